This design comes from an exercise in tuning for small area on the open sky130 flow, not from production work.
At most, simulation tests tie the RTL to the original design; equivalence was not proved.
Order is by start time. A run may have started before the one above it ended, and the first run may already hold edits.
Some runs may be left out. An edit can pass the tests and still lose a function that they never use.
For run 4, only the layout was checked, not whether the RTL still works.
Power figures rest on the tool's default switching activity, not on a simulated workload.

[design/flow/constraint.sdc]
create_clock -name core_clock -period 13.0 [get_ports {clk}]
set_input_delay 2.6000 -clock core_clock [delete_from_list [all_inputs] [get_ports {clk}]]
set_output_delay 2.6000 -clock core_clock [all_outputs]
set_load 0.01 [all_outputs]
[design/flow/design.v]
module zec (
    input  wire        clk,
    input  wire        rst,
    input  wire        t_valid,
    input  wire [39:0] t_cmd,
    output wire        t_ready,
    output reg         t_rsp_valid,
    output reg  [39:0] t_rsp,
    input  wire        h_valid,
    input  wire [39:0] h_cmd,
    output wire        h_ready,
    output reg         h_rsp_valid,
    output reg  [39:0] h_rsp,
    output reg         hnote
);
    localparam integer RX_CAP = 16;
    localparam integer TX_CAP = 16;
    localparam [31:0] RX_BASE       = 32'h2000_0100;
    localparam [31:0] TX_BASE       = 32'h2000_0200;
    localparam [31:0] MAGIC_BASE    = 32'hBEEF_0100;
    localparam integer SEQ_BITS     = 8;
    localparam [31:0] PROTO_VERSION = 32'h0000_0001;
    localparam [7:0]  NOTE_ID       = 8'h00;
    localparam integer RXW = $clog2(RX_CAP);
    localparam integer TXW = $clog2(TX_CAP);
    localparam [7:0] ST_OK        = 8'h00;
    localparam [7:0] ST_EMPTY     = 8'h01;
    localparam [7:0] ST_FULL      = 8'h02;
    localparam [7:0] ST_NOT_READY = 8'h03;
    localparam [7:0] ST_VMISMATCH = 8'h04;
    localparam [7:0] ST_BAD_ARG   = 8'h05;
    localparam [7:0] ST_ILLEGAL   = 8'h06;
    localparam [7:0] OP_T_SETUP    = 8'h01;
    localparam [7:0] OP_T_GETB     = 8'h02;
    localparam [7:0] OP_T_PUTB     = 8'h03;
    localparam [7:0] OP_T_FLUSH    = 8'h04;
    localparam [7:0] OP_T_PUSH     = 8'h05;
    localparam [7:0] OP_T_POP      = 8'h06;
    localparam [7:0] OP_T_NEN      = 8'h07;
    localparam [7:0] OP_T_SIGNAL   = 8'h08;
    localparam [7:0] OP_T_RDSSR    = 8'h09;
    localparam [7:0] OP_T_RDSTAT   = 8'h0A;
    localparam [7:0] OP_H_RDSSR    = 8'h81;
    localparam [7:0] OP_H_NEGOTIATE= 8'h82;
    localparam [7:0] OP_H_RDDESC   = 8'h83;
    localparam [7:0] OP_H_PUSH     = 8'h84;
    localparam [7:0] OP_H_POP      = 8'h85;
    localparam [7:0] OP_H_PEEK     = 8'h86;
    localparam [7:0] OP_H_RDIDX    = 8'h87;
    localparam [7:0] OP_H_SIGNAL   = 8'h88;
    reg [1:0]            hs;
    reg [31:0]           ssr;
    reg [SEQ_BITS-1:0]   seq;
    reg                  nen;
    reg                  npend;
    reg [RXW-1:0]        rx_head, rx_tail;
    reg [TXW-1:0]        tx_head, tx_tail;
    reg [8*RX_CAP-1:0]   rx_mem;      
    reg [8*TX_CAP-1:0]   tx_mem;
    reg [7:0]            zrun;
    reg [7:0]            zrem;
    reg                  esc;
    reg [31:0]           txcount, rxcount;
    reg                  prio_t;      
    wire fire = npend && nen && (hs != 2'd0);
    assign t_ready = !rst && !fire && !(h_valid && !prio_t);
    assign h_ready = !rst && !fire && !(t_valid &&  prio_t);
    wire gnt_t = t_valid && t_ready;
    wire gnt_h = h_valid && h_ready;
    wire go    = gnt_t || gnt_h;
    wire [39:0] cmd = gnt_h ? h_cmd : t_cmd;
    wire [7:0]  op  = cmd[39:32];
    wire [31:0] arg = cmd[31:0];
    wire [7:0]  ab  = arg[7:0];
    wire [RXW:0] rx_count = (rx_head >= rx_tail) ? ({1'b0, rx_head} - {1'b0, rx_tail})
                                                 : ({1'b0, rx_head} + RX_CAP[RXW:0] - {1'b0, rx_tail});
    wire [TXW:0] tx_count = (tx_head >= tx_tail) ? ({1'b0, tx_head} - {1'b0, tx_tail})
                                                 : ({1'b0, tx_head} + TX_CAP[TXW:0] - {1'b0, tx_tail});
    wire [TXW:0] tx_free  = TX_CAP[TXW:0] - 1'b1 - tx_count;
    wire         rx_full  = (rx_count == RX_CAP - 1);
    function [RXW-1:0] rx_inc(input [RXW-1:0] i);
        rx_inc = (i == RX_CAP - 1) ? {RXW{1'b0}} : i + 1'b1;
    endfunction
    function [TXW-1:0] tx_inc(input [TXW-1:0] i);
        tx_inc = (i == TX_CAP - 1) ? {TXW{1'b0}} : i + 1'b1;
    endfunction
    reg [1:0]          n_hs;
    reg [31:0]         n_ssr;
    reg [SEQ_BITS-1:0] n_seq;
    reg                n_nen, n_npend;
    reg [RXW-1:0]      n_rx_head, n_rx_tail;
    reg [TXW-1:0]      n_tx_head, n_tx_tail;
    reg [8*RX_CAP-1:0] n_rx_mem;
    reg [8*TX_CAP-1:0] n_tx_mem;
    reg [7:0]          n_zrun, n_zrem;
    reg                n_esc;
    reg [31:0]         n_txcount, n_rxcount;
    reg [7:0]          st;           
    reg [31:0]         dat;          
    reg                do_note;
    reg [47:0]         el;
    reg [2:0]          elen;
    reg [2:0]          k;
    reg [TXW-1:0]      wi;
    reg [RXW-1:0]      rt;
    reg [RXW:0]        rc;
    reg [7:0]          v;
    reg                need_count;
    reg                legal;
    reg [1:0]          gate;
    always @(*) begin
        n_hs      = hs;
        n_ssr     = ssr;
        n_seq     = seq;
        n_nen     = nen;
        n_npend   = npend;
        n_rx_head = rx_head;
        n_rx_tail = rx_tail;
        n_tx_head = tx_head;
        n_tx_tail = tx_tail;
        n_rx_mem  = rx_mem;
        n_tx_mem  = tx_mem;
        n_zrun    = zrun;
        n_zrem    = zrem;
        n_esc     = esc;
        n_txcount = txcount;
        n_rxcount = rxcount;
        st         = ST_OK;
        dat        = 32'd0;
        do_note    = 1'b0;
        el         = 48'd0;
        elen       = 3'd0;
        wi         = {TXW{1'b0}};
        rt         = rx_tail;
        rc         = rx_count;
        v          = 8'd0;
        need_count = 1'b0;
        legal = 1'b0;
        gate  = 2'd0;
        if (!gnt_h) begin
            case (op)
                OP_T_SETUP, OP_T_SIGNAL, OP_T_RDSSR:
                    legal = (arg == 32'd0);
                OP_T_GETB, OP_T_FLUSH, OP_T_POP: begin
                    legal = (arg == 32'd0);
                    gate  = 2'd1;
                end
                OP_T_PUTB, OP_T_PUSH: begin
                    legal = (arg[31:8] == 24'd0);
                    gate  = 2'd1;
                end
                OP_T_NEN, OP_T_RDSTAT:
                    legal = (arg[31:8] == 24'd0);
                default:
                    legal = 1'b0;
            endcase
        end else begin
            case (op)
                OP_H_RDSSR, OP_H_SIGNAL:
                    legal = (arg == 32'd0);
                OP_H_NEGOTIATE: begin
                    legal = 1'b1;
                    gate  = 2'd1;
                end
                OP_H_RDDESC, OP_H_PUSH: begin
                    legal = (arg[31:8] == 24'd0);
                    gate  = 2'd2;
                end
                OP_H_POP: begin
                    legal = (arg == 32'd0);
                    gate  = 2'd2;
                end
                OP_H_PEEK:
                    legal = 1'b1;
                OP_H_RDIDX:
                    legal = (arg[31:8] == 24'd0);
                default:
                    legal = 1'b0;
            endcase
        end
        if (fire) begin
            n_npend = 1'b0;
            n_seq   = seq + 1'b1;
            n_ssr   = MAGIC_BASE + {{(32-SEQ_BITS){1'b0}}, seq + 1'b1};
        end else if (go) begin
            if (!legal) begin
                st = ST_ILLEGAL;
            end else if (hs < gate) begin
                st = ST_NOT_READY;
            end else begin
                case (op)
                    OP_T_SETUP: begin
                        n_rx_mem  = {8*RX_CAP{1'b0}};
                        n_tx_mem  = {8*TX_CAP{1'b0}};
                        n_rx_head = {RXW{1'b0}};
                        n_rx_tail = {RXW{1'b0}};
                        n_tx_head = {TXW{1'b0}};
                        n_tx_tail = {TXW{1'b0}};
                        n_zrun    = 8'd0;
                        n_zrem    = 8'd0;
                        n_esc     = 1'b0;
                        n_txcount = 32'd0;
                        n_rxcount = 32'd0;
                        n_npend   = 1'b0;
                        n_seq     = {SEQ_BITS{1'b0}};
                        n_ssr     = MAGIC_BASE;
                        n_hs      = 2'd1;
                    end
                    OP_T_GETB: begin
                        if (zrem != 8'd0) begin
                            n_zrem    = zrem - 1'b1;
                            n_rxcount = rxcount + 1'b1;
                            st        = ST_OK;
                            dat       = 32'd0;
                        end else begin
                            if (!esc) begin
                                if (rc == 0) begin
                                    st = ST_EMPTY;
                                end else begin
                                    v = rx_mem[8*rt +: 8];
                                    n_rx_mem[8*rt +: 8] = 8'h00;
                                    rt = rx_inc(rt);
                                    rc = rc - 1'b1;
                                    do_note = 1'b1;
                                    if (v != 8'h80) begin
                                        n_rxcount = rxcount + 1'b1;
                                        st  = ST_OK;
                                        dat = {24'd0, v};
                                    end else begin
                                        n_esc      = 1'b1;
                                        need_count = 1'b1;
                                    end
                                end
                            end else begin
                                need_count = 1'b1;
                            end
                            if (need_count) begin
                                if (rc == 0) begin
                                    st = ST_EMPTY;       
                                end else begin
                                    v = rx_mem[8*rt +: 8];
                                    n_rx_mem[8*rt +: 8] = 8'h00;
                                    rt = rx_inc(rt);
                                    do_note   = 1'b1;
                                    n_esc     = 1'b0;
                                    n_rxcount = rxcount + 1'b1;
                                    st        = ST_OK;
                                    if (v == 8'h80) begin
                                        dat = 32'h0000_0080;
                                    end else begin
                                        n_zrem = v - 1'b1;
                                        dat    = 32'd0;
                                    end
                                end
                            end
                            n_rx_tail = rt;
                        end
                    end
                    OP_T_PUTB, OP_T_FLUSH: begin
                        if (op == OP_T_PUTB && ab == 8'h00 && zrun != 8'd254) begin
                            n_zrun    = zrun + 1'b1;
                            n_txcount = txcount + 1'b1;
                            st        = ST_OK;
                        end else begin
                            if (op == OP_T_PUTB && ab == 8'h00) begin
                                el   = {32'd0, 8'hFF, 8'h80};
                                elen = 3'd2;
                            end else begin
                                if (zrun == 8'd128) begin
                                    el[31:0] = {8'h01, 8'h80, 8'h7F, 8'h80};
                                    elen     = 3'd4;
                                end else if (zrun != 8'd0) begin
                                    el[15:0] = {zrun, 8'h80};
                                    elen     = 3'd2;
                                end
                                if (op == OP_T_PUTB) begin
                                    if (ab == 8'h80) begin
                                        el[8*elen +: 8]     = 8'h80;
                                        el[8*(elen+1) +: 8] = 8'h80;
                                        elen = elen + 3'd2;
                                    end else begin
                                        el[8*elen +: 8] = ab;
                                        elen = elen + 3'd1;
                                    end
                                end
                            end
                            if ({{(TXW-2){1'b0}}, elen} > tx_free) begin
                                st = ST_FULL;
                            end else begin
                                wi = tx_head;
                                for (k = 3'd0; k < 3'd6; k = k + 3'd1) begin
                                    if (k < elen) begin
                                        n_tx_mem[8*wi +: 8] = el[8*k +: 8];
                                        wi = tx_inc(wi);
                                    end
                                end
                                n_tx_head = wi;
                                n_zrun    = 8'd0;
                                if (elen != 3'd0)
                                    do_note = 1'b1;
                                if (op == OP_T_PUTB)
                                    n_txcount = txcount + 1'b1;
                                st = ST_OK;
                            end
                        end
                    end
                    OP_T_PUSH: begin
                        if (ab == 8'h00) begin
                            st = ST_BAD_ARG;
                        end else if (tx_free == 0) begin
                            st = ST_FULL;
                        end else begin
                            n_tx_mem[8*tx_head +: 8] = ab;
                            n_tx_head = tx_inc(tx_head);
                            do_note   = 1'b1;
                            st        = ST_OK;
                        end
                    end
                    OP_T_POP: begin
                        if (rx_count == 0) begin
                            st = ST_EMPTY;
                        end else begin
                            dat = {24'd0, rx_mem[8*rx_tail +: 8]};
                            n_rx_mem[8*rx_tail +: 8] = 8'h00;
                            n_rx_tail = rx_inc(rx_tail);
                            do_note   = 1'b1;
                            st        = ST_OK;
                        end
                    end
                    OP_T_NEN: begin
                        if (ab != NOTE_ID) begin
                            st = ST_BAD_ARG;
                        end else begin
                            n_nen = 1'b1;
                            st    = ST_OK;
                        end
                    end
                    OP_T_SIGNAL, OP_H_SIGNAL: begin
                        n_npend = 1'b1;
                        st      = ST_OK;
                    end
                    OP_T_RDSSR, OP_H_RDSSR: begin
                        st  = ST_OK;
                        dat = ssr;
                    end
                    OP_T_RDSTAT: begin
                        if (ab == 8'd0) begin
                            dat = txcount;
                        end else if (ab == 8'd1) begin
                            dat = rxcount;
                        end else begin
                            st = ST_BAD_ARG;
                        end
                    end
                    OP_H_NEGOTIATE: begin
                        dat = ssr;
                        if (ssr[31:SEQ_BITS] == arg[31:SEQ_BITS]) begin
                            if (hs == 2'd1)
                                n_hs = 2'd2;
                            st = ST_OK;
                        end else begin
                            n_hs = 2'd1;
                            st   = ST_VMISMATCH;
                        end
                    end
                    OP_H_RDDESC: begin
                        case (ab)
                            8'd0:    dat = RX_BASE;
                            8'd1:    dat = RX_CAP;
                            8'd2:    dat = TX_BASE;
                            8'd3:    dat = TX_CAP;
                            8'd4:    dat = PROTO_VERSION;
                            default: st  = ST_BAD_ARG;
                        endcase
                    end
                    OP_H_PUSH: begin
                        if (ab == 8'h00) begin
                            st = ST_BAD_ARG;
                        end else begin
                            n_hs = 2'd3;
                            if (rx_full) begin
                                st = ST_FULL;
                            end else begin
                                n_rx_mem[8*rx_head +: 8] = ab;
                                n_rx_head = rx_inc(rx_head);
                                st = ST_OK;
                            end
                        end
                    end
                    OP_H_POP: begin
                        n_hs = 2'd3;
                        if (tx_count == 0) begin
                            st = ST_EMPTY;
                        end else begin
                            dat = {24'd0, tx_mem[8*tx_tail +: 8]};
                            n_tx_mem[8*tx_tail +: 8] = 8'h00;
                            n_tx_tail = tx_inc(tx_tail);
                            st = ST_OK;
                        end
                    end
                    OP_H_PEEK: begin
                        if (arg >= RX_BASE && arg < RX_BASE + RX_CAP) begin
                            dat = {24'd0, rx_mem[8*(arg - RX_BASE) +: 8]};
                        end else if (arg >= TX_BASE && arg < TX_BASE + TX_CAP) begin
                            dat = {24'd0, tx_mem[8*(arg - TX_BASE) +: 8]};
                        end else begin
                            st = ST_BAD_ARG;
                        end
                    end
                    OP_H_RDIDX: begin
                        case (ab)
                            8'd0:    dat = {{(32-RXW){1'b0}}, rx_head};
                            8'd1:    dat = {{(32-RXW){1'b0}}, rx_tail};
                            8'd2:    dat = {{(32-TXW){1'b0}}, tx_head};
                            8'd3:    dat = {{(32-TXW){1'b0}}, tx_tail};
                            default: st  = ST_BAD_ARG;
                        endcase
                    end
                    default: st = ST_ILLEGAL;
                endcase
            end
            if (do_note)
                n_npend = 1'b1;
        end
    end
    always @(posedge clk) begin
        if (rst) begin
            hs          <= 2'd0;
            ssr         <= 32'd0;
            seq         <= {SEQ_BITS{1'b0}};
            nen         <= 1'b0;
            npend       <= 1'b0;
            rx_head     <= {RXW{1'b0}};
            rx_tail     <= {RXW{1'b0}};
            tx_head     <= {TXW{1'b0}};
            tx_tail     <= {TXW{1'b0}};
            zrun        <= 8'd0;
            zrem        <= 8'd0;
            esc         <= 1'b0;
            txcount     <= 32'd0;
            rxcount     <= 32'd0;
            prio_t      <= 1'b1;
            t_rsp_valid <= 1'b0;
            h_rsp_valid <= 1'b0;
            hnote       <= 1'b0;
        end else begin
            hs          <= n_hs;
            ssr         <= n_ssr;
            seq         <= n_seq;
            nen         <= n_nen;
            npend       <= n_npend;
            rx_head     <= n_rx_head;
            rx_tail     <= n_rx_tail;
            tx_head     <= n_tx_head;
            tx_tail     <= n_tx_tail;
            zrun        <= n_zrun;
            zrem        <= n_zrem;
            esc         <= n_esc;
            txcount     <= n_txcount;
            rxcount     <= n_rxcount;
            if (gnt_t)
                prio_t <= 1'b0;
            else if (gnt_h)
                prio_t <= 1'b1;
            t_rsp_valid <= gnt_t;
            h_rsp_valid <= gnt_h;
            hnote       <= fire;
        end
    end
    always @(posedge clk) begin
        rx_mem <= n_rx_mem;
        tx_mem <= n_tx_mem;
        if (gnt_t)
            t_rsp <= {st, dat};
        if (gnt_h)
            h_rsp <= {st, dat};
    end
endmodule
[design/flow/run.sh]
#!/bin/bash
# synth_recipe.tcl (not shown) runs the flow's synth.tcl, then flattens the netlist and writes it again
# the make line also repeats each setting of config.mk as NAME=value (left out here)
make -C /OpenROAD-flow-scripts/flow DESIGN_CONFIG=/design/flow/config.mk WORK_HOME=/design/flow/orfs CLKGATE_MAP_FILE= SYNTH_SCRIPT=/design/flow/synth_recipe.tcl finish
[design/flow/config.mk]
export PLATFORM = sky130hd
export DESIGN_NAME = zec
export DESIGN_NICKNAME = zec
export VERILOG_FILES = /design/flow/design.v
export SDC_FILE = /design/flow/constraint.sdc
export NUM_CORES = 4
export LEC_CHECK = 0
export CAP_MARGIN = 20
export CORE_MARGIN = 2
export CORE_UTILIZATION = 40
export SLEW_MARGIN = 20
==> results of run 1 <==
==> worst min-delay path: stages, from the launching register on <==
cell and delay [ns]:
dfxtp_1 0.33, nand2_1 0.06, a21oi_1 0.05
==> flip-flops by register name, summed over array words and instances, names as in the netlist, 2 cells and up <==
| name | cells |
|---|---|
| tx_head | 4 |
| rx_tail | 4 |
| zrun | 8 |
| h_rsp | 35 |
| hs | 2 |
| t_rsp | 35 |
| tx_tail | 4 |
| rx_mem | 128 |
| rx_head | 4 |
| txcount | 32 |
| rxcount | 32 |
| seq | 7 |
| tx_mem | 128 |
| ssr | 2 |
| zrem | 8 |
==> layout make-up <==
class | count | area [um2] | area share (%)
sequential | 440 | 12100 | 28.0
clock inverter | 36 | 355 | 0.824
antenna | 7 | 17.5 | 0.0406
timing repair buffer | 295 | 2650 | 6.14
tap | 1265 | 1580 | 3.67
multi-input combinational | 3948 | 24600 | 57.1
inverter | 88 | 332 | 0.769
clock buffer | 69 | 1500 | 3.48
==> cells in the mapped netlist (27+ instances only) <==
cell type / number
and3_1: 72
o211ai_1: 48
nor3_1: 109
nor2_1: 455
mux4_2: 80
nand4_1: 66
buf_2: 28
xor2_1: 47
a221o_1: 31
nand2b_1: 30
mux2i_1: 146
o21ai_0: 441
edfxtp_1: 326
ha_1: 57
nor2b_1: 37
nand3_1: 266
clkbuf_1: 262
o22ai_1: 32
or3_1: 50
buf_1: 45
dfxtp_1: 114
a211oi_1: 27
o31ai_1: 36
nand2_1: 764
a21oi_1: 363
a31oi_1: 43
inv_1: 82
nor4_1: 36
a22oi_1: 181
xnor2_1: 32
a32o_1: 63
a221oi_1: 54
==> routing by layer <==
layer	global-route usage (%)	vias to the layer above	routed length [um]
met1	49.3	20700	71800
met3	14.2	1019	29600
met4	25.8	18	16500
met5	0	-	137
li1	-	18300	-
met2	56.4	3719	81300
==> how the worst max path moves through the flow <==
stage                     depth (start not counted)  startpoint                     to
after floorplan                                  17     h_valid    tx_mem[0]$_DFFE_PP_
after global placement                           37   t_cmd[33]  tx_mem[120]$_DFFE_PP_
after detailed placement                         37   t_cmd[33]  tx_mem[118]$_DFFE_PP_
after CTS                                        37   t_cmd[33]  tx_mem[110]$_DFFE_PP_
after global routing                             37   t_cmd[33]   tx_mem[58]$_DFFE_PP_
final                                            37   t_cmd[33]  tx_mem[118]$_DFFE_PP_
==> power groups by stage <==
stage                     Combinational [mW]  Sequential [mW]  Clock (mW)
after floorplan                        0.122             1.54           0
after global placement                 0.268             1.53           0
after detailed placement               0.270             1.53           0
after CTS                              0.271             1.50        1.62
after global routing                   0.289             1.50        1.68
final                                  0.286             1.50        1.64
==> kinds of logic (layout without fill, tap and decap cells) <==
logic type	count (synthesis)	after routing	share of synthesized area, %
compound gates	1534	1534	26.2
buf+inv	435	488	4.51
flops	440	440	31.7
fa+ha+maj	59	59	1.98
simple gates	2026	2026	24.7
xor+xnor	81	81	1.92
other cells	1	17	0.00986
mux	238	238	8.93
==> metrics by stage <==
step / power (mW) / area, um2
floorplan: 1.66 / 38100
global placement: 1.80 / 41100
detailed placement: 1.80 / 41200
CTS: 3.40 / 43100
global route: 3.47 / 43100
finish: 3.42 / 43100
==> results.txt, run 1 <==
- Fin util: 45.6%
- TritonCTS Buffers: 56
- # Post-CTS Setup Buffers: 0
- Headroom to the max-slew limit: 8.92%
- Worst path arrival time: roughly 12 ns
- Number of max-cap violations: 0
- Via count of the first global-routing pass: 39600
- Distinct cell type count after synthesis: 111
- DRC: 0
- # placed instances: a little over 6000
- Cell Area, Synth: 38000 um2
- Sequential area share after synthesis: a little under a third
- GRT overflow: 0
- Highest clock rate: 0.0842 GHz
- Top_reg_cell synth: edfxtp_1
- Setup TNS: 0 ns
- Iter 0 DRT Violations: a little under 8000
- Most frequent cells in the layout: 760 x nand2_1, 440 x o21ai_0, 426 x nor2_1, 363 x a21oi_1, 326 x edfxtp_1
- Critical path required time: roughly 13 ns
- Warnings, synthesis: 1
- Synth Instances: 4814
- Commonest non-fill, non-tap cell in the layout: nand2_1
- WP buf/inv: 7
- Starting Density: between 40% and 50%
- Antenna viol nets, final: 0
- Core area: 94600 um2
- Crit path max-delay family: compound AO/OA/AOI/OAI gates
- Seq cells post-synth: 440
- R2r startpoint: tx_head[0]$_SDFFE_PP0P_
- Drt first pass iters: 7
- Power Internal: 2.49 mW
- TritonCTS clock tree: built
- Reg power frac: between 40% and 50%
- Leading area contributor after synthesis: edfxtp_1
- Worst VDD drop: 0.000102 V
- Setup-failing EPs final: 0
- Psw: approximately 930 uW
- Min Hold Slack: 0.483 ns
- Via density: 7.11
- Reg2reg path depth: 34
- Critical path's largest stage delay: 0.88 ns
- Die Wd: 312 um
- HPWL after detailed placement: 141000 um
- RSZ-0062 raised after global routing: false
- Kind of critical path: in2reg
- Gate power share: under 10%
- Crit path time final: 11.87 ns
- Static leakage: 14.6 nW
- Die height: 312 um
- Period utilization: 91.3%
- Hold Crit Depth: 2
- Worst path most repeated cell: ha_1
- Post-CTS resize count: 0
- Final worst slack: 1.13 ns
- Clock Skew: 0.0179 ns
- Root buffer cell: clkbuf_16
- Worst flop-to-flop path endpoint: tx_mem[118]$_DFFE_PP_
- Largest net degree at the start of global routing: 129
- H-tree depth: 2
- CTS sink cnt: 440
- Routed wire length: 199000 um
- Clock share of power: between 40% and 50%
- Layout Nets: around 5000
- HP Class: reg2reg
- Worst-margin pin slew: between 1 and 1.5 ns
- Row cnt: 113
- CP Launch Type: input pin
- First-pass GRT wire length: 283000 um
- Die Area: a little under 100000 um2
- R2r setup slk: 3.12 ns
- Top-area cell type share of the netlist area: 25.7%
- Synthesized area per cell: 7.90 um2
- CP Capture Type: flip-flop
- Hold path start: zrem[0]$_SDFFE_PP0P_
- # fillers: around 9400
- Finished Layout Cells: 6148
- Post-synth ARST share: 0%
- Layout area overhead: 13.3%
- Share of layout cells above drive strength 1: 9.35%
- Post-synth EDFFs: 326
- Critical-path top delay cell: o21ai_0
- Clock Latency Late Sink: approximately 0.71 ns
- Antenna violations before repair: 17
- PwrDens: 79.4 nW/um2
- PortBufs: 158
- Total number of vias: 43700
- Switch share: 27.3%
- Gpl congestion: 1.11
- Dpl ws: ~0.76 ns
- Crit Path Max Fanout: 15
- Clock-pin slew on the worst setup and hold paths: 0.06 ns
- Final Hold Viols: 0
- Global Route Usage Sum: 39.2%
- Status: finished clean
- Hold EP: zrem[0]$_SDFFE_PP0P_
- Cts hold-fix bufs: 0
- Clock tree buffer depth: 3
- Final Max Tran Viols: 0
- # IOs: 169
- WL/cell: 32.4 um
- Area contributors post-synth: edfxtp_1 26%, nand2_1 7.5%, dfxtp_1 6.0%
==> inputs of run 2 (changes only) <==
==> design/flow/design.v (replaced) <==
module zec (
    input  wire        clk,
    input  wire        rst,
    input  wire        t_valid,
    input  wire [39:0] t_cmd,
    output wire        t_ready,
    output reg         t_rsp_valid,
    output wire [39:0] t_rsp,
    input  wire        h_valid,
    input  wire [39:0] h_cmd,
    output wire        h_ready,
    output reg         h_rsp_valid,
    output wire [39:0] h_rsp,
    output reg         hnote
);
    localparam [2:0] ST_OK        = 3'd0;
    localparam [2:0] ST_EMPTY     = 3'd1;
    localparam [2:0] ST_FULL      = 3'd2;
    localparam [2:0] ST_NOT_READY = 3'd3;
    localparam [2:0] ST_VMISMATCH = 3'd4;
    localparam [2:0] ST_BAD_ARG   = 3'd5;
    localparam [2:0] ST_ILLEGAL   = 3'd6;
    localparam [2:0] K_ZERO = 3'd0;
    localparam [2:0] K_BYTE = 3'd1;    
    localparam [2:0] K_PEEK = 3'd2;    
    localparam [2:0] K_CNT  = 3'd3;    
    localparam [2:0] K_SSR  = 3'd4;
    localparam [2:0] K_STAT = 3'd5;    
    localparam [2:0] K_DESC = 3'd6;    
    localparam [2:0] K_IDX  = 3'd7;    
    reg [1:0]   hs;
    reg [7:0]   seq;
    reg         nen, npend;
    reg [3:0]   rxh, rxt, txh, txt;
    reg [127:0] rxm, txm;            
    reg [7:0]   zrun;
    reg [7:0]   zk;                  
    reg         zload;               
    reg         esc;
    reg [31:0]  txc, rxc;
    reg         prio_t;
    reg [2:0]   r_st, r_kind;
    reg [4:0]   r_ptr;
    wire hs0  = (hs == 2'd0);
    wire fire = npend & nen & ~hs0;
    assign t_ready = ~rst & ~fire & ~(h_valid & ~prio_t);
    assign h_ready = ~rst & ~fire & ~(t_valid &  prio_t);
    wire gt = t_valid & t_ready;
    wire gh = h_valid & h_ready;
    wire [7:0] rd_rx = rxm[8*r_ptr[3:0] +: 8];
    wire [7:0] rd_tx = txm[8*r_ptr[3:0] +: 8];
    wire [7:0] rd    = r_ptr[4] ? rd_tx : rd_rx;
    wire       rd80  = (rd == 8'h80);
    wire [7:0] zeff = zload ? (rd80 ? 8'd0 : rd) : zk;
    wire       zpos = |zeff[7:1];
    wire [3:0] rxcnt    = rxh - rxt;
    wire [3:0] txcnt    = txh - txt;
    wire       rx_empty = (rxh == rxt);
    wire       tx_empty = (txh == txt);
    wire       rx_full  = (rxcnt == 4'd15);
    wire       rx_one   = (rxcnt == 4'd1);
    wire [3:0] rxt1     = rxt + 4'd1;
    wire [3:0] rxt2     = rxt + 4'd2;
    wire [15:0] rx80;
    genvar gi;
    generate
        for (gi = 0; gi < 16; gi = gi + 1) begin : g_rx80
            assign rx80[gi] = (rxm[8*gi +: 8] == 8'h80);
        end
    endgenerate
    wire t80 = rx80[rxt];
    wire [7:0] top  = t_cmd[39:32];
    wire       t_hi0 = ~|t_cmd[31:8];
    wire       t_lo0 = ~|t_cmd[7:0];
    wire [7:0] tb   = t_cmd[7:0];
    wire tS  = (top == 8'h01);
    wire tG  = (top == 8'h02);
    wire tP  = (top == 8'h03);
    wire tF  = (top == 8'h04);
    wire tU  = (top == 8'h05);
    wire tO  = (top == 8'h06);
    wire tN  = (top == 8'h07);
    wire tSg = (top == 8'h08);
    wire tR  = (top == 8'h09);
    wire tT  = (top == 8'h0A);
    wire t_legal = ((tS | tG | tF | tO | tSg | tR) & t_hi0 & t_lo0) |
                   ((tP | tU | tN | tT) & t_hi0);
    wire t_g1    = tG | tP | tF | tU | tO;
    wire t_ok    = t_legal & ~(t_g1 & hs0);
    wire [7:0] hop  = h_cmd[39:32];
    wire       h_hi0 = ~|h_cmd[31:8];
    wire       h_lo0 = ~|h_cmd[7:0];
    wire [7:0] hb   = h_cmd[7:0];
    wire hR  = (hop == 8'h81);
    wire hNg = (hop == 8'h82);
    wire hD  = (hop == 8'h83);
    wire hU  = (hop == 8'h84);
    wire hO  = (hop == 8'h85);
    wire hK  = (hop == 8'h86);
    wire hI  = (hop == 8'h87);
    wire hSg = (hop == 8'h88);
    wire h_legal = ((hR | hSg | hO) & h_hi0 & h_lo0) | hNg | hK |
                   ((hD | hU | hI) & h_hi0);
    wire h_ok    = h_legal & ~(hNg & hs0) & ~((hD | hU | hO) & ~hs[1]);
    wire eT = gt & t_ok;
    wire eH = gh & h_ok;
    wire z254 = (zrun == 8'd254);
    wire z128 = (zrun == 8'd128);
    wire znz  = |zrun;
    wire tb80 = (tb == 8'h80);
    wire absorb = tP & t_lo0 & ~z254;
    wire e255   = tP & t_lo0 &  z254;
    wire p2     = e255 | (~tU & znz & ~z128);
    wire p4     = ~tU & z128;
    wire x1     = tU | (tP & ~t_lo0 & ~tb80);
    wire x2     = tP & tb80;
    wire [2:0] elen = {p4, p2, 1'b0} + {1'b0, x2, x1};
    wire [7:0] zz   = {zrun[7:1], zrun[0] | e255};
    wire fit = ({1'b0, txcnt} + {2'b0, elen}) < 5'd16;
    wire [7:0] E0 = (p2 | p4) ? 8'h80 : tb;
    wire [7:0] E1 = p4 ? 8'h7F : p2 ? zz : 8'h80;
    wire [7:0] E2 = p2 ? tb : 8'h80;
    wire [7:0] E3 = p2 ? 8'h80 : 8'h01;
    wire [7:0] E4 = tb;
    wire [7:0] E5 = 8'h80;
    wire emit_cmd = (tP & ~absorb) | tF | (tU & ~t_lo0);
    wire tx_write = eT & emit_cmd & fit;
    wire rx_write = eH & hU & ~h_lo0 & ~rx_full;
    reg [2:0]  st, kind;
    reg [4:0]  ptr;
    reg        note;
    reg [1:0]  n_hs;
    reg        n_nen, n_npend, n_esc, n_zload;
    reg [7:0]  n_seq, n_zrun, n_zk;
    reg [3:0]  n_rxh, n_rxt, n_txh, n_txt;
    reg        inc_tx, inc_rx, clr;
    always @(*) begin
        st      = ST_OK;
        kind    = K_ZERO;
        ptr     = {1'b0, rxt};
        note    = 1'b0;
        n_hs    = hs;
        n_nen   = nen;
        n_npend = npend;
        n_esc   = esc;
        n_zload = 1'b0;
        n_seq   = seq;
        n_zrun  = zrun;
        n_zk    = zeff;
        n_rxh   = rxh;
        n_rxt   = rxt;
        n_txh   = txh;
        n_txt   = txt;
        inc_tx  = 1'b0;
        inc_rx  = 1'b0;
        clr     = 1'b0;
        if (fire) begin
            n_npend = 1'b0;
            n_seq   = seq + 8'd1;
        end else if (gt) begin
            if (!t_legal) begin
                st = ST_ILLEGAL;
            end else if (!t_ok) begin
                st = ST_NOT_READY;
            end else begin
                if (tS) begin
                    clr     = 1'b1;
                    n_rxh   = 4'd0;
                    n_rxt   = 4'd0;
                    n_txh   = 4'd0;
                    n_txt   = 4'd0;
                    n_zrun  = 8'd0;
                    n_zk    = 8'd0;
                    n_esc   = 1'b0;
                    n_npend = 1'b0;
                    n_seq   = 8'd0;
                    n_hs    = 2'd1;
                end
                if (tG) begin
                    if (zpos) begin
                        n_zk   = zeff - 8'd1;
                        inc_rx = 1'b1;
                    end else if (!esc) begin
                        if (rx_empty) begin
                            st = ST_EMPTY;
                        end else if (!t80) begin
                            kind   = K_BYTE;
                            ptr    = {1'b0, rxt};
                            n_rxt  = rxt1;
                            note   = 1'b1;
                            inc_rx = 1'b1;
                        end else if (rx_one) begin
                            st    = ST_EMPTY;
                            n_rxt = rxt1;
                            n_esc = 1'b1;
                            note  = 1'b1;
                        end else begin
                            kind    = K_CNT;
                            ptr     = {1'b0, rxt1};
                            n_rxt   = rxt2;
                            note    = 1'b1;
                            inc_rx  = 1'b1;
                            n_zload = 1'b1;
                        end
                    end else begin
                        if (rx_empty) begin
                            st = ST_EMPTY;
                        end else begin
                            kind    = K_CNT;
                            ptr     = {1'b0, rxt};
                            n_rxt   = rxt1;
                            note    = 1'b1;
                            n_esc   = 1'b0;
                            inc_rx  = 1'b1;
                            n_zload = 1'b1;
                        end
                    end
                end
                if (tP & absorb) begin
                    n_zrun = zrun + 8'd1;
                    inc_tx = 1'b1;
                end
                if (emit_cmd) begin
                    if (!fit) begin
                        st = ST_FULL;
                    end else begin
                        n_txh = txh + {1'b0, elen};
                        if (!tU)
                            n_zrun = 8'd0;
                        if (elen != 3'd0)
                            note = 1'b1;
                        if (tP)
                            inc_tx = 1'b1;
                    end
                end
                if (tU & t_lo0)
                    st = ST_BAD_ARG;
                if (tO) begin
                    if (rx_empty) begin
                        st = ST_EMPTY;
                    end else begin
                        kind  = K_BYTE;
                        ptr   = {1'b0, rxt};
                        n_rxt = rxt1;
                        note  = 1'b1;
                    end
                end
                if (tN) begin
                    if (!t_lo0)
                        st = ST_BAD_ARG;
                    else
                        n_nen = 1'b1;
                end
                if (tSg)
                    n_npend = 1'b1;
                if (tR)
                    kind = K_SSR;
                if (tT) begin
                    kind = K_STAT;
                    ptr  = {4'd0, tb[0]};
                    if (tb[7:1] != 7'd0)
                        st = ST_BAD_ARG;
                end
                if (note)
                    n_npend = 1'b1;
            end
        end else if (gh) begin
            if (!h_legal) begin
                st = ST_ILLEGAL;
            end else if (!h_ok) begin
                st = ST_NOT_READY;
            end else begin
                if (hR)
                    kind = K_SSR;
                if (hNg) begin
                    kind = K_SSR;
                    if (h_cmd[31:8] == 24'hBEEF01) begin
                        if (hs == 2'd1)
                            n_hs = 2'd2;
                    end else begin
                        n_hs = 2'd1;
                        st   = ST_VMISMATCH;
                    end
                end
                if (hD) begin
                    kind = K_DESC;
                    ptr  = {2'd0, hb[2:0]};
                    if (hb > 8'd4)
                        st = ST_BAD_ARG;
                end
                if (hU) begin
                    if (h_lo0) begin
                        st = ST_BAD_ARG;
                    end else begin
                        n_hs = 2'd3;
                        if (rx_full)
                            st = ST_FULL;
                        else
                            n_rxh = rxh + 4'd1;
                    end
                end
                if (hO) begin
                    n_hs = 2'd3;
                    if (tx_empty) begin
                        st = ST_EMPTY;
                    end else begin
                        kind  = K_BYTE;
                        ptr   = {1'b1, txt};
                        n_txt = txt + 4'd1;
                    end
                end
                if (hK) begin
                    kind = K_PEEK;
                    ptr  = {h_cmd[9], h_cmd[3:0]};
                    if (!((h_cmd[31:4] == 28'h2000010) || (h_cmd[31:4] == 28'h2000020)))
                        st = ST_BAD_ARG;
                end
                if (hI) begin
                    kind = K_IDX;
                    ptr  = {3'd0, hb[1:0]};
                    if (hb[7:2] != 6'd0)
                        st = ST_BAD_ARG;
                end
                if (hSg)
                    n_npend = 1'b1;
            end
        end
        if (st != ST_OK)
            kind = K_ZERO;
        if (st == ST_VMISMATCH)
            kind = K_SSR;
    end
    always @(posedge clk) begin
        if (rst) begin
            hs          <= 2'd0;
            seq         <= 8'd0;
            nen         <= 1'b0;
            npend       <= 1'b0;
            rxh         <= 4'd0;
            rxt         <= 4'd0;
            txh         <= 4'd0;
            txt         <= 4'd0;
            zrun        <= 8'd0;
            zk          <= 8'd0;
            zload       <= 1'b0;
            esc         <= 1'b0;
            txc         <= 32'd0;
            rxc         <= 32'd0;
            prio_t      <= 1'b1;
            t_rsp_valid <= 1'b0;
            h_rsp_valid <= 1'b0;
            hnote       <= 1'b0;
        end else begin
            hs          <= n_hs;
            seq         <= n_seq;
            nen         <= n_nen;
            npend       <= n_npend;
            rxh         <= n_rxh;
            rxt         <= n_rxt;
            txh         <= n_txh;
            txt         <= n_txt;
            zrun        <= n_zrun;
            zk          <= n_zk;
            zload       <= n_zload;
            esc         <= n_esc;
            if (clr)
                txc <= 32'd0;
            else if (inc_tx)
                txc <= txc + 32'd1;
            if (clr)
                rxc <= 32'd0;
            else if (inc_rx)
                rxc <= rxc + 32'd1;
            if (gt)
                prio_t <= 1'b0;
            else if (gh)
                prio_t <= 1'b1;
            t_rsp_valid <= gt;
            h_rsp_valid <= gh;
            hnote       <= fire;
        end
    end
    always @(posedge clk) begin
        r_st   <= st;
        r_kind <= kind;
        r_ptr  <= ptr;
    end
    generate
        for (gi = 0; gi < 16; gi = gi + 1) begin : g_slot
            wire [3:0] d = gi[3:0] - txh;
            always @(posedge clk) begin
                if (rx_write && rxh == gi[3:0])
                    rxm[8*gi +: 8] <= hb;
                if (tx_write && d < {1'b0, elen}) begin
                    case (d[2:0])
                        3'd0:    txm[8*gi +: 8] <= E0;
                        3'd1:    txm[8*gi +: 8] <= E1;
                        3'd2:    txm[8*gi +: 8] <= E2;
                        3'd3:    txm[8*gi +: 8] <= E3;
                        3'd4:    txm[8*gi +: 8] <= E4;
                        default: txm[8*gi +: 8] <= E5;
                    endcase
                end
            end
        end
    endgenerate
    wire [3:0] f_head = r_ptr[4] ? txh : rxh;
    wire [3:0] f_tail = r_ptr[4] ? txt : rxt;
    wire       occ    = (r_ptr[3:0] - f_tail) < (f_head - f_tail);
    reg [31:0] dat;
    always @(*) begin
        case (r_kind)
            K_BYTE: dat = {24'd0, rd};
            K_PEEK: dat = {24'd0, occ ? rd : 8'd0};
            K_CNT:  dat = {24'd0, rd80, 7'd0};
            K_SSR:  dat = {hs0 ? 24'd0 : 24'hBEEF01, seq};
            K_STAT: dat = r_ptr[0] ? rxc : txc;
            K_DESC: begin
                case (r_ptr[2:0])
                    3'd0:    dat = 32'h2000_0100;
                    3'd1:    dat = 32'd16;
                    3'd2:    dat = 32'h2000_0200;
                    3'd3:    dat = 32'd16;
                    default: dat = 32'h0000_0001;
                endcase
            end
            K_IDX: begin
                case (r_ptr[1:0])
                    2'd0:    dat = {28'd0, rxh};
                    2'd1:    dat = {28'd0, rxt};
                    2'd2:    dat = {28'd0, txh};
                    default: dat = {28'd0, txt};
                endcase
            end
            default: dat = 32'd0;
        endcase
    end
    assign t_rsp = {5'd0, r_st, dat};
    assign h_rsp = {5'd0, r_st, dat};
endmodule
==> run 2 against run 1 <==
  * Cell count is 52% lower
  * Synthesized cell count down 56%
  * Worst hold slack got worse by 0.0085 ns
  * Non-clock buffer count is 105 lower
  * Count of clock-buffer cells in the layout shrank 15
  * Via count is 59% lower
  * Utilization rose by 1.1 points
  * Register-to-register slack better by 4.4 ns
  * Setup slack better by 3.8 ns
  * Sequential power down 14%
  * Die area is 42% lower
  * Critical path type is now reg2out
  * Largest power group is now registers
==> results.txt, run 2 <==
- Row cnt: 85
- R2r startpoint: zrun[0]$_SDFFE_PP0P_
- Commonest non-fill, non-tap cell in the layout: edfxtp_1
- Layout Nets: 2353
- Final Hold Viols: 0
- Crit path time final: 8.05 ns
- Worst VDD drop: 0.0000972 V
- First-pass GRT wire length: 107000 um
- CP Capture Type: output port
- Gpl congestion: 0.951
- Highest clock rate: 0.124 GHz
- TritonCTS Buffers: 43
- Clock tree buffer depth: 3
- WL/cell: ~25 um
- Worst path most repeated cell: inv_1
- Routed wire length: ~72000 um
- Dominant cell by count in the synthesized netlist: edfxtp_1
- Worst path arrival time: 5.45 ns
- Clock-pin slew on the worst setup and hold paths: around 0.06 ns
- Crit Path Max Fanout: 17
- Status: finished clean
- Seq cells post-synth: 381
- CP Launch Type: flip-flop
- CTS sink cnt: about 380
- Clock share of power: a little under half
- Global Route Usage Sum: 24.8%
- Die Area: 56500 um2
- Setup-failing EPs final: 0
- Top flop regs: rxm (128), txm (128)
- Leading area contributor after synthesis: edfxtp_1
- Antenna viol nets, final: 0
- Post-CTS resize count: 0
- Worst path cell trace: inv_1 > o21ai_0 > ha_1 > inv_1 > fa_1 > inv_1 > ha_1 > a21o_1 > a21o_1 > a2111oi_0 > a21oi_1 > nor2_1 > a31oi_1 > o221ai_1 > clkdlybuf4s50_1
- Post-synth EDFFs: 256
- Reg power frac: around 50%
- RSZ-0062 raised after global routing: false
- HP Class: reg2reg
- Die Wd: 238 um
- Die height: 238 um
- Critical path required time: 10.40 ns
- Iter 0 DRT Violations: 1807
- # Post-CTS Setup Buffers: 0
- # fillers: 4961
- Synthesized area per cell: 10.4 um2
- Distinct cell type count after synthesis: slightly above 100
- Synth top cells by count: 256 x edfxtp_1, 243 x nor2_1, 143 x nand2_1
- Number of max-cap violations: 0
- Psw: 558 uW
- Dpl cell area: 23700 um2
- Period utilization: 61.9%
- Worst setup startpoint: rxt[0]$_SDFFE_PP0P_
- HPWL after detailed placement: approximately 54000 um
- Clock Skew: 0.0259 ns
- DRC: 0
- Static leakage: 8.17 nW
- Switch share: 21.3%
- Largest net degree at the start of global routing: 68
- Clock Latency Late Sink: 0.57 ns
- Power Internal: 2.06 mW
- PortBufs: 158
- Via density: a little over 6
- Top-area cell type share of the netlist area: 35.2%
- # diodes: 0
- Critical path's largest stage delay: between 0.8 and 0.9 ns
- Top_reg_cell synth: edfxtp_1
- Kind of critical path: reg2out
- Sequential area share after synthesis: 46.6%
- Setup TNS: 0 ns
- H-tree depth: 2
- Warnings, synthesis: 1
- TritonCTS clock tree: built
- Post-synth ARST share: 0%
- Critical-path top delay cell: dfxtp_1
- Cell Area, Synth: 21800 um2
- Starting Density: 40.5%
- Core area: 53900 um2
- Synth Instances: approximately 2100
- Final Instance Area: 25200 um2
- Via count of the first global-routing pass: about 17000
- # IOs: ~170
- Layout area overhead: 15.2%
- Final Max Tran Viols: 0
- Headroom to the max-slew limit: around 22%
- Drt first pass iters: 5
- Most frequent cells in the layout: 256 x edfxtp_1, 243 x nor2_1, 157 x clkdlybuf4s50_1, 143 x nand2_1, 122 x dfxtp_1
- Hold path start: nen$_SDFFE_PP0P_
- Share of layout cells above drive strength 1: 9.35%
- Gate power share: 3.6%
- Antenna violations before repair: 0
- PwrDens: roughly 100 nW/um2
- Total number of vias: approximately 18000
- GRT overflow: 0
- Worst-margin pin slew: 1.17 ns
- Root buffer cell: clkbuf_16
- Area contributors post-synth: edfxtp_1 35%, dfxtp_1 11%, mux2i_1 4.2%
- Cts hold-fix bufs: 0
-- run 2: changes by cell type after synthesis, moves of 131 or more --
cell	delta
nand2_1	-621
o21ai_0	-349
a21oi_1	-262
nor2_1	-212
nand3_1	-200
clkbuf_1	-190
a22oi_1	-131
-- run 2: cell families after synthesis --
logic type                 Yosys count  synth area share, %
adders and majority gates           75                 4.50
and+or+nand+nor                    744                 17.3
muxes                              145                 8.91
xor gates and xnor gates            69                 2.77
buffers and inverters              227                 5.17
other                                1               0.0172
AOI/OAI and AO/OA                  463                 14.7
DFF                                381                 46.6
-- run 2: path summary, 6_finish.rpt --
kind,slack (ns),endpoint,cells past startpoint
max,4.95,t_rsp[7],15
min,0.47,nen$_SDFFE_PP0P_,2
max reg2reg,7.54,txc[27]$_SDFFE_PP0P_,17
min reg2reg,0.47,nen$_SDFFE_PP0P_,2
-- run 2: final cells by class --
type                    count  area, um2  share of cell area, %
multi-input cells        1506      10600                   42.1
flip-flops and latches    381      10200                   40.5
repair buffers            190       1810                   7.20
clock buffers              54       1170                   4.64
well taps                 696        871                   3.46
inverters                  72        270                   1.07
clock inverters            22        251                  0.999
-- run 2: layer usage --
layer  track usage (%)  part of all wire (%)  wire length (um)  vias to the layer above
met2              40.2                    47             33500                      821
met4              6.92                   2.7              1960                        0
li1                  -                     -                 -                     8061
met1              34.9                    43             30900                     8772
met3              3.37                   7.5              5390                      111
met5                 0                     0                 0                        -
-- run 2: critical path: cells and delay by family, from the launching register on --
kind / cells / cell delay (ns)
flops: 1 / 0.82
compound gates: 7 / 1.64
simple gates: 1 / 0.32
fa+ha+maj: 3 / 0.94
buf+inv: 4 / 1.15
-- run 2: stage by stage --
| step | utilization [%] | cells | power [mW] | hold WS, ns | setup WS [ns] |
|---|---|---|---|---|---|
| final | 46.7 | 2921 | 2.62 | 0.474 | 4.95 |
| after global routing | 46.7 | 2921 | 2.69 | 0.486 | 4.72 |
| after CTS | 46.6 | 2920 | 2.64 | 0.476 | 4.94 |
| after detailed placement | 44.0 | 2844 | 1.41 | 0.460 | 4.84 |
| after global placement | 44.0 | 2843 | 1.41 | 0.455 | 5.05 |
| after floorplan | - | 2114 | 1.35 | 0.437 | 6.27 |
-- run 2: power groups by stage --
stage | clock network, mW | logic (mW) | registers [mW]
finish | 1.24 | 0.0951 | 1.29
global route | 1.30 | 0.101 | 1.29
CTS | 1.25 | 0.0943 | 1.29
detailed placement | 0 | 0.0939 | 1.31
global placement | 0 | 0.0928 | 1.31
floorplan | 0 | 0.0390 | 1.31
==> inputs of run 3 (changes only) <==
--- a/design/flow/config.mk
+++ b/design/flow/config.mk
@@ -8,4 +8,5 @@
 export CAP_MARGIN = 20
 export CORE_MARGIN = 2
 export CORE_UTILIZATION = 40
+export CTS_BUF_LIST = sky130_fd_sc_hd__clkbuf_8
 export SLEW_MARGIN = 20
==> run 3 against run 2 <==
  * Critical path depth is 1 higher
  * Register-to-register slack hardly changed
  * Clock power is 9.7% lower
  * Sequential cell count stayed put
  * Count of clock-buffer cells in the layout is 18 higher
  * Via count is 0.79% higher
  * Design area is 0.43% lower
  * Combinational power is 0.5% higher
  * Maximum frequency is 0.47% lower
  * Die area stayed put
  * Critical endpoint is now t_rsp[5]
  * Largest cell class unchanged
==> results.txt, run 3 <==
- CP Launch Type: flip-flop
- Post-synth ARST share: 0%
- Layout area overhead: 14.7%
- Critical path required time: 10.40 ns
- Final Hold Viols: 0
- Setup-failing EPs final: 0
- Die height: 238 um
- Switch share: 22.6%
- DRC: 0
- Final worst slack: 4.92 ns
- Headroom to the max-slew limit: 20.0%
- Seq cells post-synth: 381
- Cell Area, Synth: 21800 um2
- PortBufs: 158
- Critical path's largest stage delay: between 0.8 and 0.9 ns
- Kind of critical path: reg2out
- Dpl ws: 4.84 ns
- Synth top cells by count: 256 x edfxtp_1, 243 x nor2_1, 143 x nand2_1
- Psw: 564 uW
- Largest net degree at the start of global routing: 68
- Gate power share: 3.8%
- Final Instance Area: ~25000 um2
- Share of layout cells above drive strength 1: 10.3%
- TritonCTS Buffers: 67
- WL/cell: 24.4 um
- Gpl congestion: 0.951
- # fillers: around 5000
- Via density: 6.05
- Worst VDD drop: about 0.000093 V
- Worst path cell trace: inv_1 > o21ai_0 > ha_1 > inv_1 > fa_1 > inv_1 > ha_1 > a21o_1 > a21o_1 > a2111oi_0 > a21oi_1 > or2_2 > nor2_1 > o22a_1 > o22a_1 > clkdlybuf4s50_1
- Synthesized area per cell: 10.4 um2
- Layout Nets: 2376
- Dominant cell by count in the synthesized netlist: edfxtp_1
- PwrDens: approximately 100 nW/um2
- Starting Density: 40.5%
- Final Max Tran Viols: 0
- HPWL after detailed placement: 53500 um
- GRT overflow: 0
- Worst-margin pin slew: 1.20 ns
- Drt first pass iters: 6
- Via count of the first global-routing pass: 17000
- Total number of vias: about 18000
- Antenna violations before repair: 1
- Clock Latency Late Sink: 0.63 ns
- Sequential area share after synthesis: 46.6%
- HP Class: reg2reg
- Most frequent cells in the layout: 256 x edfxtp_1, 243 x nor2_1, 157 x clkdlybuf4s50_1, 143 x nand2_1, 122 x dfxtp_1
- Clock-pin slew on the worst setup and hold paths: 0.06 ns
- Top flop regs: rxm (128), txm (128)
- Die Area: 56500 um2
- Warnings, synthesis: 1
- Post-synth EDFFs: 256
- Setup TNS: 0 ns
- Synth Instances: 2105
- CP Capture Type: output port
- Crit path max-delay family: compound AO/OA/AOI/OAI gates
- WP buf/inv: 4
- Worst path most repeated cell: inv_1
- Iter 0 DRT Violations: 1771
- Crit Path Max Fanout: 17
- Highest clock rate: around 0.12 GHz
- # IOs: 169
- Root buffer cell: clkbuf_8
- Top-area cell type share of the netlist area: 35.2%
- Number of max-cap violations: 0
- TritonCTS clock tree: built
- Distinct cell type count after synthesis: between 100 and 150
- Antenna viol nets, final: 0
- Area contributors post-synth: edfxtp_1 35%, dfxtp_1 11%, mux2i_1 4.2%
- Global Route Usage Sum: 25.1%
- RSZ-0062 raised after global routing: false
- CTS sink cnt: 381
- Power Internal: between 1.5 and 2 mW
- First-pass GRT wire length: 107000 um
- Routed wire length: 72200 um
- Min Hold Slack: roughly 0.48 ns
- Clock Skew: 0.0270 ns
- Top_reg_cell synth: edfxtp_1
- Leading area contributor after synthesis: edfxtp_1
- Static leakage: approximately 8 nW
- Row cnt: 85
- Commonest non-fill, non-tap cell in the layout: edfxtp_1
- Clock tree buffer depth: 3
- Core area: roughly 54000 um2
- # Post-CTS Setup Buffers: 0
- # placed instances: 2844
- Clock share of power: 44.6%
- Fin util: 46.5%
- Overall power: around 2.5 mW
- Post-CTS resize count: 0
- Crit path time final: just over 8 ns
- H-tree depth: 3
- Critical-path top delay cell: dfxtp_1
- Dpl cell area: approximately 24000 um2
- Status: finished clean
- Worst path arrival time: 5.48 ns
- Reg power frac: 51.6%
- Period utilization: 62.2%
- Cts hold-fix bufs: 0
- Finished Layout Cells: 2962
- Die Wd: 238 um
[run 3: cell counts after synthesis]
Identical to the previous run, type by type.
[run 3: kinds of logic (layout without fill, tap and decap cells)]
kind of cell / after synthesis / after routing / share of synthesized area, %
other: 1 / 11 / 0.0172
and+or+nand+nor: 744 / 744 / 17.3
muxes: 145 / 145 / 8.91
adders and majority gates: 75 / 75 / 4.50
DFF: 381 / 381 / 46.6
buffers and inverters: 227 / 378 / 5.17
AOI/OAI and AO/OA: 463 / 463 / 14.7
xor gates and xnor gates: 69 / 69 / 2.77
[run 3: area by class of cell]
class	instances	area (um2)	share of cell area, %
multi-input cells	1506	10600	42.3
flip-flops and latches	381	10200	40.7
repair buffers	189	1810	7.21
clock buffers	72	991	3.95
well taps	696	871	3.47
clock inverters	45	318	1.27
inverters	72	270	1.08
diodes	1	2.50	0.00998
[run 3: metal layers]
layer / vias up / share of wire, % / track usage (%) / routed length (um)
met5: - / 0 / 0 / 0
met4: 0 / 2.7 / 7.59 / 1950
li1: 8123 / - / - / -
met3: 132 / 7.2 / 3.70 / 5230
met2: 809 / 47 / 40.4 / 33700
met1: 8842 / 43 / 34.9 / 31300
[run 3: power by group through the flow]
stage / sequential, mW / clock (mW) / combinational (mW)
final: 1.29 / 1.12 / 0.0956
after global routing: 1.29 / 1.19 / 0.101
after CTS: 1.29 / 1.13 / 0.0944
after detailed placement: 1.31 / 0 / 0.0939
after global placement: 1.31 / 0 / 0.0928
after floorplan: 1.31 / 0 / 0.0390
[run 3: path summary, 6_finish.rpt]
check | from | end | slack (ns) | depth (start not counted)
hold / removal | nen$_SDFFE_PP0P_ | nen$_SDFFE_PP0P_ | 0.48 | 2
hold reg to reg | nen$_SDFFE_PP0P_ | nen$_SDFFE_PP0P_ | 0.48 | 2
setup reg to reg | r_ptr[0]$_DFF_P_ | r_kind[1]$_SDFF_PP0_ | 7.53 | 12
setup / recovery | rxt[0]$_SDFFE_PP0P_ | t_rsp[5] | 4.92 | 16
[run 3: worst register-to-register path: cells and delay by family (launching register included)]
family	cells	cell delay [ns]
DFF	1	0.88
and+or+nand+nor	4	0.89
buffers and inverters	2	0.90
AOI/OAI and AO/OA	6	2.71
==> inputs of run 4 (changes only) <==
--- a/design/flow/design.v
+++ b/design/flow/design.v
@@ -22,7 +22,6 @@
     localparam [2:0] ST_ILLEGAL   = 3'd6;
     localparam [2:0] K_ZERO = 3'd0;
     localparam [2:0] K_BYTE = 3'd1;    
-    localparam [2:0] K_PEEK = 3'd2;    
     localparam [2:0] K_CNT  = 3'd3;    
     localparam [2:0] K_SSR  = 3'd4;
     localparam [2:0] K_STAT = 3'd5;    
@@ -102,6 +101,9 @@
     wire h_legal = ((hR | hSg | hO) & h_hi0 & h_lo0) | hNg | hK |
                    ((hD | hU | hI) & h_hi0);
     wire h_ok    = h_legal & ~(hNg & hs0) & ~((hD | hU | hO) & ~hs[1]);
+    wire [3:0] pk_head = h_cmd[9] ? txh : rxh;
+    wire [3:0] pk_tail = h_cmd[9] ? txt : rxt;
+    wire       pk_occ  = (h_cmd[3:0] - pk_tail) < (pk_head - pk_tail);
     wire eT = gt & t_ok;
     wire eH = gh & h_ok;
     wire z254 = (zrun == 8'd254);
@@ -310,7 +312,7 @@
                     end
                 end
                 if (hK) begin
-                    kind = K_PEEK;
+                    kind = pk_occ ? K_BYTE : K_ZERO;
                     ptr  = {h_cmd[9], h_cmd[3:0]};
                     if (!((h_cmd[31:4] == 28'h2000010) || (h_cmd[31:4] == 28'h2000020)))
                         st = ST_BAD_ARG;
@@ -404,14 +406,10 @@
             end
         end
     endgenerate
-    wire [3:0] f_head = r_ptr[4] ? txh : rxh;
-    wire [3:0] f_tail = r_ptr[4] ? txt : rxt;
-    wire       occ    = (r_ptr[3:0] - f_tail) < (f_head - f_tail);
     reg [31:0] dat;
     always @(*) begin
         case (r_kind)
             K_BYTE: dat = {24'd0, rd};
-            K_PEEK: dat = {24'd0, occ ? rd : 8'd0};
             K_CNT:  dat = {24'd0, rd80, 7'd0};
             K_SSR:  dat = {hs0 ? 24'd0 : 24'hBEEF01, seq};
             K_STAT: dat = r_ptr[0] ? rxc : txc;
==> design/flow/flow/run.sh (new file) <==
#!/bin/bash
# Layout flow: the standard flow (standard synthesis unchanged), with
# smaller port buffers and a clock tree without dummy loads.
set -euo pipefail
export BUFFER_PORTS_ARGS="-buffer_cell sky130_fd_sc_hd__buf_1"
export CTS_ARGS="-sink_clustering_enable -repair_clock_nets -dont_use_dummy_load"
bash standard.sh finish > standard.log 2>&1
==> design/flow/standard.sh (new file) <==
#!/bin/bash
# synth_recipe.tcl (not shown) runs the flow's synth.tcl, then flattens the netlist and writes it again
# the make line also repeats each setting of config.mk as NAME=value (left out here)
make -C /OpenROAD-flow-scripts/flow DESIGN_CONFIG=/design/flow/config.mk WORK_HOME=/design/flow/orfs CLKGATE_MAP_FILE= SYNTH_SCRIPT=/design/flow/synth_recipe.tcl "${@:-finish}"
--- a/design/flow/config.mk
+++ b/design/flow/config.mk
@@ -8,5 +8,4 @@
 export CAP_MARGIN = 20
 export CORE_MARGIN = 2
 export CORE_UTILIZATION = 40
-export CTS_BUF_LIST = sky130_fd_sc_hd__clkbuf_8
 export SLEW_MARGIN = 20
removed: design/flow/run.sh
==> run 4 against run 3 <==
  * Still clean
  * Design area down 4.3%
  * Count of clock-buffer cells in the layout down 29
  * Clock skew up 0.018 ns
  * Clock power down 8%
  * First-iteration DRC count up 9.1%
  * Setup slack better by 0.76 ns
  * Maximum frequency up 10%
  * Die area up 0.44%
  * Critical path type is now in2reg
==> results.txt, run 4 <==
- Final worst slack: 5.68 ns
- Crit path time final: 7.32 ns
- Crit Path Max Fanout: 17
- Die Area: 56800 um2
- Drt first pass iters: 6
- # fillers: 5050
- Warnings, synthesis: 1
- Top-area cell type share of the netlist area: around a third
- HPWL after detailed placement: 52500 um
- Commonest non-fill, non-tap cell in the layout: edfxtp_1
- Most frequent cells in the layout: 256 x edfxtp_1, 229 x nor2_1, 157 x buf_1, 133 x nand2_1, 129 x a21oi_1
- Gpl congestion: 0.961
- Final Max Tran Viols: 0
- HP Class: reg2reg
- # diodes: 0
- Row cnt: between 80 and 90
- Highest clock rate: 0.137 GHz
- Via density: slightly above 6
- Dpl cell area: 22900 um2
- Starting Density: between 40 and 50%
- Die Wd: 238 um
- TritonCTS Buffers: 43
- Number of max-cap violations: 0
- PwrDens: about 100 nW/um2
- Clock Skew: 0.0449 ns
- Final Instance Area: 24000 um2
- Clock Latency Late Sink: 0.58 ns
- Global Route Usage Sum: 24.5%
- Die height: about 240 um
- Routed wire length: 71000 um
- Setup-failing EPs final: 0
- Top_reg_cell synth: edfxtp_1
- Via count of the first global-routing pass: 17300
- Kind of critical path: in2reg
- Reg area: a little over 10000 um2
- First-pass GRT wire length: 106000 um
- Status: finished clean
- Period utilization: between 50% and 60%
- Clock tree buffer depth: 3
- Headroom to the max-slew limit: 24.6%
- DRC: 0
- Static leakage: roughly 7.6 nW
- Seq cells post-synth: between 300 and 400
- Critical path required time: 13.19 ns
- # Post-CTS Setup Buffers: 0
- WL/cell: about 24 um
- Dominant cell by count in the synthesized netlist: edfxtp_1
- Iter 0 DRT Violations: 1933
- H-tree depth: 2
- GRT overflow: 0
- # IOs: 169
- Total number of vias: 18200
- TritonCTS clock tree: built
- Post-CTS resize count: 0
- Leading area contributor after synthesis: edfxtp_1
- Dpl ws: between 5 and 6 ns
- CP Launch Type: input pin
- Top flop regs: rxm (128), txm (128)
- Worst VDD drop: 0.0000869 V
- Root buffer cell: clkbuf_16
- Final Hold Viols: 0
- Synth Instances: 2138
- Post-synth ARST share: 0%
- Sequential area share after synthesis: 46.4%
- Share of layout cells above drive strength 1: 9.07%
- Post-synth EDFFs: 256
- CP Capture Type: flip-flop
- Area contributors post-synth: edfxtp_1 35%, dfxtp_1 11%, nor2_1 3.9%
- CTS sink cnt: ~380
- Distinct cell type count after synthesis: 100
- Core area: around 54000 um2
- Synth top cells by count: 256 x edfxtp_1, 229 x nor2_1, 133 x nand2_1
- Antenna violations before repair: 0
- Worst-margin pin slew: between 1 and 1.5 ns
- Largest net degree at the start of global routing: 67
- RSZ-0062 raised after global routing: false
- Multi-input gate area: 10600 um2
- Antenna viol nets, final: 0
- Layout area overhead: 9.29%
- Cts hold-fix bufs: 0
- Synthesized area per cell: 10.3 um2
- Layout Nets: 2387
- Setup TNS: 0 ns
- Clock-pin slew on the worst setup and hold paths: 0.05 ns
- Min Hold Slack: 0.477 ns
- PortBufs: 158
- Cell Area, Synth: 21900 um2
- Worst path arrival time: 7.51 ns
-- run 4: report_power, final --
part           switching [mW]  leakage [nW]  total [mW]  internal (mW)
combinational          0.0521          3.69      0.0729         0.0207
clock                   0.455         0.530        1.03          0.578
sequential            0.00201          3.34        1.29           1.29
total                   0.509          7.57        2.40           1.89
-- run 4: layer usage --
| metal | vias to the layer above | GRT usage (%) | share of wire (%) |
|---|---|---|---|
| met4 | 0 | 10.1 | 4.1 |
| li1 | 8150 | - | - |
| met1 | 8906 | 33.0 | 42 |
| met3 | 172 | 3.37 | 7.6 |
| met2 | 928 | 40.0 | 47 |
| met5 | - | 0 | 0 |
-- run 4: layout make-up --
type,instances,share of cell area (%)
flip-flops and latches,381,42.5
inverters,85,1.33
multi-input cells,1521,44.3
repair buffers,197,3.70
well taps,696,3.63
clock buffers,43,4.49
-- run 4: worst max-delay path, stage by stage --
cell       delay (ns)
buf_1            0.08
or4_1            0.62
nor3_1           0.18
buf_4            0.18
nand2_1          0.16
nand2_1          0.25
inv_1            0.25
ha_1             0.26
xor2_1           0.33
ha_1             0.30
nor2_1           0.15
a2111oi_2        0.09
nor2_1           0.30
nand2_1          0.59
or3_1            0.57
nor2b_1          0.57
-- run 4: through the flow --
step                utilization [%]  power, mW  cells
floorplan                         -       1.35   2147
global placement               42.4       1.39   2880
detailed placement             42.4       1.39   2880
CTS                            44.4       2.41   2923
global route                   44.4       2.46   2923
finish                         44.4       2.40   2923
-- run 4: logic make-up after synthesis --
group,after synthesis,share of synthesized area (%)
fa+ha+maj,74,4.42
mux,135,8.50
simple gates,759,17.6
flops,381,46.4
other cells,1,0.0171
compound gates,486,15.1
buf+inv,245,5.62
xor+xnor,57,2.27
-- run 4: worst paths after layout --
path | end | from | cells past startpoint | slack (ns)
max reg2reg | rxc[26]$_SDFFE_PP0P_ | r_ptr[1]$_DFF_P_ | 11 | 7.60
min reg2reg | npend$_SDFFE_PP0P_ | npend$_SDFFE_PP0P_ | 2 | 0.48
max | txm[92]$_DFFE_PP_ | t_cmd[37] | 16 | 5.68
min | npend$_SDFFE_PP0P_ | npend$_SDFFE_PP0P_ | 2 | 0.48
==> inputs of run 5 (changes only) <==
--- a/design/flow/design.v
+++ b/design/flow/design.v
@@ -387,22 +387,33 @@
         r_kind <= kind;
         r_ptr  <= ptr;
     end
+    wire [7:0]  zz7f  = p4 ? 8'h7F : zz;
+    wire [7:0]  lane0 = txh[0] ? zz7f : tb;    
+    wire [7:0]  lane1 = txh[0] ? tb : zz7f;    
+    wire pz = ~(p2 | p4);
     generate
         for (gi = 0; gi < 16; gi = gi + 1) begin : g_slot
             wire [3:0] d = gi[3:0] - txh;
+            reg        sel, c01;
+            always @(*) begin
+                sel = 1'b0;
+                c01 = 1'b0;
+                case (d[2:0])
+                    3'd0: sel = pz;
+                    3'd1: sel = ~pz;
+                    3'd2: sel = p2;
+                    3'd3: c01 = p4;
+                    3'd4: sel = 1'b1;
+                    default: ;
+                endcase
+            end
+            wire [7:0] lane = (gi % 2) ? lane1 : lane0;
+            wire [7:0] wdat = sel ? lane : (c01 ? 8'h01 : 8'h80);
             always @(posedge clk) begin
                 if (rx_write && rxh == gi[3:0])
                     rxm[8*gi +: 8] <= hb;
-                if (tx_write && d < {1'b0, elen}) begin
-                    case (d[2:0])
-                        3'd0:    txm[8*gi +: 8] <= E0;
-                        3'd1:    txm[8*gi +: 8] <= E1;
-                        3'd2:    txm[8*gi +: 8] <= E2;
-                        3'd3:    txm[8*gi +: 8] <= E3;
-                        3'd4:    txm[8*gi +: 8] <= E4;
-                        default: txm[8*gi +: 8] <= E5;
-                    endcase
-                end
+                if (tx_write && d < {1'b0, elen})
+                    txm[8*gi +: 8] <= wdat;
             end
         end
     endgenerate
==> design/flow/flow/run.sh (replaced) <==
#!/bin/bash
# Layout flow: the standard flow (standard synthesis unchanged), with
# smaller port buffers and a clock tree of smaller buffers without dummy loads.
set -euo pipefail
export BUFFER_PORTS_ARGS="-buffer_cell sky130_fd_sc_hd__buf_1"
export CTS_ARGS="-sink_clustering_enable -repair_clock_nets -dont_use_dummy_load -buf_list sky130_fd_sc_hd__clkbuf_4"
bash standard.sh finish > standard.log 2>&1
--- a/design/flow/config.mk
+++ b/design/flow/config.mk
@@ -7,5 +7,5 @@
 export LEC_CHECK = 0
 export CAP_MARGIN = 20
 export CORE_MARGIN = 2
-export CORE_UTILIZATION = 40
+export CORE_UTILIZATION = 60
 export SLEW_MARGIN = 20
==> run 5 against run 4 <==
  * Still clean
  * Clock power decreased by 23%
  * Setup slack got worse by 0.11 ns
  * Synthesized cell count decreased by 4.9%
  * Routed wire length decreased by 4.8%
  * Register-to-register slack improved by 0.09 ns
  * Cell count decreased by 9.4%
  * Via count decreased by 2.4%
  * Largest power group unchanged
==> results.txt, run 5 <==
- Status: finished clean
- Hold path start: txc[15]$_SDFFE_PP0P_
- Worst path arrival time: 4.83 ns
- Largest net degree at the start of global routing: 67
- CP Launch Type: flip-flop
- R2r setup slk: around 7.7 ns
- Headroom to the max-slew limit: between 10% and 20%
- Worst path cell trace: buf_4 > and2_1 > a221oi_1 > a221oi_1 > o21bai_1 > o211a_1 > nand4b_1 > nand2_1 > a32o_1 > buf_1
- Total number of vias: 17700
- Worst VDD drop: 0.0000908 V
- # IOs: around 170
- Via count of the first global-routing pass: 16300
- Drt first pass iters: 6
- RSZ-0062 raised after global routing: false
- Gpl congestion: 0.990
- Overall power: 2.27 mW
- Row cnt: 69
- Reg2reg path depth: 11
- Die Area: 37100 um2
- Clock Latency Late Sink: 0.83 ns
- Top_reg_cell synth: edfxtp_1
- Critical path's largest stage delay: 0.87 ns
- Area contributors post-synth: edfxtp_1 36%, dfxtp_1 12%, mux2i_1 4.4%
- Distinct cell type count after synthesis: 97
- Crit path time final: 7.43 ns
- Period utilization: between 50% and 60%
- Hold Crit Depth: 2
- DRC: 0
- Static leakage: 7.30 nW
- Seq cells post-synth: 381
- Setup TNS: 0 ns
- Antenna viol nets, final: 0
- # fillers: 2944
- Post-CTS resize count: 0
- First-pass GRT wire length: slightly below 100000 um
- Die Wd: 193 um
- Synth top cells by count: 256 x edfxtp_1, 213 x nor2_1, 125 x dfxtp_1
- Kind of critical path: reg2out
- Post-synth EDFFs: approximately 260
- Highest clock rate: 0.135 GHz
- Via density: around 6.7
- # Post-CTS Setup Buffers: 0
- Post-synth ARST share: 0%
- Root buffer cell: clkbuf_4
- Setup-failing EPs final: 0
- Reg area: 10200 um2
- Dominant cell by count in the synthesized netlist: edfxtp_1
- CP Capture Type: output port
- Global Route Usage Sum: 36.1%
- Final Hold Viols: 0
- PwrDens: approximately 100 nW/um2
- Final Max Tran Viols: 0
- Commonest non-fill, non-tap cell in the layout: edfxtp_1
- Top-area cell type share of the netlist area: between 30 and 40%
- Layout Nets: about 2300
- Most frequent cells in the layout: 256 x edfxtp_1, 213 x nor2_1, 157 x buf_1, 122 x dfxtp_1, 118 x a21oi_1
- Synth Instances: 2033
- Hold EP: txc[15]$_SDFFE_PP0P_
- Number of max-cap violations: 0
- Clock Skew: 0.0989 ns
- Routed wire length: 67600 um
- Fin util: about 64%
- Top flop regs: rxm (128), txm (128)
- Iter 0 DRT Violations: 1931
- Critical-path top delay cell: dfxtp_2
- Starting Density: 60.4%
- Clock tree buffer depth: 3
- Layout area overhead: 6.53%
- Synthesized area per cell: 10.5 um2
- PortBufs: 158
- Multi-input gate area: a little over 10000 um2
- Antenna violations before repair: 0
- TritonCTS clock tree: built
- Sequential area share after synthesis: 47.8%
- TritonCTS Buffers: 101
- Clock-pin slew on the worst setup and hold paths: 0.06 ns
- Die height: between 150 and 200 um
- Cts hold-fix bufs: 0
- GRT overflow: 0
- Critical path required time: approximately 10 ns
- Crit Path Max Fanout: 27
- Cell Area, Synth: 21300 um2
- Worst flop-to-flop path endpoint: rxc[29]$_SDFFE_PP0P_
- HP Class: reg2reg
- CTS sink cnt: 381
- Warnings, synthesis: 1
- R2r startpoint: r_ptr[1]$_DFF_P_
- Leading area contributor after synthesis: edfxtp_1
- Share of layout cells above drive strength 1: 10.8%
- HPWL after detailed placement: 48800 um
- Worst path most repeated cell: a221oi_1
- Worst-margin pin slew: 1.22 ns
- H-tree depth: 3
- Core area: 35300 um2
- WL/cell: roughly 26 um
run 5: cell types whose count changed in the layout (fill, tap and decap cells not counted), sizes merged, moves of 21 or more:
cell / before / now
clkbuf: 44 / 102
a22oi: 55 / 23
nand2: 133 / 108
or3: 28 / 52
o21ai: 103 / 125
inv: 84 / 63
nand3: 80 / 59
run 5: how the worst max path moves through the flow:
stage | from | endpoint | cells past startpoint
3_5_place_dp | t_cmd[37] | txm[34]$_SDFFCE_PN0P_ | 15
6_report | r_ptr[1]$_DFF_P_ | t_rsp[7] | 10
2_1_floorplan | t_cmd[37] | txm[120]$_DFFE_PP_ | 13
4_1_cts | r_ptr[1]$_DFF_P_ | h_rsp[7] | 11
5_1_grt | r_ptr[1]$_DFF_P_ | h_rsp[7] | 11
3_3_place_gp | t_cmd[37] | txm[33]$_SDFFCE_PN0P_ | 15
run 5: cell families after synthesis:
kind of cell	synth area share, %
simple gates	17.7
xor+xnor	2.18
other cells	0.0176
mux	9.06
buf+inv	5.14
compound gates	13.6
fa+ha+maj	4.54
flops	47.8
run 5: worst max-delay path: cells and delay by family, from the launching register on:
kind	cells	cell delay [ns]
simple gates	3	1.16
flops	1	0.87
compound gates	5	1.39
buf+inv	2	0.66
run 5: layout make-up:
type | instances | area share, %
flip-flops and latches | 381 | 44.9
multi-input cells | 1446 | 44.5
repair buffers | 191 | 3.71
clock buffers | 101 | 3.34
well taps | 461 | 2.54
inverters | 64 | 1.06
diodes | 3 | 0.0330
run 5: through the flow:
stage,instance area (um2),hold WS (ns),instances,setup slack (ns)
3_5_place_dp,21900,0.491,2543,5.66
2_1_floorplan,21400,0.448,2042,6.22
6_report,22700,0.507,2647,5.57
4_1_cts,22700,0.501,2644,5.54
3_3_place_gp,21900,0.469,2543,5.79
5_1_grt,22700,0.530,2644,5.34
run 5: power by group:
| part | switching [mW] | leakage [nW] | internal, mW |
|---|---|---|---|
| Clock | 0.447 | 0.465 | 0.349 |
| Combinational | 0.114 | 3.54 | 0.0564 |
| Sequential | 0.0100 | 3.30 | 1.29 |
run 5: layer usage:
layer	wire length [um]	global-route usage, %	vias up
li1	-	-	7918
met1	26700	47.7	8542
met2	30200	54.9	1081
met3	7760	10.5	185
met4	2910	17.1	0
met5	0	0	-
==> inputs of run 6 (changes only) <==
==> design/flow/flow/run.sh (replaced) <==
#!/bin/bash
# Layout flow: the standard flow (standard synthesis unchanged), with
# smaller port buffers and a clock tree of smaller buffers without dummy loads.
set -euo pipefail
export BUFFER_PORTS_ARGS="-buffer_cell sky130_fd_sc_hd__buf_1"
export CTS_ARGS="-sink_clustering_enable -repair_clock_nets -dont_use_dummy_load -buf_list sky130_fd_sc_hd__clkbuf_8"
bash standard.sh finish > standard.log 2>&1
--- a/design/flow/config.mk
+++ b/design/flow/config.mk
@@ -7,5 +7,5 @@
 export LEC_CHECK = 0
 export CAP_MARGIN = 20
 export CORE_MARGIN = 2
-export CORE_UTILIZATION = 60
+export CORE_UTILIZATION = 40
 export SLEW_MARGIN = 20
==> run 6 against run 5 <==
  * Still clean on timing, DRC and antenna
  * First-iteration DRC count is 8.6% lower
  * Maximum frequency increased by 4.6%
  * Register-to-register slack gained 0.26 ns
  * Worst hold slack worse by 0.019 ns
  * Power rose by 5.0%
  * Synthesized area is the same
  * Cell count rose by 7.6%
  * Combinational power up 4%
  * Critical path type unchanged
  * Critical endpoint unchanged
  * Largest cell class unchanged
  * Largest power group unchanged
==> results.txt, run 6 <==
- Dominant cell by count in the synthesized netlist: edfxtp_1
- Period utilization: 54.6%
- Total number of vias: 17300
- Sequential area share after synthesis: 47.8%
- Post-synth EDFFs: 256
- RSZ-0062 raised after global routing: false
- Via density: 6.07
- HPWL after detailed placement: around 52000 um
- GRT overflow: 0
- Drt first pass iters: 5
- Root buffer cell: clkbuf_8
- Area contributors post-synth: edfxtp_1 36%, dfxtp_1 12%, mux2i_1 4.4%
- Clock-pin slew on the worst setup and hold paths: ~0.06 ns
- Largest net degree at the start of global routing: 63
- Clock Skew: roughly 0.055 ns
- Iter 0 DRT Violations: 1764
- Top flop regs: rxm (128), txm (128)
- Number of max-cap violations: 0
- Clock Latency Late Sink: 0.63 ns
- Die height: between 200 and 250 um
- Post-CTS resize count: 0
- Cts hold-fix bufs: 0
- Headroom to the max-slew limit: 23.7%
- Most frequent cells in the layout: 256 x edfxtp_1, 213 x nor2_1, 157 x buf_1, 122 x dfxtp_1, 118 x a21oi_1
- First-pass GRT wire length: 104000 um
- Warnings, synthesis: 1
- # Post-CTS Setup Buffers: 0
- Synth Instances: between 2000 and 2500
- # placed instances: 2776
- Multi-input gate area: 10100 um2
- Final Instance Area: 23200 um2
- TritonCTS clock tree: built
- Fraction of synthesized cell area in xor and xnor cells: 2.18%
- # IOs: 169
- Core area: about 53000 um2
- HP Class: reg2reg
- Layout Nets: around 2300
- Status: finished clean
- TritonCTS Buffers: 68
- Setup TNS: 0 ns
- Cell Area, Synth: 21300 um2
- Synth top cells by count: 256 x edfxtp_1, 213 x nor2_1, 125 x dfxtp_1
- Worst VDD drop: 0.0000721 V
- Highest clock rate: 0.141 GHz
- Gpl congestion: 0.956
- Min Hold Slack: 0.488 ns
- PortBufs: 158
- Die Area: around 55000 um2
- Antenna violations before repair: 0
- WL/cell: 24.8 um
- Simple logic cell fraction of the synthesized area: 17.7%
- Post-synthesis compound-gate area fraction: a little over an eighth
- Commonest non-fill, non-tap cell in the layout: edfxtp_1
- # fillers: 4969
- CTS sink cnt: approximately 380
- R2r setup slk: 7.95 ns
- Routed wire length: 70600 um
- Layout area overhead: 8.94%
- Crit Path Max Fanout: 48
- CP Capture Type: output port
- Finished Layout Cells: 2847
- Top_reg_cell synth: edfxtp_1
- Overall power: 2.38 mW
- Kind of critical path: reg2out
- Fraction of synthesized area in multiplexers: 9.06%
- Global Route Usage Sum: 25.0%
- Crit path time final: 7.10 ns
- Worst path arrival time: around 4.5 ns
- Main combinational cell family by area after synthesis: simple AND/OR/NAND/NOR gates
- Critical path required time: approximately 10 ns
- DRC: 0
- Post-synth ARST share: 0%
- Top-area cell type share of the netlist area: 36.0%
- Antenna viol nets, final: 0
- Worst-margin pin slew: 1.13 ns
- Synthesized area per cell: 10.5 um2
- Starting Density: 40.5%
- Share of layout cells above drive strength 1: under 10%
- Clock tree buffer depth: 3
- Post-synthesis adder-cell area fraction: 4.54%
- Via count of the first global-routing pass: 16500
- H-tree depth: 3
- Die Wd: 235 um
- PwrDens: about 100 nW/um2
- Distinct cell type count after synthesis: 97
- Leading area contributor after synthesis: edfxtp_1
- Final Hold Viols: 0
- Setup-failing EPs final: 0
- CP Launch Type: flip-flop
- Static leakage: 7.37 nW
- Dpl cell area: 22300 um2
- Seq cells post-synth: 381
- Reg area: ~10000 um2
- Row cnt: 84
- Final Max Tran Viols: 0
-- run 6: cell counts after synthesis --
No cell type changed its count.
-- run 6: routing by layer --
metal | part of all wire [%] | wire length [um] | up-vias | global-route usage (%)
li1 | - | - | 7825 | -
met1 | 41 | 29100 | 8501 | 32.7
met2 | 47 | 32800 | 787 | 40.2
met3 | 8.1 | 5730 | 157 | 5.04
met4 | 4.2 | 2950 | 0 | 10.8
met5 | 0 | 0 | - | 0
-- run 6: path summary, 6_finish.rpt --
kind | from | to | cells past startpoint
max | r_ptr[4]$_SDFF_PP0_ | t_rsp[7] | 10
min | nen$_SDFFE_PP0P_ | nen$_SDFFE_PP0P_ | 2
min reg2reg | nen$_SDFFE_PP0P_ | nen$_SDFFE_PP0P_ | 2
max reg2reg | r_ptr[4]$_SDFF_PP0_ | rxc[27]$_SDFFE_PP0P_ | 11
-- run 6: worst max-delay path: stages (launching register included) --
cell	delay, ns
dfxtp_4	0.82
buf_4	0.71
mux4_2	0.36
a221o_1	0.20
a21oi_1	0.11
a311oi_1	0.84
nor3_2	0.06
nand4b_1	0.21
nand2_1	0.08
a32o_1	0.33
buf_1	0.14
-- run 6: area by class of cell --
class                   count  area share (%)
diodes                      1          0.0108
flip-flops and latches    381            43.9
well taps                 688            3.70
multi-input cells        1446            43.5
inverters                  64            1.03
clock buffers              68            4.03
repair buffers            199            3.89
-- run 6: kinds of logic (layout without fill, tap and decap cells) --
logic type	after synthesis	count (layout)
other	1	11
AND/OR/NAND/NOR	716	716
XOR/XNOR	53	53
adder cells (fa/ha/maj)	74	74
multiplexers	149	149
AO/OA/AOI/OAI	444	444
buffers and inverters	215	331
flip-flops	381	381
-- run 6: metrics by stage --
step,util [%],worst slack [ns]
5_1_grt,44.1,5.77
4_1_cts,44.1,5.95
3_5_place_dp,42.3,5.59
3_3_place_gp,42.3,5.77
6_report,44.1,5.90
2_1_floorplan,-,6.22
-- run 6: where the power goes --
part           leakage (nW)  switching [mW]  internal [mW]  total [mW]
combinational          3.58           0.120         0.0578       0.177
sequential             3.30         0.00848           1.29        1.30
clock                 0.489           0.445          0.460       0.905
==> inputs of run 7 (changes only) <==
==> design/flow/flow/run.sh (replaced) <==
#!/bin/bash
# Layout flow: the standard flow (standard synthesis unchanged), with
# smaller port buffers and a clock tree of fewer, larger sink clusters
# without dummy loads.
set -euo pipefail
export BUFFER_PORTS_ARGS="-buffer_cell sky130_fd_sc_hd__buf_1"
export CTS_ARGS="-sink_clustering_enable -repair_clock_nets -dont_use_dummy_load -buf_list sky130_fd_sc_hd__clkbuf_8 -sink_clustering_size 12 -sink_clustering_max_diameter 80"
bash standard.sh finish > standard.log 2>&1
==> design/flow/config.mk (replaced) <==
export PLATFORM = sky130hd
export DESIGN_NAME = zec
export DESIGN_NICKNAME = zec
export VERILOG_FILES = /design/flow/design.v
export SDC_FILE = /design/flow/constraint.sdc
export NUM_CORES = 4
export LEC_CHECK = 0
export CAP_MARGIN = 0
export CORE_MARGIN = 2
export CORE_UTILIZATION = 60
export SLEW_MARGIN = 0
==> run 7 against run 6 <==
  * Largest power group unchanged
  * Sequential share of layout area rose by 1.5 points
  * Highest routed layer unchanged
  * Sequential power hardly changed
  * Count of clock-buffer cells in the layout fell by 30
  * Combinational power decreased by 3%
  * Clock power fell by 26%
  * Non-clock buffer count fell by 8
  * Still clean
  * Sequential cell count is the same
  * Utilization increased by 20 points
  * Critical endpoint unchanged
  * Synthesized cell count unchanged
  * Routed wire length is 4.9% lower
  * Via count is 1.0% higher
==> results.txt, run 7 <==
- Status: finished clean
- Reg area: ~10000 um2
- RSZ-0062 raised after global routing: false
- Gate power share: 8.0%
- R2r setup slk: between 7 and 8 ns
- CP Capture Type: output port
- Antenna violations before repair: 1
- Number of max-cap violations: 0
- Power Internal: 1.61 mW
- Worst path arrival time: roughly 4.7 ns
- Top-area cell type share of the netlist area: 36.0%
- Dpl ws: 5.66 ns
- Crit path time final: 7.28 ns
- Critical path required time: 10.40 ns
- Final worst slack: 5.72 ns
- PortBufs: roughly 160
- Top_reg_cell synth: edfxtp_1
- # Post-CTS Setup Buffers: 0
- Clock share of power: 31.3%
- PwrDens: 95.0 nW/um2
- Warnings, synthesis: 1
- Dominant cell by count in the synthesized netlist: edfxtp_1
- Die Area: approximately 37000 um2
- Area contributors post-synth: edfxtp_1 36%, dfxtp_1 12%, mux2i_1 4.4%
- Largest net degree at the start of global routing: 67
- Cell Area, Synth: 21300 um2
- Setup TNS: 0 ns
- Worst-margin pin slew: ~1.2 ns
- Die height: 193 um
- Layout area overhead: 5.41%
- Reg power frac: 60.7%
- Iter 0 DRT Violations: 1968
- Global Route Usage Sum: roughly 36%
- HP Class: reg2reg
- Core area: ~35000 um2
- Critical path's largest stage delay: 0.89 ns
- Final Max Tran Viols: 0
- Layout Nets: approximately 2300
- Worst path cell trace: buf_4 > nor2b_2 > buf_4 > a221o_1 > a211oi_1 > a311oi_1 > nor3_2 > nand4b_1 > nand2_1 > a32o_1 > buf_1
- Clock tree buffer depth: 3
- Worst setup startpoint: r_ptr[1]$_DFF_P_
- HPWL after detailed placement: 48800 um
- TritonCTS clock tree: built
- Synth Instances: just over 2000
- Headroom to the max-slew limit: between 10% and 20%
- # IOs: 169
- Top flop regs: rxm (128), txm (128)
- Distinct cell type count after synthesis: 97
- Critical-path top delay cell: dfxtp_2
- CTS sink cnt: roughly 380
- Reg2reg path depth: 11
- Clock Latency Late Sink: between 0.6 and 0.7 ns
- Cts hold-fix bufs: 0
- Seq cells post-synth: 381
- Via density: 6.74
- GRT overflow: 0
- Synthesized area per cell: 10.5 um2
- Drt first pass iters: 6
- Final Hold Viols: 0
- Period utilization: ~56%
- R2r startpoint: r_ptr[1]$_DFF_P_
- # fillers: 2910
- Total number of vias: 17400
- TritonCTS Buffers: 38
- Switch share: 24.9%
- WL/cell: around 26 um
- Via count of the first global-routing pass: between 15000 and 20000
- Synth top cells by count: 256 x edfxtp_1, 213 x nor2_1, 125 x dfxtp_1
- Worst path most repeated cell: buf_4
- Post-synth ARST share: 0%
- Die Wd: approximately 190 um
- Post-CTS resize count: 0
- Gpl congestion: 0.990
- Antenna viol nets, final: 0
- Leading area contributor after synthesis: edfxtp_1
- Multi-input gate area: 10100 um2
- Starting Density: around three fifths
- Routed wire length: 67100 um
- Setup-failing EPs final: 0
- Most frequent cells in the layout: 256 x edfxtp_1, 213 x nor2_1, 157 x buf_1, 122 x dfxtp_1, 118 x a21oi_1
- Hold Crit Depth: 2
- First-pass GRT wire length: 96500 um
- Commonest non-fill, non-tap cell in the layout: edfxtp_1
- CP Launch Type: flip-flop
- Clock Skew: around 0.084 ns
- DRC: 0
- Clock-pin slew on the worst setup and hold paths: 0.09 ns
- Worst flop-to-flop path endpoint: rxc[29]$_SDFFE_PP0P_
- Worst setup endpoint: t_rsp[7]
- Crit Path Max Fanout: 27
- H-tree depth: 2
- Static leakage: just over 7 nW
- Highest clock rate: 0.137 GHz
- Root buffer cell: clkbuf_8
- Sequential area share after synthesis: a little under half
- Row cnt: 69
- Post-synth EDFFs: 256
- Kind of critical path: reg2out
- Share of layout cells above drive strength 1: 8.07%
- Worst VDD drop: 0.000110 V
- Psw: roughly 530 uW
==> run 7: changes by cell type in the layout (fill, tap and decap cells not counted) <==
| cell | before | now |
|---|---|---|
| nor3b_1 | 9 | 10 |
| o21ai_0 | 94 | 96 |
| diode_2 | 1 | 7 |
| clkbuf_8 | 68 | 38 |
| o21ai_1 | 30 | 28 |
| buf_4 | 39 | 33 |
| nor3b_2 | 2 | 1 |
| nor4_1 | 40 | 41 |
| clkbuf_2 | 2 | 1 |
| nor4_2 | 5 | 4 |
| buf_6 | 1 | 0 |
==> run 7: worst min path at each step <==
stage,to,startpoint
final,txc[15]$_SDFFE_PP0P_,txc[15]$_SDFFE_PP0P_
after global routing,rxc[8]$_SDFFE_PP0P_,rxc[8]$_SDFFE_PP0P_
after CTS,seq[7]$_SDFFE_PP0P_,seq[7]$_SDFFE_PP0P_
after detailed placement,seq[7]$_SDFFE_PP0P_,seq[7]$_SDFFE_PP0P_
after global placement,seq[7]$_SDFFE_PP0P_,seq[7]$_SDFFE_PP0P_
after floorplan,seq[7]$_SDFFE_PP0P_,seq[7]$_SDFFE_PP0P_
==> run 7: final cells by class <==
type	count	share of cell area, %
clock buffers	38	2.33
inverters	64	1.07
diodes	7	0.0779
repair buffers	191	3.74
flip-flops and latches	381	45.3
well taps	461	2.56
multi-input cells	1446	44.9
==> run 7: critical path: cells and delay by family, from the launching register on <==
kind | cells | cell delay, ns
AOI/OAI and AO/OA | 4 | 1.49
buffers and inverters | 3 | 0.98
DFF | 1 | 0.89
and+or+nand+nor | 4 | 0.70
==> run 7: power groups by stage <==
| stage | Combinational [mW] | Sequential, mW | Clock [mW] |
|---|---|---|---|
| 4_1_cts | 0.167 | 1.30 | 0.670 |
| 5_1_grt | 0.181 | 1.30 | 0.717 |
| 6_report | 0.171 | 1.30 | 0.668 |
| 3_5_place_dp | 0.167 | 1.32 | 0 |
| 2_1_floorplan | 0.109 | 1.32 | 0 |
| 3_3_place_gp | 0.164 | 1.32 | 0 |
==> run 7: kinds of logic after synthesis <==
family                     count (synthesis)  share of synthesized area, %
muxes                                    149                          9.06
and+or+nand+nor                          716                          17.7
xor gates and xnor gates                  53                          2.18
AOI/OAI and AO/OA                        444                          13.6
DFF                                      381                          47.8
adders and majority gates                 74                          4.54
other                                      1                        0.0176
buffers and inverters                    215                          5.14
==> run 7: metal layers <==
layer  GRT usage (%)  up-vias  share of wire [%]
met2            54.7     1102                 44
met1            48.4     8405                 40
met5               0        -                  0
met4            14.9        0                4.2
li1                -     7763                  -
met3            9.42      175                 12
==> run 7: stage by stage <==
step / utilization (%) / cell area [um2] / hold WS, ns / power (mW) / std cells
2_1_floorplan: - / 21400 / 0.448 / 1.43 / 2042
3_3_place_gp: 62.2 / 21900 / 0.469 / 1.49 / 2543
3_5_place_dp: 62.2 / 21900 / 0.491 / 1.49 / 2543
4_1_cts: 63.6 / 22500 / 0.505 / 2.13 / 2581
5_1_grt: 63.6 / 22500 / 0.534 / 2.20 / 2581
6_report: 63.7 / 22500 / 0.508 / 2.14 / 2588
==> inputs of run 8 (changes only) <==
==> design/flow/flow/run.sh (replaced) <==
#!/bin/bash
# Layout flow: the standard flow (standard synthesis unchanged), with
# smaller port buffers and a clock tree of fewer, larger sink clusters
# without dummy loads.
set -euo pipefail
export BUFFER_PORTS_ARGS="-buffer_cell sky130_fd_sc_hd__buf_1"
export CTS_ARGS="-sink_clustering_enable -repair_clock_nets -dont_use_dummy_load -buf_list sky130_fd_sc_hd__clkbuf_16 -sink_clustering_size 22 -sink_clustering_max_diameter 100"
bash standard.sh finish > standard.log 2>&1
==> run 8 against run 7 <==
  * Critical path type unchanged
  * Setup slack gained 0.019 ns
  * Still clean on timing, DRC and antenna
  * Non-clock buffer count is the same
  * Largest cell class unchanged
  * Maximum frequency grew 0.26%
  * Routed wire length shrank 0.67%
  * Worst hold slack gained 0.0017 ns
  * Clock skew shrank 0.030 ns
  * Via count shrank 0.89%
==> results.txt, run 8 <==
- Starting Density: 60.4%
- Cts hold-fix bufs: 0
- Most frequent cells in the layout: 256 x edfxtp_1, 213 x nor2_1, 157 x buf_1, 122 x dfxtp_1, 118 x a21oi_1
- # fillers: a little under 3000
- Warnings, synthesis: 1
- Via density: 6.73
- Min Hold Slack: 0.510 ns
- Worst path arrival time: approximately 4.7 ns
- Iter 0 DRT Violations: 1967
- Synth top cells by count: 256 x edfxtp_1, 213 x nor2_1, 125 x dfxtp_1
- First-pass GRT wire length: a little under 100000 um
- Antenna violations before repair: 1
- Post-CTS resize count: 0
- Clock tree buffer depth: 3
- CTS sink cnt: about 380
- Synthesized area per cell: around 10 um2
- CP Capture Type: output port
- PwrDens: approximately 96 nW/um2
- Period utilization: 55.9%
- Static leakage: 7.10 nW
- Dpl cell area: 21900 um2
- Critical path's largest stage delay: 0.88 ns
- Clock Skew: ~0.053 ns
- Leading area contributor after synthesis: edfxtp_1
- DRC: 0
- Post-synth ARST share: 0%
- Clock-pin slew on the worst setup and hold paths: 0.10 ns
- Final Max Tran Viols: 0
- Setup TNS: 0 ns
- Dominant cell by count in the synthesized netlist: edfxtp_1
- Gpl congestion: a little under 1
- Core area: 35300 um2
- Layout area overhead: 5.38%
- Die Wd: 193 um
- CP Launch Type: flip-flop
- Sequential area share after synthesis: 47.8%
- Critical-path top delay cell: dfxtp_2
- Final Hold Viols: 0
- Top_reg_cell synth: edfxtp_1
- Clock Latency Late Sink: 0.57 ns
- Total number of vias: 17300
- Layout Nets: 2262
- HPWL after detailed placement: about 49000 um
- Status: finished clean
- Die height: 193 um
- Largest net degree at the start of global routing: 67
- H-tree depth: 1
- Share of layout cells above drive strength 1: under 10%
- Routed wire length: 66700 um
- # Post-CTS Setup Buffers: 0
- Top flop regs: rxm (128), txm (128)
- Commonest non-fill, non-tap cell in the layout: edfxtp_1
- Global Route Usage Sum: 35.4%
- Via count of the first global-routing pass: 15600
- TritonCTS clock tree: built
- Distinct cell type count after synthesis: 97
- Seq cells post-synth: roughly 380
- Synth Instances: 2033
- Headroom to the max-slew limit: 14.6%
- Worst-margin pin slew: 1.27 ns
- Number of max-cap violations: 0
- Critical path required time: 10.40 ns
- Cell Area, Synth: about 21000 um2
- Worst path cell trace: buf_4 > nor2b_2 > buf_4 > a221o_1 > a211oi_1 > a311oi_1 > nor3_2 > nand4b_1 > nand2_1 > a32o_1 > buf_1
- Kind of critical path: reg2out
- Top-area cell type share of the netlist area: between 30 and 40%
- Highest clock rate: 0.138 GHz
- TritonCTS Buffers: 21
- RSZ-0062 raised after global routing: false
- Crit Path Max Fanout: 27
- Row cnt: 69
- PortBufs: roughly 160
- Post-synth EDFFs: approximately 260
- Die Area: 37100 um2
- # IOs: 169
- Antenna viol nets, final: 0
- Crit path time final: 7.26 ns
- Root buffer cell: clkbuf_16
- Area contributors post-synth: edfxtp_1 36%, dfxtp_1 12%, mux2i_1 4.4%
- Worst path most repeated cell: buf_4
- GRT overflow: 0
- HP Class: reg2reg
- Drt first pass iters: 5
- Final Instance Area: about 22000 um2
- Setup-failing EPs final: 0
- WL/cell: 26.0 um
- Worst VDD drop: approximately 0.00014 V
run 8: cell counts after synthesis:
Identical to the previous run, type by type.
run 8: worst paths after layout:
path,from,endpoint,slack [ns],depth (start not counted)
hold / removal,seq[7]$_SDFFE_PP0P_,seq[7]$_SDFFE_PP0P_,0.51,1
hold reg to reg,seq[7]$_SDFFE_PP0P_,seq[7]$_SDFFE_PP0P_,0.51,1
setup / recovery,r_ptr[1]$_DFF_P_,t_rsp[7],5.74,11
setup reg to reg,r_ptr[1]$_DFF_P_,rxc[29]$_SDFFE_PP0P_,7.72,11
run 8: worst max-delay path: cells and delay by family (launching register included):
kind / cells / cell delay, ns
AOI/OAI and AO/OA: 4 / 1.53
buffers and inverters: 3 / 0.98
DFF: 1 / 0.88
and+or+nand+nor: 4 / 0.70
run 8: stage by stage:
stage,setup slack (ns),utilization [%],power [mW],std cells
floorplan,6.22,-,1.43,2042
global placement,5.79,62.2,1.49,2543
detailed placement,5.66,62.2,1.49,2543
CTS,5.77,63.6,2.15,2564
global route,5.56,63.6,2.20,2564
finish,5.74,63.7,2.15,2568
run 8: logic make-up (layout without fill, tap and decap cells):
logic type / Yosys count / count (layout) / share of synthesized area (%)
and+or+nand+nor: 716 / 716 / 17.7
AOI/OAI and AO/OA: 444 / 444 / 13.6
DFF: 381 / 381 / 47.8
buffers and inverters: 215 / 276 / 5.14
muxes: 149 / 149 / 9.06
adders and majority gates: 74 / 74 / 4.54
xor gates and xnor gates: 53 / 53 / 2.18
other: 1 / 14 / 0.0176
run 8: routing by layer:
| metal | GRT usage, % | up-vias | part of all wire [%] |
|---|---|---|---|
| met5 | 0 | - | 0 |
| li1 | - | 7727 | - |
| met1 | 48.6 | 8378 | 40 |
| met3 | 8.09 | 149 | 11 |
| met2 | 54.4 | 1036 | 45 |
| met4 | 14.4 | 0 | 4.5 |
run 8: layout make-up:
type	instances	area [um2]	share of cell area, %
sequential	381	10200	45.4
multi-input combinational	1446	10100	44.9
timing repair buffer	191	842	3.75
tap	461	577	2.57
clock buffer	21	526	2.34
inverter	64	240	1.07
antenna	4	10.0	0.0445
run 8: power by group:
part	switching (mW)	internal, mW	leakage (nW)	total, mW
Clock	0.392	0.289	0.259	0.681
Combinational	0.114	0.0564	3.54	0.171
Sequential	0.0102	1.29	3.30	1.30
Total	0.516	1.63	7.10	2.15
==> inputs of run 9 (changes only) <==
--- a/design/flow/design.v
+++ b/design/flow/design.v
@@ -128,210 +128,84 @@
     wire emit_cmd = (tP & ~absorb) | tF | (tU & ~t_lo0);
     wire tx_write = eT & emit_cmd & fit;
     wire rx_write = eH & hU & ~h_lo0 & ~rx_full;
-    reg [2:0]  st, kind;
-    reg [4:0]  ptr;
-    reg        note;
-    reg [1:0]  n_hs;
-    reg        n_nen, n_npend, n_esc, n_zload;
-    reg [7:0]  n_seq, n_zrun, n_zk;
-    reg [3:0]  n_rxh, n_rxt, n_txh, n_txt;
-    reg        inc_tx, inc_rx, clr;
+    wire g_pop   = ~zpos & ~rx_empty;               
+    wire g_esc   = g_pop & ~esc & t80;              
+    wire g_trunc = g_esc & rx_one;                  
+    wire g_cnt   = g_pop & (esc | t80) & ~g_trunc;  
+    wire g_byte  = g_pop & ~esc & ~t80;             
+    wire g_ok    = zpos | g_byte | g_cnt;
+    wire t_bad   = (tU & t_lo0) | (tN & ~t_lo0) | (tT & (|tb[7:1]));
+    wire t_empty = (tG & ~g_ok) | (tO & rx_empty);
+    wire t_full  = emit_cmd & ~fit;
+    wire [2:0] st_t = !t_legal ? ST_ILLEGAL : !t_ok ? ST_NOT_READY :
+                      t_bad ? ST_BAD_ARG : t_empty ? ST_EMPTY :
+                      t_full ? ST_FULL : ST_OK;
+    wire h_match = (h_cmd[31:8] == 24'hBEEF01);
+    wire h_bad   = (hD & (hb > 8'd4)) | (hU & h_lo0) | (hI & (|hb[7:2])) |
+                   (hK & ~((h_cmd[31:4] == 28'h2000010) || (h_cmd[31:4] == 28'h2000020)));
+    wire h_vm    = hNg & ~h_match;
+    wire h_full  = hU & rx_full;
+    wire h_empty = hO & tx_empty;
+    wire [2:0] st_h = !h_legal ? ST_ILLEGAL : !h_ok ? ST_NOT_READY :
+                      h_bad ? ST_BAD_ARG : h_vm ? ST_VMISMATCH :
+                      h_full ? ST_FULL : h_empty ? ST_EMPTY : ST_OK;
+    wire [2:0] st = gh ? st_h : st_t;
+    reg  [2:0] kind;
+    wire [4:0] ptr = gh ? (hO ? {1'b1, txt} : {h_cmd[9], h_cmd[3:0]}) :
+                     tT ? {1'b0, t_cmd[3:0]} : (tG & g_esc) ? {1'b0, rxt1} : {1'b0, rxt};
     always @(*) begin
-        st      = ST_OK;
-        kind    = K_ZERO;
-        ptr     = {1'b0, rxt};
-        note    = 1'b0;
-        n_hs    = hs;
-        n_nen   = nen;
-        n_npend = npend;
-        n_esc   = esc;
-        n_zload = 1'b0;
-        n_seq   = seq;
-        n_zrun  = zrun;
-        n_zk    = zeff;
-        n_rxh   = rxh;
-        n_rxt   = rxt;
-        n_txh   = txh;
-        n_txt   = txt;
-        inc_tx  = 1'b0;
-        inc_rx  = 1'b0;
-        clr     = 1'b0;
-        if (fire) begin
-            n_npend = 1'b0;
-            n_seq   = seq + 8'd1;
-        end else if (gt) begin
-            if (!t_legal) begin
-                st = ST_ILLEGAL;
-            end else if (!t_ok) begin
-                st = ST_NOT_READY;
-            end else begin
-                if (tS) begin
-                    clr     = 1'b1;
-                    n_rxh   = 4'd0;
-                    n_rxt   = 4'd0;
-                    n_txh   = 4'd0;
-                    n_txt   = 4'd0;
-                    n_zrun  = 8'd0;
-                    n_zk    = 8'd0;
-                    n_esc   = 1'b0;
-                    n_npend = 1'b0;
-                    n_seq   = 8'd0;
-                    n_hs    = 2'd1;
-                end
-                if (tG) begin
-                    if (zpos) begin
-                        n_zk   = zeff - 8'd1;
-                        inc_rx = 1'b1;
-                    end else if (!esc) begin
-                        if (rx_empty) begin
-                            st = ST_EMPTY;
-                        end else if (!t80) begin
-                            kind   = K_BYTE;
-                            ptr    = {1'b0, rxt};
-                            n_rxt  = rxt1;
-                            note   = 1'b1;
-                            inc_rx = 1'b1;
-                        end else if (rx_one) begin
-                            st    = ST_EMPTY;
-                            n_rxt = rxt1;
-                            n_esc = 1'b1;
-                            note  = 1'b1;
-                        end else begin
-                            kind    = K_CNT;
-                            ptr     = {1'b0, rxt1};
-                            n_rxt   = rxt2;
-                            note    = 1'b1;
-                            inc_rx  = 1'b1;
-                            n_zload = 1'b1;
-                        end
-                    end else begin
-                        if (rx_empty) begin
-                            st = ST_EMPTY;
-                        end else begin
-                            kind    = K_CNT;
-                            ptr     = {1'b0, rxt};
-                            n_rxt   = rxt1;
-                            note    = 1'b1;
-                            n_esc   = 1'b0;
-                            inc_rx  = 1'b1;
-                            n_zload = 1'b1;
-                        end
-                    end
-                end
-                if (tP & absorb) begin
-                    n_zrun = zrun + 8'd1;
-                    inc_tx = 1'b1;
-                end
-                if (emit_cmd) begin
-                    if (!fit) begin
-                        st = ST_FULL;
-                    end else begin
-                        n_txh = txh + {1'b0, elen};
-                        if (!tU)
-                            n_zrun = 8'd0;
-                        if (elen != 3'd0)
-                            note = 1'b1;
-                        if (tP)
-                            inc_tx = 1'b1;
-                    end
-                end
-                if (tU & t_lo0)
-                    st = ST_BAD_ARG;
-                if (tO) begin
-                    if (rx_empty) begin
-                        st = ST_EMPTY;
-                    end else begin
-                        kind  = K_BYTE;
-                        ptr   = {1'b0, rxt};
-                        n_rxt = rxt1;
-                        note  = 1'b1;
-                    end
-                end
-                if (tN) begin
-                    if (!t_lo0)
-                        st = ST_BAD_ARG;
-                    else
-                        n_nen = 1'b1;
-                end
-                if (tSg)
-                    n_npend = 1'b1;
-                if (tR)
+        kind = K_ZERO;
+        if (gh) begin
+            if (h_ok) begin
+                if (hR | hNg)
                     kind = K_SSR;
-                if (tT) begin
-                    kind = K_STAT;
-                    ptr  = {4'd0, tb[0]};
-                    if (tb[7:1] != 7'd0)
-                        st = ST_BAD_ARG;
-                end
-                if (note)
-                    n_npend = 1'b1;
-            end
-        end else if (gh) begin
-            if (!h_legal) begin
-                st = ST_ILLEGAL;
-            end else if (!h_ok) begin
-                st = ST_NOT_READY;
-            end else begin
-                if (hR)
-                    kind = K_SSR;
-                if (hNg) begin
-                    kind = K_SSR;
-                    if (h_cmd[31:8] == 24'hBEEF01) begin
-                        if (hs == 2'd1)
-                            n_hs = 2'd2;
-                    end else begin
-                        n_hs = 2'd1;
-                        st   = ST_VMISMATCH;
-                    end
-                end
-                if (hD) begin
+                else if (h_bad)
+                    kind = K_ZERO;
+                else if (hD)
                     kind = K_DESC;
-                    ptr  = {2'd0, hb[2:0]};
-                    if (hb > 8'd4)
-                        st = ST_BAD_ARG;
-                end
-                if (hU) begin
-                    if (h_lo0) begin
-                        st = ST_BAD_ARG;
-                    end else begin
-                        n_hs = 2'd3;
-                        if (rx_full)
-                            st = ST_FULL;
-                        else
-                            n_rxh = rxh + 4'd1;
-                    end
-                end
-                if (hO) begin
-                    n_hs = 2'd3;
-                    if (tx_empty) begin
-                        st = ST_EMPTY;
-                    end else begin
-                        kind  = K_BYTE;
-                        ptr   = {1'b1, txt};
-                        n_txt = txt + 4'd1;
-                    end
-                end
-                if (hK) begin
-                    kind = pk_occ ? K_BYTE : K_ZERO;
-                    ptr  = {h_cmd[9], h_cmd[3:0]};
-                    if (!((h_cmd[31:4] == 28'h2000010) || (h_cmd[31:4] == 28'h2000020)))
-                        st = ST_BAD_ARG;
-                end
-                if (hI) begin
+                else if ((hO & ~tx_empty) | (hK & pk_occ))
+                    kind = K_BYTE;
+                else if (hI)
                     kind = K_IDX;
-                    ptr  = {3'd0, hb[1:0]};
-                    if (hb[7:2] != 6'd0)
-                        st = ST_BAD_ARG;
-                end
-                if (hSg)
-                    n_npend = 1'b1;
+            end
+        end else begin
+            if (t_ok) begin
+                if (tG)
+                    kind = g_byte ? K_BYTE : g_cnt ? K_CNT : K_ZERO;
+                else if (tO & ~rx_empty)
+                    kind = K_BYTE;
+                else if (tR)
+                    kind = K_SSR;
+                else if (tT & ~t_bad)
+                    kind = K_STAT;
             end
         end
-        if (st != ST_OK)
-            kind = K_ZERO;
-        if (st == ST_VMISMATCH)
-            kind = K_SSR;
     end
+    wire xS = eT & tS;
+    wire xG = eT & tG;
+    wire xO = eT & tO;
+    wire xP = eT & tP;
+    wire note = (xG & g_pop) | (xO & ~rx_empty) | (tx_write & (elen != 3'd0));
+    wire clr  = xS;
+    wire [7:0] n_seq   = fire ? seq + 8'd1 : xS ? 8'd0 : seq;
+    wire       n_npend = fire ? 1'b0 : xS ? 1'b0 :
+                         (note | (eT & tSg) | (eH & hSg)) ? 1'b1 : npend;
+    wire [1:0] n_hs    = xS ? 2'd1 :
+                         (eH & hNg) ? (h_match ? ((hs == 2'd1) ? 2'd2 : hs) : 2'd1) :
+                         ((eH & hU & ~h_lo0) | (eH & hO)) ? 2'd3 : hs;
+    wire       n_nen   = (eT & tN & t_lo0) ? 1'b1 : nen;
+    wire       n_esc   = xS ? 1'b0 : (xG & g_trunc) ? 1'b1 : (xG & g_cnt) ? 1'b0 : esc;
+    wire       n_zload = xG & g_cnt;
+    wire [7:0] n_zk    = xS ? 8'd0 : (xG & zpos) ? zeff - 8'd1 : zeff;
+    wire [7:0] n_zrun  = xS ? 8'd0 : (xP & absorb) ? zrun + 8'd1 :
+                         (eT & emit_cmd & ~tU & fit) ? 8'd0 : zrun;
+    wire       inc_tx  = xP & (absorb | fit);
+    wire       inc_rx  = xG & g_ok;
+    wire [3:0] n_rxh   = xS ? 4'd0 : rx_write ? rxh + 4'd1 : rxh;
+    wire [3:0] n_rxt   = xS ? 4'd0 : (xG & g_cnt & ~esc) ? rxt2 :
+                         ((xG & g_pop) | (xO & ~rx_empty)) ? rxt1 : rxt;
+    wire [3:0] n_txh   = xS ? 4'd0 : tx_write ? txh + {1'b0, elen} : txh;
+    wire [3:0] n_txt   = xS ? 4'd0 : (eH & hO & ~tx_empty) ? txt + 4'd1 : txt;
     always @(posedge clk) begin
         if (rst) begin
             hs          <= 2'd0;
==> run 9 against run 8 <==
  * Still clean
  * Power decreased by 2.1%
  * Sequential power about the same
  * Die area decreased by 1.2%
  * Maximum frequency decreased by 0.87%
  * Synthesized cell count decreased by 2.8%
  * Clock power decreased by 2%
  * Worst hold slack got worse by 0.010 ns
  * Routed wire length decreased by 1.6%
  * Clock skew decreased by 0.024 ns
  * First-iteration DRC count increased by 24%
  * Via count decreased by 2.6%
  * Global-route usage increased by 0.24 points
  * Critical path type unchanged
==> results.txt, run 9 <==
- Headroom to the max-slew limit: 16.0%
- Antenna viol nets, final: 0
- Static leakage: 6.93 nW
- CTS sink cnt: 381
- Antenna violations before repair: 0
- Die height: 191 um
- Clock-pin slew on the worst setup and hold paths: 0.10 ns
- Root buffer cell: clkbuf_16
- Crit Path Max Fanout: 67
- Worst path arrival time: between 4 and 5 ns
- PortBufs: 158
- Core area: 34500 um2
- First-pass GRT wire length: a little under 100000 um
- Cell Area, Synth: 21100 um2
- Fin util: 64.6%
- # diodes: 0
- Most frequent cells in the layout: 256 x edfxtp_1, 235 x nor2_1, 158 x buf_1, 122 x mux2i_1, 122 x dfxtp_1
- GRT overflow: 0
- Status: finished clean
- Iter 0 DRT Violations: 2435
- Critical-path top delay cell: dfxtp_4
- Seq cells post-synth: 381
- R2r setup slk: roughly 7.4 ns
- Gpl congestion: 1.01
- RSZ-0062 raised after global routing: false
- Distinct cell type count after synthesis: 86
- Clock tree buffer depth: 3
- # IOs: 169
- Top_reg_cell synth: edfxtp_1
- DRC: 0
- Cts hold-fix bufs: 0
- Post-synth ARST share: 0%
- Total number of vias: 16800
- Main combinational cell family by area after synthesis: simple AND/OR/NAND/NOR gates
- Layout Nets: 2218
- Period utilization: a little under three fifths
- Routed wire length: 65600 um
- Worst path cell trace: buf_4 > mux2i_1 > mux4_2 > a32oi_1 > and2_1 > a211oi_1 > nand4_1 > o21ai_0 > buf_1
- Final Hold Viols: 0
- Final Max Tran Viols: 0
- H-tree depth: 1
- Kind of critical path: reg2out
- Setup-failing EPs final: 0
- CP Capture Type: output port
- Largest net degree at the start of global routing: a little under 100
- Setup TNS: 0 ns
- Sequential area share after synthesis: 48.3%
- Finished Layout Cells: 2513
- Die Area: 36600 um2
- Post-synthesis compound-gate area fraction: 10.9%
- Simple logic cell fraction of the synthesized area: 17.5%
- Post-CTS resize count: 0
- Clock Skew: 0.0295 ns
- Overall power: 2.10 mW
- HP Class: reg2reg
- # Post-CTS Setup Buffers: 0
- TritonCTS clock tree: built
- Layout area overhead: 5.94%
- Via count of the first global-routing pass: around 15000
- Starting Density: 61.0%
- Synth top cells by count: 256 x edfxtp_1, 235 x nor2_1, 125 x dfxtp_1
- Drt first pass iters: 6
- Worst-margin pin slew: 1.26 ns
- Synthesized area per cell: between 10 and 15 um2
- PwrDens: 94.2 nW/um2
- Fraction of synthesized area in multiplexers: 10.8%
- Fraction of synthesized cell area in xor and xnor cells: under 10%
- Post-synthesis adder-cell area fraction: 4.66%
- HPWL after detailed placement: 49200 um
- Area contributors post-synth: edfxtp_1 36%, dfxtp_1 12%, mux2i_1 5.8%
- Post-synth EDFFs: 256
- Via density: 6.70
- Min Hold Slack: 0.500 ns
- Highest clock rate: 0.136 GHz
- Synth Instances: 1977
- Top-area cell type share of the netlist area: 36.5%
- Worst VDD drop: 0.000107 V
- Number of max-cap violations: 0
- Share of layout cells above drive strength 1: under 10%
- Critical path's largest stage delay: 0.87 ns
- WL/cell: 26.1 um
- Commonest non-fill, non-tap cell in the layout: edfxtp_1
- Dominant cell by count in the synthesized netlist: edfxtp_1
- # fillers: 2762
- Crit path time final: 7.33 ns
- CP Launch Type: flip-flop
- Warnings, synthesis: 1
- # placed instances: 2492
- Critical path required time: 10.40 ns
- Leading area contributor after synthesis: edfxtp_1
- Global Route Usage Sum: between 30% and 40%
- Clock Latency Late Sink: 0.54 ns
- Die Wd: 191 um
- Top flop regs: rxm (128), txm (128)
- Row cnt: 68
- TritonCTS Buffers: 21
[run 9: changes by cell type after synthesis, sizes merged, moves of 12 or more]
cell    before  now
a21oi      119   90
or3         52   37
o21ai      125   95
nor2       215  235
mux2i       94  122
nor2b       18   31
nor3        39   58
buf         87   75
xnor2       28   48
a221oi      22    6
[run 9: report_power, final]
part	total, mW	switching [mW]	internal (mW)
Sequential	1.29	0.00656	1.29
Combinational	0.143	0.0952	0.0480
Clock	0.669	0.380	0.289
[run 9: path summary, 6_finish.rpt]
check	startpoint	to	cells past startpoint
max reg2reg	r_ptr[4]$_SDFF_PN0_	rxc[17]$_SDFFE_PP0P_	12
max	r_ptr[4]$_SDFF_PN0_	h_rsp[7]	9
min reg2reg	rxc[31]$_SDFFE_PP0P_	rxc[31]$_SDFFE_PP0P_	2
min	rxc[31]$_SDFFE_PP0P_	rxc[31]$_SDFFE_PP0P_	2
[run 9: final cells by class]
class	instances	area, um2	area share [%]
sequential	381	10200	45.7
multi-input combinational	1406	9990	44.7
timing repair buffer	188	818	3.66
tap	455	569	2.55
clock buffer	21	526	2.35
inverter	62	233	1.04
[run 9: logic make-up after synthesis]
kind of cell,after synthesis
and+or+nand+nor,719
DFF,381
AOI/OAI and AO/OA,351
buffers and inverters,199
muxes,174
xor gates and xnor gates,77
adders and majority gates,75
other,1
[run 9: critical path, delay by kind of cell (launching register included)]
kind | cells | cell delay [ns]
compound gates | 3 | 0.92
buf+inv | 2 | 1.05
flops | 1 | 0.87
mux | 2 | 0.83
simple gates | 2 | 0.45
[run 9: stage by stage]
stage	area (um2)	setup WS, ns
final	22300	5.67
after global routing	22300	5.52
after CTS	22300	5.82
after detailed placement	21800	5.34
after global placement	21800	5.51
after floorplan	21100	5.84
[run 9: layer usage]
metal | share of wire [%] | global-route usage (%) | vias to the layer above
met3 | 11 | 5.91 | 155
li1 | - | - | 7465
met2 | 44 | 54.2 | 1041
met1 | 41 | 52.0 | 8179
met5 | 0 | 0 | -
met4 | 4.0 | 11.7 | 0
==> inputs of run 10 (changes only) <==
==> design/flow/flow/run.sh (replaced) <==
#!/bin/bash
# Layout flow: the standard flow (standard synthesis unchanged), with
# smaller port buffers, a clock tree of fewer, larger sink clusters without
# dummy loads, and downsizing of gates with slack after global routing.
set -euo pipefail
export BUFFER_PORTS_ARGS="-buffer_cell sky130_fd_sc_hd__buf_1"
export CTS_ARGS="-sink_clustering_enable -repair_clock_nets -dont_use_dummy_load -buf_list sky130_fd_sc_hd__clkbuf_16 -sink_clustering_size 22 -sink_clustering_max_diameter 100"
export RECOVER_POWER=100

bash standard.sh finish MATCH_CELL_FOOTPRINT=0 > standard.log 2>&1
==> run 10 against run 9 <==
  * Now fails the layout checks on max-capacitance violations, max-slew violations
  * Largest power group unchanged
  * Utilization shrank 0.38 points
  * Global-route usage stayed put
  * Combinational power is essentially flat
  * Critical path type unchanged
  * Largest cell class unchanged
==> results.txt, run 10 <==
- Global Route Usage Sum: 35.6%
- GRT overflow: 0
- Commonest non-fill, non-tap cell in the layout: edfxtp_1
- Psw: 483 uW
- Clock-pin slew on the worst setup and hold paths: 0.10 ns
- Via count of the first global-routing pass: between 15000 and 20000
- Area contributors post-synth: edfxtp_1 36%, dfxtp_1 12%, mux2i_1 5.8%
- Post-CTS resize count: 0
- Synth top cells by count: 256 x edfxtp_1, 235 x nor2_1, 125 x dfxtp_1
- Largest net degree at the start of global routing: 97
- Layout violations: max-capacitance violations, max-slew violations
- Share of layout cells above drive strength 1: 4.96%
- Final Hold Viols: 0
- Setup-failing EPs final: 0
- Switch share: 22.9%
- Synth Instances: approximately 2000
- Gate power share: 6.8%
- Number of max-cap violations: 10
- Reg power frac: 61.4%
- TritonCTS Buffers: 21
- Antenna violations before repair: 0
- Die Area: ~37000 um2
- CP Launch Type: flip-flop
- Headroom to the max-slew limit: -181%
- Multi-input gate area: 9920 um2
- Clock Latency Late Sink: 0.55 ns
- Setup TNS: 0 ns
- Period utilization: 75.7%
- Critical path's largest stage delay: around 3 ns
- DRC: 0
- Die Wd: ~190 um
- Reg area: 10200 um2
- # IOs: 169
- WL/cell: around 26 um
- Cell Area, Synth: approximately 21000 um2
- Synthesized area per cell: 10.7 um2
- Seq cells post-synth: 381
- Clock Skew: 0.0317 ns
- Distinct cell type count after synthesis: 86
- Worst-margin pin slew: between 4 and 5 ns
- TritonCTS clock tree: built
- Top-area cell type share of the netlist area: 36.5%
- Dpl cell area: 21800 um2
- Layout Nets: between 2000 and 2500
- RSZ-0062 raised after global routing: false
- Sequential area share after synthesis: 48.3%
- Total number of vias: 16800
- Highest clock rate: between 0.1 and 0.15 GHz
- Root buffer cell: clkbuf_16
- Gpl congestion: 1.01
- # fillers: 2795
- Dominant cell by count in the synthesized netlist: edfxtp_1
- PortBufs: 158
- Clock tree buffer depth: 3
- PwrDens: 94.9 nW/um2
- HP Class: reg2reg
- CTS sink cnt: between 300 and 400
- Top flop regs: rxm (128), txm (128)
- Worst VDD drop: 0.000106 V
- Clock share of power: 31.8%
- Critical-path top delay cell: clkbuf_1
- Crit Path Max Fanout: 67
- Drt first pass iters: 5
- Power Internal: 1.62 mW
- Warnings, synthesis: 1
- Top_reg_cell synth: edfxtp_1
- First-pass GRT wire length: 96100 um
- Worst path arrival time: about 7.3 ns
- Die height: 191 um
- Post-synth EDFFs: approximately 260
- Iter 0 DRT Violations: around 2500
- # Post-CTS Setup Buffers: 0
- CP Capture Type: output port
- Worst path cell trace: clkbuf_1 > mux2i_1 > mux4_2 > a32oi_1 > and2_0 > a211oi_1 > nand4_1 > o21ai_0 > buf_1
- # diodes: 0
- Crit path time final: 9.85 ns
- Cts hold-fix bufs: 0
- Core area: 34500 um2
- Status: finished with violations
- HPWL after detailed placement: 49200 um
- Final Instance Area: around 22000 um2
- Antenna viol nets, final: 0
- Routed wire length: 65800 um
- Via density: 6.68
- H-tree depth: 1
- Final Max Tran Viols: 311
- Kind of critical path: reg2out
- Leading area contributor after synthesis: edfxtp_1
- Most frequent cells in the layout: 256 x edfxtp_1, 235 x nor2_1, 157 x buf_1, 123 x dfxtp_1, 122 x mux2i_1
- Post-synth ARST share: 0%
- Row cnt: 68
- Starting Density: 61.0%
- Critical path required time: around 10 ns
- Static leakage: just under 7 nW
- Layout area overhead: 5.31%
-- run 10: cell counts after synthesis --
No cell type changed its count.
-- run 10: final timing paths --
check | start | cells after the start | slack, ns | endpoint
setup / recovery | r_ptr[4]$_SDFF_PN0_ | 9 | 3.15 | h_rsp[7]
hold / removal | nen$_SDFFE_PP0P_ | 2 | 0.50 | nen$_SDFFE_PP0P_
setup reg to reg | r_ptr[4]$_SDFF_PN0_ | 12 | 3.92 | rxc[17]$_SDFFE_PP0P_
hold reg to reg | nen$_SDFFE_PP0P_ | 2 | 0.50 | nen$_SDFFE_PP0P_
-- run 10: power groups by stage --
stage	Combinational, mW	Sequential [mW]	Clock, mW
2_1_floorplan	0.0856	1.31	0
3_3_place_gp	0.137	1.32	0
3_5_place_dp	0.139	1.32	0
4_1_cts	0.139	1.29	0.676
5_1_grt	0.150	1.29	0.716
6_report	0.143	1.29	0.671
-- run 10: cell families after synthesis --
family                     Yosys count  synth area share, %
xor gates and xnor gates            77                 3.20
other                                1               0.0178
buffers and inverters              199                 4.61
and+or+nand+nor                    719                 17.5
adders and majority gates           75                 4.66
AOI/OAI and AO/OA                  351                 10.9
DFF                                381                 48.3
muxes                              174                 10.8
-- run 10: worst max-delay path: cells and delay by family (launching register included) --
| kind | cells | cell delay, ns |
|---|---|---|
| buffers and inverters | 2 | 3.16 |
| muxes | 2 | 1.48 |
| and+or+nand+nor | 2 | 0.51 |
| AOI/OAI and AO/OA | 3 | 0.65 |
| DFF | 1 | 0.86 |
-- run 10: area by class of cell --
cell class | instances | area share [%]
Sequential cell | 381 | 45.9
Multi-Input combinational cell | 1406 | 44.7
Timing Repair Buffer | 188 | 3.42
Tap cell | 455 | 2.56
Clock buffer | 21 | 2.37
Inverter | 62 | 1.05
-- run 10: stage by stage --
step | total power [mW] | instances | utilization (%) | hold WS, ns | setup slack (ns)
floorplan | 1.40 | 1986 | - | 0.437 | 5.84
global placement | 1.46 | 2492 | 63.1 | 0.452 | 5.51
detailed placement | 1.46 | 2492 | 63.1 | 0.482 | 5.34
CTS | 2.11 | 2513 | 64.6 | 0.496 | 5.82
global route | 2.16 | 2513 | 64.3 | 0.534 | 2.95
finish | 2.11 | 2513 | 64.3 | 0.503 | 3.15
-- run 10: metal layers --
layer | share of wire [%] | GRT usage, %
met1 | 41 | 52.0
met2 | 44 | 54.2
met3 | 11 | 5.91
met4 | 4.0 | 11.7
met5 | 0 | 0
==> inputs of run 11 (changes only) <==
==> design/flow/flow/run.sh (replaced) <==
#!/bin/bash
# Layout flow: the standard flow (standard synthesis unchanged), with
# smaller port buffers and a clock tree of fewer, larger sink clusters
# without dummy loads.
set -euo pipefail
export BUFFER_PORTS_ARGS="-buffer_cell sky130_fd_sc_hd__buf_1"
export CTS_ARGS="-sink_clustering_enable -repair_clock_nets -dont_use_dummy_load -buf_list sky130_fd_sc_hd__clkbuf_8 -sink_clustering_size 15 -sink_clustering_max_diameter 90"
bash standard.sh finish > standard.log 2>&1
==> run 11 against run 10 <==
  * The run now finishes clean
  * Global-route usage up 0.12 points
  * Critical path depth unchanged
  * First-iteration DRC count decreased by 10%
  * Utilization about the same
  * Routed wire length is essentially flat
  * Die area did not move
  * Maximum frequency increased by 33%
  * Design area about the same
  * Synthesized cell count stayed put
  * Via count is essentially flat
  * Sequential power hardly changed
  * Critical path type unchanged
  * Critical endpoint unchanged
  * Largest power group unchanged
==> results.txt, run 11 <==
- Status: finished clean
- Worst VDD drop: 0.000103 V
- # IOs: 169
- Leading area contributor after synthesis: edfxtp_1
- Top flop regs: rxm (128), txm (128)
- Worst path arrival time: between 4 and 5 ns
- Overall power: 2.01 mW
- Cell Area, Synth: about 21000 um2
- Global Route Usage Sum: 35.7%
- Drt first pass iters: 6
- Crit Path Max Fanout: 67
- Clock-pin slew on the worst setup and hold paths: 0.10 ns
- Distinct cell type count after synthesis: 86
- Cts hold-fix bufs: 0
- Die Area: around 37000 um2
- Gpl congestion: between 1 and 1.5
- Critical path required time: 10.40 ns
- Die Wd: 191 um
- Via count of the first global-routing pass: 15500
- Layout area overhead: 5.34%
- Largest net degree at the start of global routing: 97
- CTS sink cnt: 381
- Starting Density: 61.0%
- Area contributors post-synth: edfxtp_1 36%, dfxtp_1 12%, mux2i_1 5.8%
- Antenna violations before repair: 1
- Final Hold Viols: 0
- Iter 0 DRT Violations: 2201
- Clock tree buffer depth: 3
- Synth top cells by count: 256 x edfxtp_1, 235 x nor2_1, 125 x dfxtp_1
- # fillers: 2777
- Post-synth ARST share: 0%
- DRC: 0
- Setup TNS: 0 ns
- Commonest non-fill, non-tap cell in the layout: edfxtp_1
- Synthesized area per cell: 10.7 um2
- # Post-CTS Setup Buffers: 0
- Top_reg_cell synth: edfxtp_1
- H-tree depth: 1
- Layout Nets: about 2200
- Setup-failing EPs final: 0
- Core area: 34500 um2
- Top-area cell type share of the netlist area: between 30% and 40%
- RSZ-0062 raised after global routing: false
- Seq cells post-synth: 381
- Clock Latency Late Sink: 0.65 ns
- Via density: 6.66
- Most frequent cells in the layout: 256 x edfxtp_1, 235 x nor2_1, 158 x buf_1, 122 x mux2i_1, 122 x dfxtp_1
- TritonCTS Buffers: 29
- Antenna viol nets, final: 0
- Routed wire length: 65800 um
- PwrDens: 90.4 nW/um2
- Kind of critical path: reg2out
- HPWL after detailed placement: 49200 um
- Post-CTS resize count: 0
- Final Max Tran Viols: 0
- Total number of vias: around 17000
- Worst-margin pin slew: 1.31 ns
- Row cnt: 68
- CP Capture Type: output port
- Clock Skew: 0.0553 ns
- Crit path time final: 7.41 ns
- CP Launch Type: flip-flop
- Period utilization: 57.0%
- Share of layout cells above drive strength 1: a little under 7%
- TritonCTS clock tree: built
- Post-synth EDFFs: 256
- # diodes: 0
- Sequential area share after synthesis: between 40 and 50%
- GRT overflow: 0
- Highest clock rate: approximately 0.13 GHz
- WL/cell: around 26 um
- Fin util: 64.3%
- Static leakage: 6.88 nW
- Root buffer cell: clkbuf_8
- Warnings, synthesis: 1
- Headroom to the max-slew limit: 11.7%
- PortBufs: approximately 160
- First-pass GRT wire length: 96100 um
- Die height: 191 um
- Number of max-cap violations: 0
- Synth Instances: between 1500 and 2000
- Dominant cell by count in the synthesized netlist: edfxtp_1
- HP Class: reg2reg
run 11: cell count changes in the layout (fill, tap and decap cells not counted), sizes merged:
| cell | before | now |
|---|---|---|
| buf | 171 | 188 |
| clkbuf | 38 | 29 |
run 11: final timing paths:
kind	startpoint	end	slack [ns]	cells past startpoint
max	r_ptr[4]$_SDFF_PN0_	h_rsp[7]	5.59	9
min	rxc[31]$_SDFFE_PP0P_	rxc[31]$_SDFFE_PP0P_	0.50	2
max reg2reg	r_ptr[4]$_SDFF_PN0_	rxc[17]$_SDFFE_PP0P_	7.39	12
min reg2reg	rxc[31]$_SDFFE_PP0P_	rxc[31]$_SDFFE_PP0P_	0.50	2
run 11: kinds of logic (layout without fill, tap and decap cells):
family                     count (synthesis)  count (layout)  share of synthesized area, %
muxes                                    174             174                          10.8
AOI/OAI and AO/OA                        351             351                          10.9
adders and majority gates                 75              75                          4.66
other                                      1              10                        0.0178
DFF                                      381             381                          48.3
and+or+nand+nor                          719             719                          17.5
buffers and inverters                    199             279                          4.61
xor gates and xnor gates                  77              77                          3.20
run 11: per-stage QoR:
stage	worst slack [ns]	hold slack (ns)	instances	cell area (um2)
floorplan	5.84	0.437	1986	21100
global placement	5.51	0.452	2492	21800
detailed placement	5.34	0.482	2492	21800
CTS	5.69	0.497	2521	22200
global route	5.35	0.536	2521	22200
finish	5.59	0.497	2521	22200
run 11: report_power, final:
group          internal, mW  switching [mW]  total, mW  leakage (nW)
logic                0.0480          0.0949      0.143          3.51
clock network         0.199           0.373      0.572         0.209
registers              1.29         0.00650       1.29          3.17
run 11: critical path, stage by stage (launching register included):
cell and delay (ns):
dfxtp_4 0.86, buf_4 0.85, mux2i_1 0.51, mux4_2 0.32, a32oi_1 0.13, and2_1 0.27, a211oi_1 0.61, nand4_1 0.17
o21ai_0 0.18, buf_1 0.19
run 11: per-layer routing:
| metal | global-route usage (%) | part of all wire [%] | vias up |
|---|---|---|---|
| met4 | 12.1 | 4.0 | 0 |
| met3 | 8.13 | 11 | 173 |
| met2 | 54.4 | 44 | 986 |
| li1 | - | - | 7481 |
| met5 | 0 | 0 | - |
| met1 | 50.5 | 41 | 8159 |
run 11: cell type report:
class,count,area (um2),area share (%)
sequential,381,10200,45.9
multi-input combinational,1406,9990,45.0
timing repair buffer,188,818,3.69
tap,455,569,2.56
clock buffer,29,399,1.80
inverter,62,233,1.05
==> inputs of run 12 (changes only) <==
==> design/flow/flow/run.sh (replaced) <==
#!/bin/bash
# Layout flow: the standard flow with the standard synthesis unchanged;
# then the synthesis buffers are removed at floorplan (placement is not
# timing driven), ports get the smallest buffer, and the clock tree uses
# clkbuf_8 sink clusters without dummy loads.
set -euo pipefail
export BUFFER_PORTS_ARGS="-buffer_cell sky130_fd_sc_hd__buf_1"
export CTS_ARGS="-sink_clustering_enable -repair_clock_nets -dont_use_dummy_load -buf_list sky130_fd_sc_hd__clkbuf_8 -sink_clustering_size 15 -sink_clustering_max_diameter 90"
bash standard.sh synth > synth.log 2>&1
bash standard.sh finish REMOVE_ABC_BUFFERS=1 > standard.log 2>&1
--- a/design/flow/config.mk
+++ b/design/flow/config.mk
@@ -8,4 +8,5 @@
 export CAP_MARGIN = 0
 export CORE_MARGIN = 2
 export CORE_UTILIZATION = 60
+export GPL_TIMING_DRIVEN = 0
 export SLEW_MARGIN = 0
==> run 12 against run 11 <==
  * The layout now fails its checks (max-capacitance violations, max-slew violations)
  * Cell count down 0.71%
  * Worst hold slack is essentially flat
  * Via count shrank 2.2%
  * Synthesized cell count stayed put
  * Utilization is 0.098 points lower
  * Highest routed layer unchanged
  * Clock skew increased by 0.052 ns
  * Maximum frequency decreased by 4.6%
  * Combinational power fell by 4%
  * Routed wire length is 4.2% lower
  * Die area stayed put
==> results.txt, run 12 <==
- Warnings, synthesis: 1
- # Post-CTS Setup Buffers: 0
- Final Max Tran Viols: 5
- Row cnt: 68
- R2r startpoint: r_ptr[0]$_DFF_P_
- PortBufs: 158
- CP Capture Type: flip-flop
- Seq cells post-synth: 381
- Starting Density: 61.0%
- Critical path required time: 13.27 ns
- Dominant cell by count in the synthesized netlist: edfxtp_1
- Post-synth ARST share: 0%
- Hold Crit Depth: 2
- Most frequent cells in the layout: 256 x edfxtp_1, 235 x nor2_1, 156 x buf_1, 122 x mux2i_1, 122 x dfxtp_1
- Leading area contributor after synthesis: edfxtp_1
- Clock tree buffer depth: 3
- Final Hold Viols: 0
- # IOs: 169
- TritonCTS Buffers: 29
- Setup TNS: 0 ns
- Layout area overhead: 5.18%
- CP Launch Type: input pin
- Worst path arrival time: 8.03 ns
- Gpl congestion: 1.01
- Antenna violations before repair: 0
- Clock-pin slew on the worst setup and hold paths: 0.10 ns
- Global Route Usage Sum: 34.0%
- Worst path most repeated cell: a21oi_1
- Top-area cell type share of the netlist area: 36.5%
- # diodes: 0
- Die Wd: 191 um
- Sequential area share after synthesis: 48.3%
- First-pass GRT wire length: 92100 um
- Commonest non-fill, non-tap cell in the layout: edfxtp_1
- Worst setup endpoint: rxm[12]$_DFFE_PP_
- Static leakage: 6.83 nW
- Root buffer cell: clkbuf_8
- PwrDens: between 90 and 100 nW/um2
- Routed wire length: 63000 um
- Synth Instances: 1977
- HP Class: reg2reg
- Critical path's largest stage delay: 1.06 ns
- Headroom to the max-slew limit: -1.20%
- Via density: 6.57
- Number of max-cap violations: 1
- Highest clock rate: around 0.13 GHz
- Area contributors post-synth: edfxtp_1 36%, dfxtp_1 12%, mux2i_1 5.8%
- WL/cell: 25.2 um
- Total number of vias: 16400
- Iter 0 DRT Violations: 1846
- Clock Latency Late Sink: roughly 0.66 ns
- Largest net degree at the start of global routing: 63
- Cell Area, Synth: 21100 um2
- Distinct cell type count after synthesis: 86
- CTS sink cnt: 381
- TritonCTS clock tree: built
- Crit Path Max Fanout: 17
- Critical-path top delay cell: nor4_1
- Kind of critical path: in2reg
- GRT overflow: 0
- Worst flop-to-flop path endpoint: rxc[31]$_SDFFE_PP0P_
- Share of layout cells above drive strength 1: 6.20%
- Period utilization: roughly 60%
- Worst setup startpoint: h_cmd[6]
- Top_reg_cell synth: edfxtp_1
- H-tree depth: 1
- Setup-failing EPs final: 0
- Antenna viol nets, final: 0
- R2r setup slk: 7.07 ns
- Cts hold-fix bufs: 0
- Synth top cells by count: 256 x edfxtp_1, 235 x nor2_1, 125 x dfxtp_1
- Layout Nets: 2208
- Synthesized area per cell: 10.7 um2
- HPWL after detailed placement: roughly 47000 um
- # placed instances: about 2500
- DRC: 0
- Layout violations: max-capacitance violations, max-slew violations
- Worst VDD drop: 0.0000933 V
- Reg2reg path depth: 10
- Drt first pass iters: 5
- Post-synth EDFFs: about 260
- Finished Layout Cells: between 2000 and 3000
- Top flop regs: rxm (128), txm (128)
- Post-CTS resize count: 0
- Crit path time final: 7.77 ns
- Status: finished with violations
- Worst path cell trace: buf_1 > nor4_1 > nand3_1 > a21oi_1 > o211ai_1 > a21oi_1 > and2_1 > nor3b_1 > nand2_1 > nor3_1
- Overall power: 2.01 mW
- Clock Skew: 0.107 ns
- Via count of the first global-routing pass: 15000
- Die height: 191 um
- Worst-margin pin slew: 1.50 ns
- RSZ-0062 raised after global routing: false
- Core area: 34500 um2
- Die Area: 36600 um2
## run 12: cell types whose count changed in the layout (fill, tap and decap cells not counted), sizes merged
cell and delta:
buf -19, clkbuf +1
## run 12: final cells by class
class	count	area (um2)
Fill cell	2806	12400
Sequential cell	381	10200
Multi-Input combinational cell	1406	10000
Timing Repair Buffer	170	766
Tap cell	455	569
Clock buffer	29	399
Inverter	62	233
## run 12: worst min path at each step
stage,start,end,slack [ns]
3_5_place_dp,nen$_SDFFE_PP0P_,nen$_SDFFE_PP0P_,0.47
5_1_grt,seq[7]$_SDFFE_PP0P_,seq[7]$_SDFFE_PP0P_,0.54
2_1_floorplan,nen$_SDFFE_PP0P_,nen$_SDFFE_PP0P_,0.44
6_report,nen$_SDFFE_PP0P_,nen$_SDFFE_PP0P_,0.50
3_3_place_gp,nen$_SDFFE_PP0P_,nen$_SDFFE_PP0P_,0.45
4_1_cts,nen$_SDFFE_PP0P_,nen$_SDFFE_PP0P_,0.50
## run 12: worst max-delay path: cells and delay by family
family / cells / cell delay (ns)
buffers and inverters: 1 / 0.50
and+or+nand+nor: 6 / 4.22
AOI/OAI and AO/OA: 3 / 0.69
## run 12: layer usage
metal | track usage [%] | share of wire, % | vias up
li1 | - | - | 7454
met4 | 12.0 | 3.9 | 0
met2 | 52.1 | 45 | 845
met5 | 0 | 0 | -
met1 | 47.8 | 41 | 8003
met3 | 7.25 | 11 | 134
## run 12: cells by family (layout without fill, tap and decap cells)
logic type               Yosys count  in the layout  synth area share [%]
AND/OR/NAND/NOR                  719            719                  17.5
flip-flops                       381            381                  48.3
AO/OA/AOI/OAI                    351            351                  10.9
buffers and inverters            199            261                  4.61
multiplexers                     174            174                  10.8
XOR/XNOR                          77             77                  3.20
adder cells (fa/ha/maj)           75             75                  4.66
other                              1             10                0.0178
## run 12: power breakdown
part | internal (mW) | total, mW | leakage (nW) | switching [mW]
registers | 1.29 | 1.30 | 3.17 | 0.0116
clock network | 0.199 | 0.574 | 0.209 | 0.375
logic | 0.0472 | 0.137 | 3.45 | 0.0897
total | 1.53 | 2.01 | 6.83 | 0.476
## run 12: stage by stage
stage | cell area (um2) | util [%] | hold WS (ns) | setup WS, ns
global placement | 21500 | 62.3 | 0.448 | 2.95
finish | 22200 | 64.2 | 0.497 | 5.23
global route | 22200 | 64.2 | 0.536 | 5.06
floorplan | 20400 | - | 0.437 | 5.13
detailed placement | 21800 | 63.0 | 0.474 | 4.59
CTS | 22200 | 64.2 | 0.497 | 5.24

-- separate check: timing with driven ports --
How much do the figures lean on ideal ports? The routed layouts below were timed once more, with nothing changed but the port constraints.
Step 1 (the two cells are an assumption about what drives the block):
set clk [get_ports {clk}]
set_driving_cell -lib_cell sky130_fd_sc_hd__clkbuf_16 $clk
set_driving_cell -lib_cell sky130_fd_sc_hd__buf_2 [delete_from_list [all_inputs] $clk]
Step 2 adds t to the input delays and takes it off the output delays; t is the mean of the earliest and latest rising clock arrival at the registers after step 1. Input paths then give back, and output paths get back, about the clock's delay inside the block.
a / b / c = ideal / step 1 / step 2; a / b = the first two.
| run | t, ns | setup WS [ns] | hold WS [ns] | worst register clock-pin slew, ns |
|---|---|---|---|---|
| run 1 | 0.775 | 1.125 / 1.154 / 0.379 | 0.483 / 0.483 / 0.483 | 0.07 / 0.07 |
| run 2 | 0.612 | 4.955 / 4.902 / 4.783 | 0.474 / 0.474 / 0.474 | 0.06 / 0.06 |
| run 3 | 0.671 | 4.916 / 4.863 / 4.787 | 0.475 / 0.475 / 0.475 | 0.07 / 0.07 |
| run 4 | 0.615 | 5.681 / 5.644 / 5.097 | 0.477 / 0.477 / 0.477 | 0.06 / 0.06 |
| run 5 | 0.825 | 5.571 / 5.522 / 5.543 | 0.507 / 0.507 / 0.507 | 0.07 / 0.07 |
| run 6 | 0.658 | 5.897 / 5.843 / 5.495 | 0.488 / 0.488 / 0.488 | 0.06 / 0.06 |
| run 7 | 0.637 | 5.717 / 5.666 / 5.661 | 0.508 / 0.508 / 0.508 | 0.09 / 0.09 |
| run 8 | 0.590 | 5.736 / 5.686 / 5.573 | 0.510 / 0.510 / 0.510 | 0.10 / 0.10 |
| run 9 | 0.580 | 5.672 / 5.622 / 5.239 | 0.500 / 0.500 / 0.500 | 0.10 / 0.10 |
| run 10 | 0.581 | 3.153 / 3.102 / 3.683 | 0.503 / 0.503 / 0.503 | 0.10 / 0.10 |
| run 11 | 0.677 | 5.589 / 5.539 / 5.258 | 0.497 / 0.497 / 0.497 | 0.11 / 0.11 |
| run 12 | 0.654 | 5.233 / 5.257 / 4.603 | 0.497 / 0.497 / 0.497 | 0.11 / 0.11 |
For run 1, which loses most, drivers alone change the setup slack by +0.029 ns; drivers and shift together by -0.746 ns.
